What follows belongs to an exercise in optimizing a design on an open flow for small area, a short achievable clock period and few clock cycles per item; a production flow would make more cautious choices. RTL that was checked went through simulation tests only; none was proved equivalent to the original. Order is by start time. A run may have started before the one above it ended, and the first run may already hold edits. Some runs may be left out. An edit can pass the tests and still lose a function that they never use. Function not checked in run 4: the RTL went through the layout flow alone.

<file path="flow/design.v">
module tryte_conv (
    input  wire       clk,
    input  wire       rst,
    input  wire       cmd_valid,
    input  wire [3:0] cmd_op,
    output wire       cmd_ready,
    input  wire       in_valid,
    input  wire [7:0] in_data,
    output wire       in_ready,
    output wire       out_valid,
    output reg  [7:0] out_data,
    input  wire       out_ready,
    output wire       done,
    output wire [1:0] err,
    output wire [7:0] err_index
);
    localparam integer KD = 2;      
    localparam integer KH = 2;      
    localparam integer NPH = 8 / KD;
    localparam integer NHC = 384 / KH;
    localparam [3:0] OP_T2B  = 4'd1;
    localparam [3:0] OP_TR2B = 4'd2;
    localparam [3:0] OP_B2T  = 4'd3;
    localparam [3:0] OP_B2TR = 4'd4;
    localparam [3:0] OP_ZLT  = 4'd5;
    localparam [1:0] ERR_NONE    = 2'd0;
    localparam [1:0] ERR_ILLEGAL = 2'd2;
    localparam [1:0] ERR_INVALID = 2'd3;
    localparam [383:0] HALF3 = 384'h5e69ebefa87fabdfaa06a805a9f6808b48bbae3679a4c70250979d570c24486e3ade00d91484504f9f007669a5ce8964;
    localparam [404:0] KINIT = 405'h11064b486ad68b4b8c31a016cb2a669035156273182dc7a6af33419838032c5346734faa4618bda6a45b0b821cfb58949b1d1;
    localparam [2:0] S_IDLE  = 3'd0;
    localparam [2:0] S_LOADT = 3'd1;    
    localparam [2:0] S_LOADB = 3'd2;    
    localparam [2:0] S_HALVE = 3'd3;
    localparam [2:0] S_OUTB  = 3'd4;    
    localparam [2:0] S_OUTT  = 3'd5;    
    localparam [2:0] S_DONE  = 3'd6;
    function sym_valid;
        input [7:0] s;
        sym_valid = (s == 8'h39) || (s >= 8'h41 && s <= 8'h5a);
    endfunction
    function [4:0] sym_to_digit;
        input [7:0] s;
        begin
            if (s == 8'h39)
                sym_to_digit = 5'd13;
            else if (s <= 8'h4d)
                sym_to_digit = s[4:0] - 5'h13;    
            else
                sym_to_digit = s[4:0] - 5'h0e;    
        end
    endfunction
    function [7:0] digit_to_sym;
        input [4:0] d;
        begin
            if (d == 5'd13)
                digit_to_sym = 8'h39;
            else if (d > 5'd13)
                digit_to_sym = 8'h33 + {3'b000, d};
            else
                digit_to_sym = 8'h4e + {3'b000, d};
        end
    endfunction
    function trit_valid;
        input [7:0] t;
        trit_valid = (t == 8'h00) || (t == 8'h01) || (t == 8'hff);
    endfunction
    function [1:0] trit_to_u;
        input [7:0] t;
        trit_to_u = (t == 8'h01) ? 2'd2 : (t == 8'hff) ? 2'd0 : 2'd1;
    endfunction
    function [7:0] u_to_trit;
        input [1:0] u;
        u_to_trit = (u == 2'd2) ? 8'h01 : (u == 2'd0) ? 8'hff : 8'h00;
    endfunction
    /*verilator lint_off UNUSEDSIGNAL*/
    function [1:0] digit_trit;
        input [4:0] d;
        input [1:0] k;
        reg [4:0] q;
        begin
            case (k)
                2'd0:    q = d % 5'd3;
                2'd1:    q = (d / 5'd3) % 5'd3;
                default: q = d / 5'd9;
            endcase
            digit_trit = q[1:0];
        end
    endfunction
    /*verilator lint_on UNUSEDSIGNAL*/
    function [404:0] dbl_step;
        input [404:0] x;
        input         b;
        reg [79:0] g, p;
        reg [80:0] s;
        reg [80:0] c;
        reg [4:0]  d;
        reg [5:0]  t;
        integer i;
        begin
            for (i = 0; i < 80; i = i + 1) begin
                d    = x[5*i +: 5];
                g[i] = (d >= 5'd14);
                p[i] = (d == 5'd13);
            end
            s = {1'b0, g} + {1'b0, g | p} + {80'd0, b};
            c[0] = b;
            for (i = 1; i < 80; i = i + 1)
                c[i] = s[i] ^ p[i];
            c[80] = s[80];
            for (i = 0; i < 80; i = i + 1) begin
                d = x[5*i +: 5];
                t = {d, c[i]} - (c[i+1] ? 6'd27 : 6'd0);
                dbl_step[5*i +: 5] = t[4:0];
            end
            d = x[400 +: 5];
            t = {d, c[80]};
            if (t >= 6'd9) t = t - 6'd9;
            dbl_step[400 +: 5] = t[4:0];
        end
    endfunction
    function [80:0] prefix_xor;      
        input [80:0] a;
        reg [80:0] x;
        integer l, j;
        begin
            x = a;
            for (l = 0; l < 7; l = l + 1)
                for (j = 0; j < 81; j = j + 1)
                    if (j[l])
                        x[j] = x[j] ^ x[((j >> l) << l) - 1];
            prefix_xor = x;
        end
    endfunction
    function [405:0] hlv_step;
        input [404:0] x;
        reg [80:0] a, pr;
        reg [4:0]  d;
        reg        r;
        integer i;
        begin
            for (i = 0; i < 81; i = i + 1)
                a[i] = x[5*(80-i)];           
            pr = prefix_xor(a);
            for (i = 0; i < 81; i = i + 1) begin
                r = (i == 80) ? 1'b0 : pr[79-i];    
                d = x[5*i +: 5];
                hlv_step[5*i +: 5] = r ? (5'd13 + {1'b0, d[4:1]} + {4'd0, d[0]})
                                       : {1'b0, d[4:1]};
            end
            hlv_step[405] = pr[80];
        end
    endfunction
    reg [2:0]   state;
    reg [3:0]   op;
    reg [7:0]   cnt;           
    reg [1:0]   tk;            
    reg [6:0]   ti;            
    reg [1:0]   u0, u1;        
    reg         bad;
    reg [7:0]   bad_idx;
    reg [1:0]   err_r;
    reg [404:0] D;
    reg [383:0] W;
    reg [7:0]   ibuf;          
    reg         ib_full;
    reg [1:0]   ph;            
    reg [5:0]   nb;            
    reg [7:0]   hc;            
    reg         brw;           
    assign cmd_ready = (state == S_IDLE);
    assign out_valid = (state == S_OUTB) || (state == S_OUTT);
    assign done      = (state == S_DONE);
    assign err       = err_r;
    assign err_index = bad_idx;
    wire ph_last  = (ph == NPH - 1);
    wire loadb_rd = (nb != 6'd48) && (!ib_full || ph_last);
    assign in_ready = (state == S_LOADT) || ((state == S_LOADB) && loadb_rd);
    wire in_fire  = in_valid && in_ready;
    wire out_fire = out_valid && out_ready;
    wire [7:0] in_count = (op == OP_T2B) ? 8'd81 : 8'd243;
    wire [KD-1:0] dchunk = ibuf[7 - ph*KD -: KD];
    reg  [404:0]  d_dbl;
    integer kd;
    always @(*) begin
        d_dbl = D;
        for (kd = 0; kd < KD; kd = kd + 1)
            d_dbl = dbl_step(d_dbl, dchunk[KD-1-kd]);
    end
    reg  [404:0]  d_hlv;
    reg  [KH-1:0] hbits;
    reg  [405:0]  hs;
    integer kh;
    always @(*) begin
        d_hlv = D;
        for (kh = 0; kh < KH; kh = kh + 1) begin
            hs        = hlv_step(d_hlv);
            d_hlv     = hs[404:0];
            hbits[kh] = hs[405];
        end
    end
    wire [KH-1:0] hk = HALF3[hc*KH +: KH];
    reg  [KH-1:0] rbits;
    reg           rb;
    integer ks;
    always @(*) begin
        rb = brw;
        for (ks = 0; ks < KH; ks = ks + 1) begin
            rbits[ks] = hbits[ks] ^ hk[ks] ^ rb;
            rb = (~hbits[ks] & (hk[ks] | rb)) | (hk[ks] & rb);
        end
    end
    wire [4:0] sdig  = sym_to_digit(in_data);
    wire [4:0] tdig  = {3'd0, u0} + 5'd3 * {3'd0, u1} + 5'd9 * {3'd0, trit_to_u(in_data)};
    wire [4:0] idig  = (op == OP_T2B) ? sdig : tdig;
    wire       itop  = (op == OP_T2B) ? (cnt == 8'd80) : (ti == 7'd80);
    wire [4:0] idig9 = itop ? (idig % 5'd9) : idig;
    wire       ishift = (op == OP_T2B) || (tk == 2'd2);
    wire       ivalid = (op == OP_T2B) ? sym_valid(in_data) : trit_valid(in_data);
    wire [4:0] odig = (ti == 7'd80) ? D[4:0] + 5'd9 : D[4:0];
    always @(*) begin
        case (state)
            S_OUTT:  out_data = (op == OP_B2T) ? digit_to_sym(odig)
                                               : u_to_trit(digit_trit(odig, tk));
            default: out_data = W[8*(47 - cnt[5:0]) +: 8];
        endcase
    end
    always @(posedge clk) begin
        if (rst) begin
            state   <= S_IDLE;
            err_r   <= ERR_NONE;
            bad     <= 1'b0;
            bad_idx <= 8'd0;
        end else begin
            case (state)
                S_IDLE: begin
                    if (cmd_valid) begin
                        op      <= cmd_op;
                        cnt     <= 8'd0;
                        tk      <= 2'd0;
                        ti      <= 7'd0;
                        bad     <= 1'b0;
                        bad_idx <= 8'd0;
                        err_r   <= ERR_NONE;
                        nb      <= 6'd0;
                        ib_full <= 1'b0;
                        ph      <= 2'd0;
                        hc      <= 8'd0;
                        brw     <= 1'b0;
                        D       <= KINIT;
                        if (cmd_op == OP_T2B || cmd_op == OP_TR2B)
                            state <= S_LOADT;
                        else if (cmd_op >= OP_B2T && cmd_op <= OP_ZLT)
                            state <= S_LOADB;
                        else begin
                            err_r <= ERR_ILLEGAL;
                            state <= S_DONE;
                        end
                    end
                end
                S_LOADT: begin
                    if (in_fire) begin
                        cnt <= cnt + 8'd1;
                        if (!ivalid && !bad) begin
                            bad     <= 1'b1;
                            bad_idx <= cnt;
                        end
                        if (op == OP_TR2B) begin
                            tk <= (tk == 2'd2) ? 2'd0 : tk + 2'd1;
                            if (tk == 2'd0) u0 <= trit_to_u(in_data);
                            if (tk == 2'd1) u1 <= trit_to_u(in_data);
                            if (tk == 2'd2) ti <= ti + 7'd1;
                        end
                        if (ishift)
                            D <= {idig9, D[404:5]};
                        if (cnt == in_count - 8'd1) begin
                            if (bad || !ivalid) begin
                                err_r <= ERR_INVALID;
                                state <= S_DONE;
                            end else begin
                                state <= S_HALVE;
                            end
                        end
                    end
                end
                S_LOADB: begin
                    if (ib_full) begin
                        D  <= d_dbl;
                        ph <= ph + 2'd1;
                        if (ph_last) begin
                            ib_full <= 1'b0;
                            ph      <= 2'd0;
                        end
                    end
                    if (in_fire) begin
                        ibuf    <= (nb == 6'd0) ? {~in_data[7], in_data[6:0]} : in_data;
                        ib_full <= 1'b1;
                        ph      <= 2'd0;
                        nb      <= nb + 6'd1;
                    end
                    if (nb == 6'd48 && ib_full && ph_last) begin
                        cnt <= 8'd0;
                        if (op == OP_ZLT)
                            state <= S_HALVE;
                        else
                            state <= S_OUTT;
                    end
                end
                S_HALVE: begin
                    D   <= d_hlv;
                    W   <= {rbits, W[383:KH]};
                    brw <= rb;
                    hc  <= hc + 8'd1;
                    if (hc == NHC - 1) begin
                        cnt   <= 8'd0;
                        state <= S_OUTB;
                    end
                end
                S_OUTB: begin
                    if (out_fire) begin
                        cnt <= cnt + 8'd1;
                        if (cnt == 8'd47)
                            state <= S_DONE;
                    end
                end
                S_OUTT: begin
                    if (out_fire) begin
                        if (op == OP_B2TR && tk != 2'd2) begin
                            tk <= tk + 2'd1;
                        end else begin
                            tk <= 2'd0;
                            ti <= ti + 7'd1;
                            D  <= {5'd0, D[404:5]};
                            if (ti == 7'd80)
                                state <= S_DONE;
                        end
                    end
                end
                S_DONE: begin
                    state <= S_IDLE;
                end
                default: state <= S_IDLE;
            endcase
        end
    end
endmodule
</file>
<file path="flow/run.sh">
#!/bin/bash
# synth_recipe.tcl (not shown) runs the flow's synth.tcl, then flattens the netlist and writes it again
# the make line also repeats each setting of config.mk as NAME=value (left out here)
make -C /OpenROAD-flow-scripts/flow DESIGN_CONFIG=/design/flow/config.mk WORK_HOME=/design/flow/orfs CLKGATE_MAP_FILE= SYNTH_SCRIPT=/design/flow/synth_recipe.tcl finish
</file>
<file path="flow/constraint.sdc">
create_clock -name core_clock -period 40.0 [get_ports {clk}]
set_input_delay 8.0000 -clock core_clock [delete_from_list [all_inputs] [get_ports {clk}]]
set_output_delay 8.0000 -clock core_clock [all_outputs]
set_load 0.01 [all_outputs]
</file>
<file path="flow/config.mk">
export PLATFORM = sky130hd
export DESIGN_NAME = tryte_conv
export DESIGN_NICKNAME = tryte_conv
export VERILOG_FILES = /design/flow/design.v
export SDC_FILE = /design/flow/constraint.sdc
export NUM_CORES = 4
export LEC_CHECK = 0
export CAP_MARGIN = 20
export CORE_MARGIN = 2
export CORE_UTILIZATION = 40
export SETUP_SLACK_MARGIN = 3
export SLEW_MARGIN = 20
</file>
==> summary.md, run 1 <==
| Metric | Value |
|---|---|
| Initial antenna violation count | `3` |
| Post-Route WL | `267000 um` |
| Post-synth ARST share | `0%` |
| Die W | `482 um` |
| Hold Slack | `approximately 430 ps` |
| Post_cts resized | `0` |
| Top-area cell type share of the netlist area | `27.6%` |
| Gr ovfl total | `0` |
| Slew @ Worst Pin | `1260 ps` |
| I/O pin cnt | `39` |
| Netlist cell types | `96` |
| Status | `timing/DRC/antenna clean` |
| Max cap viols | `0` |
| Port Buffer Count | `38` |
| Avg Inst Size Synth | `roughly 9.3 um^2` |
| Post-CTS setup buffer count | `0` |
| Final WS setup | `24010 ps` |
| Syn Inst Count | `about 9900` |
| Post-synthesis net count | `11100` |
| Post-DP HPWL | `just under 200000 um` |
| Area grow syn2layout | `7.51%` |
| Commonest cells after routing, fill and taps aside | `ha_1 (1003), inv_1 (896), edfxtp_1 (840)` |
| Post-synthesis simple-gate area fraction | `about 13%` |
| Largest family of logic cells by synthesized area | `adder cells` |
| Leading area contributor after synthesis | `edfxtp_1` |
| Max Root-Sink Buffers | `3` |
| TritonRoute pass-1 iters | `8` |
| Share of cells above drive strength 1 | `5.33%` |
| Die Ht | `a little under 500 um` |
| Largest cells by area after synthesis | `edfxtp_1 (28%), ha_1 (14%), xnor2_1 (7.8%), xor2_1 (4.1%), inv_1 (3.7%)` |
| Inserted Clock Buffers | `104` |
| # rows | `approximately 180` |
| Max H-tree Level | `3` |
| Post-synth EDFFs | `840` |
| CP required | `32000 ps` |
| Hold-fix buffers, CTS | `0` |
| Worst-Skew Late Latency | `about 810 ps` |
| Mux share of post-synthesis cell area | `5.54%` |
| Peak Freq | `62.5 MHz` |
| Mapped cell area | `between 90000 and 100000 um^2` |
| Critical-path top delay cell | `clkdlybuf4s50_1` |
| Relative slew margins | `between 10% and 20%` |
| Clock Tree Root | `clkbuf_16` |
| 1st-iter DRT viols | `6390` |
| Total track usage | `between 20% and 30%` |
| Minimum clock period | `15990 ps` |
| Adder-cell area share of the yosys netlist | `between 10% and 20%` |
| Crit-path max FO | `10` |
| Vias/cell | `between 5 and 6` |
| Critical path class | `reg2out` |
| Vias in the first global route | `74000` |
| Post-DR wirelength/cell | `20.8 um` |
| Clock sinks | `854` |
| Setup Viol. Count Final | `0` |
| Setup TNS | `0 ps` |
| Type of origin of the critical path | `register` |
| Pin count of the biggest net entering global routing | `211` |
| Reg clk slew, reported paths | `70 ps` |
| RSZ-0062 raised after global routing | `no` |
| XOR/XNOR Fraction of Synth Area | `14.8%` |
| Seq/Total Area, Yosys | `between 20 and 30%` |
| Flops & latches, synth | `~850` |
| Pre-CTS WS | `24940 ps` |
| Min-Delay Path Class | `reg2reg` |
| Crit path arrival time | `around 8000 ps` |
| Synthesized-area fraction occupied by ao, oa, aoi and oai cells | `15.7%` |
| Max-slew violation count | `0` |
| Most common cell after layout, fill and taps aside | `ha_1` |
| Core area | `227000 um^2` |
| Nets | `10900` |
| Routed via count | `73700` |
| Top FF cell, synth | `edfxtp_1` |
| DRC Markers | `0` |
| Placed Cells | `12600` |
| Final hold viol count | `0` |
| Post-route ant nets | `0` |
| CP Capture Type | `output port` |
| RePlAce Congestion | `a little over 0.9` |
| Die footprint | `232000 um^2` |
| Crit path largest cell delay | `around 570 ps` |
| Final worst-path cycle share | `40.0%` |
| CTS tree | `built` |
| Final non-filler cell total | `12800` |
| Synth warn | `1` |
| First-pass GRT wire length | `418000 um` |
| Post-Route Skew | `78.3 ps` |
| Starting Density | `40.2%` |
[worst paths after layout]
path	slack (ps)	from	cells after the start	end
setup / recovery	24010	ti[0]$_SDFFCE_PN0P_	33	out_data[3]
setup reg to reg	25190	ph[0]$_SDFFCE_PP0P_	48	D[394]$_DFFE_PP_
hold reg to reg	430	W[379]$_DFFE_PP_	0	W[377]$_DFFE_PP_
hold / removal	430	W[379]$_DFFE_PP_	0	W[377]$_DFFE_PP_
[logic make-up after synthesis]
| family | Yosys count |
|---|---|
| DFF | 854 |
| muxes | 352 |
| adders and majority gates | 1167 |
| xor gates and xnor gates | 1361 |
| buffers and inverters | 1286 |
| AOI/OAI and AO/OA | 2268 |
| and+or+nand+nor | 2583 |
[layer usage]
layer / global-route usage (%) / up-vias / routed length, um
met4: 8.18 / 0 / 9830
met1: 30.0 / 36000 / 118000
met5: 0 / - / 0
li1: - / 35000 / -
met2: 37.3 / 2184 / 125000
met3: 2.32 / 466 / 14700
[synthesized netlist by cell type, drive strengths merged (52+ instances only)]
library cell and instances:
nor2b 87, nand3 101, o22ai 126, a21oi 551, nor3b 77, or2 63, mux4 121, clkbuf 332
o221ai 81, inv 898, xnor2 847, o211ai 52, ha 1003, and2 58, nand2b 162, buf 52
xor2 444, fa 164, o21ai 618, nor3 187, mux2i 212, nor4 52, nor2 819, a22oi 184
a211oi 180, a31oi 69, nand2 741, edfxtp 840, xnor3 60
[final cells by class]
class | count | area, um^2
timing repair buffer | 102 | 976
clock inverter | 73 | 853
sequential | 854 | 25500
inverter | 900 | 3380
tap | 3009 | 3760
antenna | 2 | 5.00
multi-input combinational | 7731 | 61100
fill | 21700 | 129000
clock buffer | 124 | 2680
[through the flow]
| step | utilization, % | cell area, um^2 |
|---|---|---|
| 2_1_floorplan | - | 91400 |
| 3_3_place_gp | 41.7 | 94700 |
| 3_5_place_dp | 41.7 | 94700 |
| 4_1_cts | 43.2 | 98200 |
| 5_1_grt | 43.2 | 98300 |
| 6_report | 43.2 | 98300 |
[flip-flops by register name, indices dropped and copies added (netlist names)]
signal and count:
nb 6, ti 7, op 4, bad_idx 8
u1 2, tk 2, ib_full 1, cnt 8
hc 8, ph 2, W 384, u0 2
brw 1, D 405, err_r 2, ibuf 8
bad 1, state 3
[critical path: cells and delay by family (launching register included)]
family / cells / cell delay (ps)
adder cells (fa/ha/maj): 3 / 820
AND/OR/NAND/NOR: 11 / 1860
AO/OA/AOI/OAI: 13 / 2600
flip-flops: 1 / 430
XOR/XNOR: 2 / 340
buffers and inverters: 4 / 1110
Testbench counts, summed over its fixed seeds: cycles 125,248, items 320.
Power of run 1 is not shown: default switching activity piles up to over one toggle a cycle in this logic, so the estimate is an artifact.
==> inputs of run 2 (changes only) <==
==> flow/design.v (replaced) <==
module tryte_conv (
    input  wire       clk,
    input  wire       rst,
    input  wire       cmd_valid,
    input  wire [3:0] cmd_op,
    output wire       cmd_ready,
    input  wire       in_valid,
    input  wire [7:0] in_data,
    output wire       in_ready,
    output wire       out_valid,
    output reg  [7:0] out_data,
    input  wire       out_ready,
    output wire       done,
    output wire [1:0] err,
    output wire [7:0] err_index
);
    localparam integer KD = 1;      
    localparam integer KH = 2;      
    localparam integer NPH = 8 / KD;    
    localparam integer NHC = 384 / KH;
    localparam [3:0] OP_T2B  = 4'd1;
    localparam [3:0] OP_TR2B = 4'd2;
    localparam [3:0] OP_B2T  = 4'd3;
    localparam [3:0] OP_B2TR = 4'd4;
    localparam [3:0] OP_ZLT  = 4'd5;
    localparam [1:0] ERR_NONE    = 2'd0;
    localparam [1:0] ERR_ILLEGAL = 2'd2;
    localparam [1:0] ERR_INVALID = 2'd3;
    localparam [383:0] NEGHALF3 = 384'ha19614105780542055f957fa56097f74b74451c9865b38fdaf6862a8f3dbb791c521ff26eb7bafb060ff89965a31769c;
    localparam [383:0] TRIT243  = 384'hbcd3d7df50ff57bf540d500b53ed011691775c6cf3498e04a12f3aae184890dc75bc01b22908a09f3e00ecd34b9d12c9;
    localparam [383:0] HALF3 = 384'h5e69ebefa87fabdfaa06a805a9f6808b48bbae3679a4c70250979d570c24486e3ade00d91484504f9f007669a5ce8964;
    localparam [404:0] KINIT = 405'h11064b486ad68b4b8c31a016cb2a669035156273182dc7a6af33419838032c5346734faa4618bda6a45b0b821cfb58949b1d1;
    localparam [3:0] S_IDLE  = 4'd0;
    localparam [3:0] S_LOADT = 4'd1;    
    localparam [3:0] S_LOADB = 4'd2;    
    localparam [3:0] S_HALVE = 4'd3;
    localparam [3:0] S_OUTB  = 4'd4;    
    localparam [3:0] S_OUTT  = 4'd5;    
    localparam [3:0] S_DONE  = 4'd6;
    localparam [3:0] S_LOADZ = 4'd7;    
    localparam [3:0] S_FLUSH = 4'd8;    
    function sym_valid;
        input [7:0] s;
        sym_valid = (s == 8'h39) || (s >= 8'h41 && s <= 8'h5a);
    endfunction
    function [4:0] sym_to_digit;
        input [7:0] s;
        begin
            if (s == 8'h39)
                sym_to_digit = 5'd13;
            else if (s <= 8'h4d)
                sym_to_digit = s[4:0] - 5'h13;    
            else
                sym_to_digit = s[4:0] - 5'h0e;    
        end
    endfunction
    function trit_valid;
        input [7:0] t;
        trit_valid = (t == 8'h00) || (t == 8'h01) || (t == 8'hff);
    endfunction
    function [1:0] trit_to_u;
        input [7:0] t;
        trit_to_u = (t == 8'h01) ? 2'd2 : (t == 8'hff) ? 2'd0 : 2'd1;
    endfunction
    function [7:0] out_elem;
        input [8:0] a;
        begin
            case (a)
                9'd0: out_elem = 8'd78;
                9'd1: out_elem = 8'd79;
                9'd2: out_elem = 8'd80;
                9'd3: out_elem = 8'd81;
                9'd4: out_elem = 8'd82;
                9'd5: out_elem = 8'd83;
                9'd6: out_elem = 8'd84;
                9'd7: out_elem = 8'd85;
                9'd8: out_elem = 8'd86;
                9'd9: out_elem = 8'd87;
                9'd10: out_elem = 8'd88;
                9'd11: out_elem = 8'd89;
                9'd12: out_elem = 8'd90;
                9'd13: out_elem = 8'd57;
                9'd14: out_elem = 8'd65;
                9'd15: out_elem = 8'd66;
                9'd16: out_elem = 8'd67;
                9'd17: out_elem = 8'd68;
                9'd18: out_elem = 8'd69;
                9'd19: out_elem = 8'd70;
                9'd20: out_elem = 8'd71;
                9'd21: out_elem = 8'd72;
                9'd22: out_elem = 8'd73;
                9'd23: out_elem = 8'd74;
                9'd24: out_elem = 8'd75;
                9'd25: out_elem = 8'd76;
                9'd26: out_elem = 8'd77;
                9'd128: out_elem = 8'd87;
                9'd129: out_elem = 8'd88;
                9'd130: out_elem = 8'd89;
                9'd131: out_elem = 8'd90;
                9'd132: out_elem = 8'd57;
                9'd133: out_elem = 8'd65;
                9'd134: out_elem = 8'd66;
                9'd135: out_elem = 8'd67;
                9'd136: out_elem = 8'd68;
                9'd256: out_elem = 8'd255;
                9'd257: out_elem = 8'd0;
                9'd258: out_elem = 8'd1;
                9'd259: out_elem = 8'd255;
                9'd260: out_elem = 8'd0;
                9'd261: out_elem = 8'd1;
                9'd262: out_elem = 8'd255;
                9'd263: out_elem = 8'd0;
                9'd264: out_elem = 8'd1;
                9'd265: out_elem = 8'd255;
                9'd266: out_elem = 8'd0;
                9'd267: out_elem = 8'd1;
                9'd268: out_elem = 8'd255;
                9'd269: out_elem = 8'd0;
                9'd270: out_elem = 8'd1;
                9'd271: out_elem = 8'd255;
                9'd272: out_elem = 8'd0;
                9'd273: out_elem = 8'd1;
                9'd274: out_elem = 8'd255;
                9'd275: out_elem = 8'd0;
                9'd276: out_elem = 8'd1;
                9'd277: out_elem = 8'd255;
                9'd278: out_elem = 8'd0;
                9'd279: out_elem = 8'd1;
                9'd280: out_elem = 8'd255;
                9'd281: out_elem = 8'd0;
                9'd282: out_elem = 8'd1;
                9'd288: out_elem = 8'd255;
                9'd289: out_elem = 8'd255;
                9'd290: out_elem = 8'd255;
                9'd291: out_elem = 8'd0;
                9'd292: out_elem = 8'd0;
                9'd293: out_elem = 8'd0;
                9'd294: out_elem = 8'd1;
                9'd295: out_elem = 8'd1;
                9'd296: out_elem = 8'd1;
                9'd297: out_elem = 8'd255;
                9'd298: out_elem = 8'd255;
                9'd299: out_elem = 8'd255;
                9'd300: out_elem = 8'd0;
                9'd301: out_elem = 8'd0;
                9'd302: out_elem = 8'd0;
                9'd303: out_elem = 8'd1;
                9'd304: out_elem = 8'd1;
                9'd305: out_elem = 8'd1;
                9'd306: out_elem = 8'd255;
                9'd307: out_elem = 8'd255;
                9'd308: out_elem = 8'd255;
                9'd309: out_elem = 8'd0;
                9'd310: out_elem = 8'd0;
                9'd311: out_elem = 8'd0;
                9'd312: out_elem = 8'd1;
                9'd313: out_elem = 8'd1;
                9'd314: out_elem = 8'd1;
                9'd320: out_elem = 8'd255;
                9'd321: out_elem = 8'd255;
                9'd322: out_elem = 8'd255;
                9'd323: out_elem = 8'd255;
                9'd324: out_elem = 8'd255;
                9'd325: out_elem = 8'd255;
                9'd326: out_elem = 8'd255;
                9'd327: out_elem = 8'd255;
                9'd328: out_elem = 8'd255;
                9'd329: out_elem = 8'd0;
                9'd330: out_elem = 8'd0;
                9'd331: out_elem = 8'd0;
                9'd332: out_elem = 8'd0;
                9'd333: out_elem = 8'd0;
                9'd334: out_elem = 8'd0;
                9'd335: out_elem = 8'd0;
                9'd336: out_elem = 8'd0;
                9'd337: out_elem = 8'd0;
                9'd338: out_elem = 8'd1;
                9'd339: out_elem = 8'd1;
                9'd340: out_elem = 8'd1;
                9'd341: out_elem = 8'd1;
                9'd342: out_elem = 8'd1;
                9'd343: out_elem = 8'd1;
                9'd344: out_elem = 8'd1;
                9'd345: out_elem = 8'd1;
                9'd346: out_elem = 8'd1;
                9'd384: out_elem = 8'd255;
                9'd385: out_elem = 8'd0;
                9'd386: out_elem = 8'd1;
                9'd387: out_elem = 8'd255;
                9'd388: out_elem = 8'd0;
                9'd389: out_elem = 8'd1;
                9'd390: out_elem = 8'd255;
                9'd391: out_elem = 8'd0;
                9'd392: out_elem = 8'd1;
                9'd416: out_elem = 8'd255;
                9'd417: out_elem = 8'd255;
                9'd418: out_elem = 8'd255;
                9'd419: out_elem = 8'd0;
                9'd420: out_elem = 8'd0;
                9'd421: out_elem = 8'd0;
                9'd422: out_elem = 8'd1;
                9'd423: out_elem = 8'd1;
                9'd424: out_elem = 8'd1;
                9'd448: out_elem = 8'd0;
                9'd449: out_elem = 8'd0;
                9'd450: out_elem = 8'd0;
                9'd451: out_elem = 8'd0;
                9'd452: out_elem = 8'd0;
                9'd453: out_elem = 8'd0;
                9'd454: out_elem = 8'd0;
                9'd455: out_elem = 8'd0;
                9'd456: out_elem = 8'd0;
                default: out_elem = 8'd0;
            endcase
        end
    endfunction
    function [404:0] dbl_step;
        input [404:0] x;
        input         b;
        reg [79:0] g, p;
        reg [80:0] c;
        reg [4:0]  d;
        reg [5:0]  t;
        integer i, l, j, m;
        begin
            for (i = 0; i < 80; i = i + 1) begin
                d    = x[5*i +: 5];
                g[i] = (d >= 5'd14);
                p[i] = (d == 5'd13);
            end
            g[0] = g[0] | (p[0] & b);
            for (l = 0; l < 7; l = l + 1)
                for (j = 0; j < 80; j = j + 1)
                    if (j[l]) begin
                        m    = ((j >> l) << l) - 1;
                        g[j] = g[j] | (p[j] & g[m]);
                        p[j] = p[j] & p[m];
                    end
            c[0] = b;
            for (i = 1; i <= 80; i = i + 1)
                c[i] = g[i-1];
            for (i = 0; i < 80; i = i + 1) begin
                d = x[5*i +: 5];
                t = {d, c[i]} - (c[i+1] ? 6'd27 : 6'd0);
                dbl_step[5*i +: 5] = t[4:0];
            end
            d = x[400 +: 5];
            t = {d, c[80]};
            if (t >= 6'd9) t = t - 6'd9;
            dbl_step[400 +: 5] = t[4:0];
        end
    endfunction
    function [161:0] suffix_sum4;    
        input [161:0] e;
        reg [1:0] x [0:80];
        reg [1:0] y;
        integer l, j, m;
        begin
            for (j = 0; j < 81; j = j + 1)
                x[80 - j] = e[2*j +: 2];         
            for (l = 0; l < 7; l = l + 1)
                for (j = 0; j < 81; j = j + 1)
                    if (j[l]) begin
                        m    = ((j >> l) << l) - 1;
                        y    = x[m];
                        x[j] = x[j] + y;
                    end
            for (j = 0; j < 81; j = j + 1)
                suffix_sum4[2*j +: 2] = x[80 - j];
        end
    endfunction
    function [406:0] div4_step;
        input [404:0] x;
        reg [161:0] e, sfx;
        reg [4:0]   d;
        reg [1:0]   s, r;
        reg [6:0]   t;
        integer i;
        begin
            for (i = 0; i < 81; i = i + 1) begin
                d = x[5*i +: 5];
                e[2*i +: 2] = i[0] ? {d[1] ^ d[0], d[0]} : d[1:0];
            end
            sfx = suffix_sum4(e);
            for (i = 0; i < 81; i = i + 1) begin
                d = x[5*i +: 5];
                if (i == 80)
                    r = 2'd0;
                else begin
                    s = sfx[2*(i+1) +: 2];
                    r = i[0] ? s : {s[1] ^ s[0], s[0]};    
                end
                t = 7'd27 * {5'd0, r} + {2'd0, d};
                div4_step[5*i +: 5] = t[6:2];
            end
            s = sfx[1:0];
            div4_step[406:405] = s;           
        end
    endfunction
    reg [3:0]   state;
    reg [3:0]   op;
    reg [7:0]   cnt;           
    reg [1:0]   tk;            
    reg [6:0]   ti;            
    reg [1:0]   u0, u1;        
    reg         bad;
    reg [7:0]   bad_idx;
    reg [1:0]   err_r;
    reg [404:0] D;
    reg [383:0] W;
    reg         iv;            
    reg [7:0]   idat;          
    reg [7:0]   acc;           
    reg         in_open;       
    reg         isb;           
    reg [2:0]   ph;            
    reg [5:0]   nb;            
    reg [7:0]   hc;            
    reg         brw;           
    reg         zfix;          
    reg         zadd;          
    reg         zsg;           
    reg [1:0]   cmp_h;         
    reg [1:0]   cmp_n;         
    reg [7:0]   q0, q1;
    reg [1:0]   qn;
    reg         idle_r;        
    reg         done_r;        
    reg         qv;            
    reg         inrdy_r;       
    assign cmd_ready = idle_r;
    assign out_valid = qv;
    assign done      = done_r;
    assign err       = err_r;
    assign err_index = bad_idx;
    wire ph_last  = (ph == NPH - 1);
    wire consume  = iv && (!isb || ph_last);       
    assign in_ready = inrdy_r;
    wire in_fire  = in_valid && in_ready;
    wire pop      = out_valid && out_ready;
    wire [7:0] in_count = (op == OP_T2B) ? 8'd81 : (op == OP_TR2B) ? 8'd243 : 8'd48;
    wire [KD-1:0] dchunk = idat[7 -: KD];
    reg  [404:0]  d_dbl;
    integer kd;
    always @(*) begin
        d_dbl = D;
        for (kd = 0; kd < KD; kd = kd + 1)
            d_dbl = dbl_step(d_dbl, dchunk[KD-1-kd]);
    end
    wire [406:0]  hq    = div4_step(D);
    wire [404:0]  d_hlv = hq[404:0];
    wire [KH-1:0] hbits = hq[406:405];
    wire          fixing = (state != S_HALVE);
    wire [KH-1:0] sa = fixing ? W[KH-1:0] : hbits;
    wire [KH-1:0] hk = fixing ? TRIT243[hc*KH +: KH] : HALF3[hc*KH +: KH];
    wire [KH-1:0] sb = (fixing && zadd) ? hk : ~hk;
    reg  [KH-1:0] rbits;
    reg           rb;
    integer ks;
    always @(*) begin
        rb = brw;
        for (ks = 0; ks < KH; ks = ks + 1) begin
            rbits[ks] = sa[ks] ^ sb[ks] ^ rb;
            rb = (sa[ks] & sb[ks]) | (rb & (sa[ks] ^ sb[ks]));
        end
    end
    wire [7:0] kh_byte = HALF3[8*(47 - nb) +: 8];
    wire [7:0] kn_byte = NEGHALF3[8*(47 - nb) +: 8];
    wire       zsign   = (nb == 6'd0) ? idat[7] : zsg;
    wire [1:0] ncmp_h  = (cmp_h != 2'd0) ? cmp_h : (idat < kh_byte) ? 2'd1 : (idat > kh_byte) ? 2'd2 : 2'd0;
    wire [1:0] ncmp_n  = (cmp_n != 2'd0) ? cmp_n : (idat < kn_byte) ? 2'd1 : (idat > kn_byte) ? 2'd2 : 2'd0;
    wire [4:0] sdig  = sym_to_digit(idat);
    wire [4:0] tdig  = {3'd0, u0} + 5'd3 * {3'd0, u1} + 5'd9 * {3'd0, trit_to_u(idat)};
    wire [4:0] idig  = (op == OP_T2B) ? sdig : tdig;
    wire       itop  = (op == OP_T2B) ? (cnt == 8'd80) : (ti == 7'd80);
    wire [4:0] idig9 = itop ? (idig % 5'd9) : idig;
    wire       ishift = (op == OP_T2B) || (tk == 2'd2);
    wire       ivalid = (op == OP_T2B) ? sym_valid(idat) : trit_valid(idat);
    reg        otop;           
    reg        otr;            
    reg        oterm;          
    wire       pvalid = (state == S_OUTB) || (state == S_OUTT);
    wire       push   = pvalid && (qn != 2'd2);
    wire [7:0] pdata  = oterm ? out_elem({otr, otop, tk, D[4:0]}) : W[383:376];
    always @(*) out_data = q0;
    wire [1:0] qn_n = (push && !pop) ? qn + 2'd1 : (pop && !push) ? qn - 2'd1 : qn;
    always @(posedge clk) begin
        if (push && (qn == 2'd0 || (qn == 2'd1 && pop)))
            q0 <= pdata;
        else if (pop)
            q0 <= q1;
        if (push && qn == 2'd1 && !pop)
            q1 <= pdata;
        qn <= qn_n;
        qv <= (qn_n != 2'd0);
        if (rst) begin
            qn <= 2'd0;
            qv <= 1'b0;
        end
    end
    wire       acc_idle  = (state == S_IDLE);
    wire       open_n    = acc_idle ? (cmd_valid && (cmd_op >= OP_T2B && cmd_op <= OP_ZLT))
                                    : (in_open && !(in_fire && acc == in_count - 8'd1));
    wire       isb_n     = acc_idle ? (cmd_op == OP_B2T || cmd_op == OP_B2TR) : isb;
    wire       iv_n      = acc_idle ? 1'b0 : (in_fire || (iv && !consume));
    wire [2:0] ph_n      = acc_idle ? 3'd0 : (state == S_LOADB && iv) ? ph + 3'd1 : ph;
    always @(posedge clk) begin
        inrdy_r <= open_n && (!iv_n || !isb_n || ph_n == NPH - 1);
        if (rst)
            inrdy_r <= 1'b0;
    end
    always @(posedge clk) begin
        if (in_fire) begin
            idat <= (isb && acc == 8'd0) ? {~in_data[7], in_data[6:0]} : in_data;
            iv   <= 1'b1;
            acc  <= acc + 8'd1;
            if (acc == in_count - 8'd1)
                in_open <= 1'b0;
        end else begin
            if (consume)
                iv <= 1'b0;
            if (iv && isb)
                idat <= idat << KD;
        end
        if (state == S_IDLE) begin
            iv      <= 1'b0;
            acc     <= 8'd0;
            in_open <= cmd_valid && (cmd_op >= OP_T2B && cmd_op <= OP_ZLT);
            isb     <= (cmd_op == OP_B2T || cmd_op == OP_B2TR);
            op      <= cmd_op;
        end
        if (rst)
            in_open <= 1'b0;
    end
    always @(posedge clk) begin
        begin
            done_r <= 1'b0;
            case (state)
                S_IDLE: begin
                    cnt     <= 8'd0;
                    tk      <= 2'd0;
                    ti      <= 7'd0;
                    bad     <= 1'b0;
                    bad_idx <= 8'd0;
                    err_r   <= ERR_NONE;
                    nb      <= 6'd0;
                    zfix    <= 1'b0;
                    otop    <= 1'b0;
                    otr     <= (cmd_op == OP_B2TR);
                    oterm   <= 1'b0;
                    ph      <= 3'd0;
                    hc      <= 8'd0;
                    brw     <= 1'b1;
                    cmp_h   <= 2'd0;
                    cmp_n   <= 2'd0;
                    D       <= KINIT;
                    if (cmd_valid) begin
                        idle_r  <= 1'b0;
                        if (cmd_op == OP_T2B || cmd_op == OP_TR2B)
                            state <= S_LOADT;
                        else if (cmd_op == OP_ZLT)
                            state <= S_LOADZ;
                        else if (cmd_op == OP_B2T || cmd_op == OP_B2TR)
                            state <= S_LOADB;
                        else begin
                            err_r  <= ERR_ILLEGAL;
                            state  <= S_DONE;
                            done_r <= 1'b1;
                        end
                    end
                end
                S_LOADT: begin
                    if (iv) begin
                        cnt <= cnt + 8'd1;
                        if (!ivalid && !bad) begin
                            bad     <= 1'b1;
                            bad_idx <= cnt;
                        end
                        if (op == OP_TR2B) begin
                            tk <= (tk == 2'd2) ? 2'd0 : tk + 2'd1;
                            if (tk == 2'd0) u0 <= trit_to_u(idat);
                            if (tk == 2'd1) u1 <= trit_to_u(idat);
                            if (tk == 2'd2) ti <= ti + 7'd1;
                        end
                        if (ishift)
                            D <= {idig9, D[404:5]};
                        if (cnt == in_count - 8'd1) begin
                            tk <= 2'd0;
                            if (bad || !ivalid) begin
                                err_r  <= ERR_INVALID;
                                state  <= S_DONE;
                                done_r <= 1'b1;
                            end else begin
                                state <= S_HALVE;
                            end
                        end
                    end
                end
                S_LOADB: begin
                    if (iv) begin
                        D  <= d_dbl;
                        ph <= ph + 3'd1;
                        if (ph_last) begin
                            nb <= nb + 6'd1;
                            if (nb == 6'd47) begin
                                oterm <= 1'b1;
                                state <= S_OUTT;
                            end
                        end
                    end
                end
                S_LOADZ: begin
                    if (zfix) begin
                        W   <= {rbits, W[383:KH]};
                        brw <= rb;
                        hc  <= hc + 8'd1;
                        if (hc == NHC - 1) begin
                            cnt   <= 8'd0;
                            state <= S_OUTB;
                        end
                    end else if (iv) begin
                        W     <= {W[375:0], idat};
                        nb    <= nb + 6'd1;
                        zsg   <= zsign;
                        cmp_h <= ncmp_h;
                        cmp_n <= ncmp_n;
                        if (nb == 6'd47) begin
                            zadd <= zsign;
                            brw  <= !zsign;
                            if (zsign ? (ncmp_n == 2'd1) : (ncmp_h == 2'd2))
                                zfix <= 1'b1;
                            else begin
                                cnt   <= 8'd0;
                                state <= S_OUTB;
                            end
                        end
                    end
                end
                S_HALVE: begin
                    D   <= d_hlv;
                    W   <= {rbits, W[383:KH]};
                    brw <= rb;
                    hc  <= hc + 8'd1;
                    if (hc == NHC - 1) begin
                        cnt   <= 8'd0;
                        state <= S_OUTB;
                    end
                end
                S_OUTB: begin
                    if (push) begin
                        W   <= {W[375:0], 8'd0};
                        cnt <= cnt + 8'd1;
                        if (cnt == 8'd47)
                            state <= S_FLUSH;
                    end
                end
                S_OUTT: begin
                    if (push) begin
                        if (otr && tk != 2'd2) begin
                            tk <= tk + 2'd1;
                        end else begin
                            tk   <= 2'd0;
                            ti   <= ti + 7'd1;
                            D    <= {5'd0, D[404:5]};
                            otop <= (ti == 7'd79);
                            if (ti == 7'd80)
                                state <= S_FLUSH;
                        end
                    end
                end
                S_FLUSH: begin
                    if (qn == 2'd0 || (qn == 2'd1 && pop)) begin
                        state  <= S_DONE;
                        done_r <= 1'b1;
                    end
                end
                S_DONE: begin
                    state  <= S_IDLE;
                    idle_r <= 1'b1;
                end
                default: begin
                    state  <= S_IDLE;
                    idle_r <= 1'b1;
                end
            endcase
        end
        if (rst) begin
            state  <= S_IDLE;
            idle_r <= 1'b1;
            done_r <= 1'b0;
        end
    end
endmodule
==> flow/flow/run.sh (new file) <==
#!/bin/bash
# Layout flow: the standard flow (standard.sh), except that synthesis
# leaves the arithmetic to abc instead of extracting full/half adder cells
# (ADDER_MAP_FILE empty). Registers, flattening and renaming are unchanged.
ADDER_MAP_FILE= bash standard.sh synth > synth.log 2>&1 || exit 1
bash standard.sh > layout.log 2>&1 || exit 1
==> flow/standard.sh (new file) <==
#!/bin/bash
# synth_recipe.tcl (not shown) runs the flow's synth.tcl, then flattens the netlist and writes it again
# the make line also repeats each setting of config.mk as NAME=value (left out here)
make -C /OpenROAD-flow-scripts/flow DESIGN_CONFIG=/design/flow/config.mk WORK_HOME=/design/flow/orfs CLKGATE_MAP_FILE= SYNTH_SCRIPT=/design/flow/synth_recipe.tcl "${@:-finish}"
--- a/flow/config.mk
+++ b/flow/config.mk
@@ -6,4 +6,5 @@
 export NUM_CORES = 4
 export LEC_CHECK = 0
+export ABC_CLOCK_PERIOD_IN_PS = 8000
 export CAP_MARGIN = 20
 export CORE_MARGIN = 2
removed: flow/run.sh
==> run 2 against run 1 <==
Effect of this change:
- largest cell class unchanged
- hold slack improved by 50 ps
- final area fell by 11%
- flip-flop and latch count rose by 44
- highest routed layer is now met5
- count of clock-buffer cells in the layout rose by 22
- via count rose by 1.4%
- synthesized cell count rose by 1.8%
- synthesized area fell by 9.4%
==> summary.md, run 2 <==
| Metric | Value |
|---|---|
| Reg clk slew, reported paths | `60 ps` |
| Top FF cell, synth | `edfxtp_1` |
| Worst-Skew Late Latency | `810 ps` |
| RePlAce Congestion | `~0.85` |
| Slew @ Worst Pin | `1180 ps` |
| Top-area cell type share of the netlist area | `31.8%` |
| Core area | `206000 um^2` |
| Relative slew margins | `21.6%` |
| DRC Markers | `0` |
| Largest register FFs | `405` |
| Peak Freq | `approximately 100 MHz` |
| TritonRoute pass-1 iters | `7` |
| Post-synth EDFFs | `roughly 900` |
| Vias/cell | `6.13` |
| Post-route ant nets | `0` |
| Worst path bufs/invs | `1` |
| Max cap viols | `0` |
| Crit. Startpoint | `inrdy_r$_SDFF_PP0_` |
| CTS tree | `built` |
| Seq/Total Area, Yosys | `32.3%` |
| Crit path largest cell delay | `550 ps` |
| Max Root-Sink Buffers | `3` |
| Post-synthesis net count | `10100` |
| Mapped cell area | `82800 um^2` |
| Hold Path Sink | `in_open$_SDFFE_PP0P_` |
| Worst R2R Start | `D[400]$_DFFE_PP_` |
| Status | `timing/DRC/antenna clean` |
| Vias in the first global route | `about 70000` |
| Max H-tree Level | `3` |
| Die Ht | `459 um` |
| Max-slew violation count | `0` |
| Netlist cell types | `95` |
| Worst r2r dst | `D[4]$_DFFE_PP_` |
| Share of cells above drive strength 1 | `about 8.4%` |
| Minimum clock period | `9720 ps` |
| Pin count of the biggest net entering global routing | `173` |
| Setup Viol. Count Final | `0` |
| Avg Inst Size Synth | `8.24 um^2` |
| Syn Inst Count | `10100` |
| Crit-path leading delay family | `buffers and inverters` |
| Clock Tree Root | `clkbuf_16` |
| Post-Route Skew | `between 70 and 80 ps` |
| Post-CTS setup buffer count | `0` |
| 1st-iter DRT viols | `a little under 8000` |
| Routed via count | `74700` |
| Post-DR wirelength/cell | `about 19 um` |
| Top flop regs | `D: 405 flops, W: 384 flops` |
| Critical path class | `reg2out` |
| Die footprint | `about 210000 um^2` |
| Die W | `approximately 460 um` |
| Critical-path top delay cell | `clkdlybuf4s50_1` |
| Type of origin of the critical path | `register` |
| Crit-path cells | `clkdlybuf4s50_1` |
| Crit path arrival time | `1720 ps` |
| Port Buffer Count | `38` |
| Leading area contributor after synthesis | `edfxtp_1` |
| Crit-path max FO | `4` |
| CP required | `32000 ps` |
| Final hold viol count | `0` |
| Synth top cells by count | `o21ai_0 (1074), nand2_1 (1001), xnor2_1 (927)` |
| I/O pin cnt | `39` |
| Worst Reg2Reg Path Length in Cells | `22` |
| Post_cts resized | `0` |
| Reg-to-reg slack, setup | `31250 ps` |
| Hold-fix buffers, CTS | `0` |
| Hold Startpoint | `in_open$_SDFFE_PP0P_` |
| Commonest cells after routing, fill and taps aside | `o21ai_0 (1074), nand2_1 (999), xnor2_1 (921)` |
| First-pass GRT wire length | `371000 um` |
| Flops & latches, synth | `approximately 900` |
| Synth warn | `2` |
| Worst Hold Path Cells | `2` |
| Post-Route WL | `230000 um` |
| Initial antenna violation count | `3` |
| Inserted Clock Buffers | `roughly 110` |
| CP Capture Type | `output port` |
| Area grow syn2layout | `6.07%` |
| Total track usage | `20.7%` |
| Clock sinks | `~900` |
| Starting Density | `40.1%` |
| Nets | `9413` |
| Post-synth ARST share | `0%` |
| # rows | `167` |
| Largest cells by area after synthesis | `edfxtp_1 (32%), xnor2_1 (9.8%), o21ai_0 (6.5%), mux2_2 (5.4%), a21oi_1 (4.8%)` |
| RSZ-0062 raised after global routing | `no` |
| Largest Register | `D` |
| Post-DP HPWL | `144000 um` |
| Gr ovfl total | `0` |
| Final worst-path cycle share | `24.3%` |
| Most common cell after layout, fill and taps aside | `o21ai_0` |
| Min-Delay Path Class | `reg2reg` |
| Count leader, synth | `o21ai_0` |
| Setup TNS | `0 ps` |
## run 2: cell types whose count changed after synthesis, moves of 164 or more
cell / delta
ha_1: -1003
inv_1: -696
clkbuf_1: +511
o21ai_0: +463
mux2_2: +378
nand2_1: +260
a21oi_1: +241
fa_1: -164
## run 2: final cells by class
cell class | count | area [um^2]
tap | 2704 | 3380
inverter | 223 | 842
clock buffer | 146 | 2930
sequential | 898 | 26800
clock inverter | 53 | 664
timing repair buffer | 160 | 1360
antenna | 2 | 5.00
multi-input combinational | 8004 | 51900
fill | 20200 | 119000
## run 2: metrics by stage
step | cells | cell area [um^2] | setup WS, ps | hold WS [ps] | utilization (%)
floorplan | 10100 | 82800 | 5250 | 446 | -
global placement | 12000 | 84200 | 29590 | 470 | 40.8
detailed placement | 12000 | 84200 | 29600 | 474 | 40.8
CTS | 12200 | 87800 | 30200 | 484 | 42.5
global route | 12200 | 87900 | 30220 | 513 | 42.6
finish | 12200 | 87900 | 30280 | 483 | 42.6
## run 2: per-layer routing
layer,track usage (%),vias up,part of all wire [%]
li1,-,35600,-
met1,29.2,36200,46
met2,33.5,2573,46
met3,2.05,375,5.7
met4,6.29,2,2.5
met5,0,-,0.0056
## run 2: cell families (layout without fill, tap and decap cells)
| logic type | after synthesis | count (layout) | synth area share [%] |
|---|---|---|---|
| xor gates and xnor gates | 1321 | 1321 | 14.8 |
| muxes | 447 | 447 | 6.00 |
| AOI/OAI and AO/OA | 3358 | 3358 | 25.5 |
| and+or+nand+nor | 2817 | 2817 | 15.3 |
| adders and majority gates | 61 | 61 | 0.739 |
| other | 0 | 2 | 0 |
| DFF | 898 | 898 | 32.3 |
| buffers and inverters | 1150 | 582 | 5.25 |
## run 2: how the worst max path moves through the flow
stage	to	slack, ps	depth (start not counted)
finish	in_ready	30280	1
global route	state[1]$_SDFFE_PP0P_	30220	9
CTS	in_ready	30200	1
detailed placement	state[3]$_SDFFE_PP0P_	29600	9
global placement	state[3]$_SDFFE_PP0P_	29590	9
floorplan	D[0]$_DFFE_PP_	5250	3
Testbench counts for the RTL of run 2, summed over its fixed seeds: cycles 131,648, items 320.
Power of run 2 is left out for the same reason.
==> inputs of run 3 (changes only) <==
--- a/flow/design.v
+++ b/flow/design.v
@@ -27,6 +27,4 @@
     localparam [1:0] ERR_ILLEGAL = 2'd2;
     localparam [1:0] ERR_INVALID = 2'd3;
-    localparam [383:0] NEGHALF3 = 384'ha19614105780542055f957fa56097f74b74451c9865b38fdaf6862a8f3dbb791c521ff26eb7bafb060ff89965a31769c;
-    localparam [383:0] TRIT243  = 384'hbcd3d7df50ff57bf540d500b53ed011691775c6cf3498e04a12f3aae184890dc75bc01b22908a09f3e00ecd34b9d12c9;
     localparam [383:0] HALF3 = 384'h5e69ebefa87fabdfaa06a805a9f6808b48bbae3679a4c70250979d570c24486e3ade00d91484504f9f007669a5ce8964;
     localparam [404:0] KINIT = 405'h11064b486ad68b4b8c31a016cb2a669035156273182dc7a6af33419838032c5346734faa4618bda6a45b0b821cfb58949b1d1;
@@ -322,5 +320,5 @@
     reg         zsg;           
     reg [1:0]   cmp_h;         
-    reg [1:0]   cmp_n;         
+    reg         hprev;         
     reg [7:0]   q0, q1;
     reg [1:0]   qn;
@@ -353,5 +351,6 @@
     wire          fixing = (state != S_HALVE);
     wire [KH-1:0] sa = fixing ? W[KH-1:0] : hbits;
-    wire [KH-1:0] hk = fixing ? TRIT243[hc*KH +: KH] : HALF3[hc*KH +: KH];
+    wire [KH-1:0] hh = HALF3[hc*KH +: KH];
+    wire [KH-1:0] hk = fixing ? {hh[0], hprev} : hh;
     wire [KH-1:0] sb = (fixing && zadd) ? hk : ~hk;
     reg  [KH-1:0] rbits;
@@ -366,8 +365,7 @@
     end
     wire [7:0] kh_byte = HALF3[8*(47 - nb) +: 8];
-    wire [7:0] kn_byte = NEGHALF3[8*(47 - nb) +: 8];
     wire       zsign   = (nb == 6'd0) ? idat[7] : zsg;
-    wire [1:0] ncmp_h  = (cmp_h != 2'd0) ? cmp_h : (idat < kh_byte) ? 2'd1 : (idat > kh_byte) ? 2'd2 : 2'd0;
-    wire [1:0] ncmp_n  = (cmp_n != 2'd0) ? cmp_n : (idat < kn_byte) ? 2'd1 : (idat > kn_byte) ? 2'd2 : 2'd0;
+    wire [7:0] tbyte   = zsign ? ~idat : idat;
+    wire [1:0] ncmp_h  = (cmp_h != 2'd0) ? cmp_h : (tbyte < kh_byte) ? 2'd1 : (tbyte > kh_byte) ? 2'd2 : 2'd0;
     wire [4:0] sdig  = sym_to_digit(idat);
     wire [4:0] tdig  = {3'd0, u0} + 5'd3 * {3'd0, u1} + 5'd9 * {3'd0, trit_to_u(idat)};
@@ -452,6 +450,6 @@
                     hc      <= 8'd0;
                     brw     <= 1'b1;
+                    hprev   <= 1'b1;
                     cmp_h   <= 2'd0;
-                    cmp_n   <= 2'd0;
                     D       <= KINIT;
                     if (cmd_valid) begin
@@ -512,7 +510,8 @@
                 S_LOADZ: begin
                     if (zfix) begin
-                        W   <= {rbits, W[383:KH]};
-                        brw <= rb;
-                        hc  <= hc + 8'd1;
+                        W     <= {rbits, W[383:KH]};
+                        brw   <= rb;
+                        hc    <= hc + 8'd1;
+                        hprev <= hh[1];
                         if (hc == NHC - 1) begin
                             cnt   <= 8'd0;
@@ -524,9 +523,8 @@
                         zsg   <= zsign;
                         cmp_h <= ncmp_h;
-                        cmp_n <= ncmp_n;
                         if (nb == 6'd47) begin
                             zadd <= zsign;
                             brw  <= !zsign;
-                            if (zsign ? (ncmp_n == 2'd1) : (ncmp_h == 2'd2))
+                            if (zsign ? (ncmp_h != 2'd1) : (ncmp_h == 2'd2))
                                 zfix <= 1'b1;
                             else begin
@@ -549,5 +547,5 @@
                 S_OUTB: begin
                     if (push) begin
-                        W   <= {W[375:0], 8'd0};
+                        W   <= {W[375:0], idat};
                         cnt <= cnt + 8'd1;
                         if (cnt == 8'd47)
==> flow/flow/run.sh (replaced) <==
#!/bin/bash
# Layout flow: the standard flow (standard.sh) with two changes:
#  - synthesis leaves the arithmetic to abc instead of extracting full/half
#    adder cells (ADDER_MAP_FILE empty); registers, flattening and renaming
#    are unchanged;
#  - the timing repair steps aim for 31 ns of setup slack (a 9 ns period)
#    instead of 3 ns, so that the resizer also works on the paths that set
#    the achieved period. The clock, its period and the I/O constraints are
#    the design's (constraint.sdc is used as given).
sed 's/SETUP_SLACK_MARGIN=[^ ]*/SETUP_SLACK_MARGIN=31/' standard.sh > standard_repair.sh
ADDER_MAP_FILE= bash standard_repair.sh synth > synth.log 2>&1 || exit 1
bash standard_repair.sh > layout.log 2>&1 || exit 1
--- a/flow/config.mk
+++ b/flow/config.mk
@@ -9,5 +9,5 @@
 export CAP_MARGIN = 20
 export CORE_MARGIN = 2
-export CORE_UTILIZATION = 40
+export CORE_UTILIZATION = 45
 export SETUP_SLACK_MARGIN = 3
 export SLEW_MARGIN = 20
==> run 3 against run 2 <==
Effect of this change:
- count of clock-buffer cells in the layout fell by 18
- via count fell by 2.5%
- cell count fell by 5.1%
- setup slack improved by 380 ps
- maximum frequency rose by 4.1%
==> summary.md, run 3 <==
| Metric | Value |
|---|---|
| Die Ht | `between 400 and 500 um` |
| Avg Inst Size Synth | `approximately 8.4 um^2` |
| Commonest cells after routing, fill and taps aside | `o21ai_0 (994), xnor2_1 (905), nand2_1 (901)` |
| Max H-tree Level | `3` |
| Setup Viol. Count Final | `0` |
| Vias in the first global route | `between 60000 and 70000` |
| Max cap viols | `0` |
| Status | `timing/DRC/antenna clean` |
| Nets | `9117` |
| Gr ovfl total | `0` |
| 1st-iter DRT viols | `~7000` |
| Relative slew margins | `23.9%` |
| Top-area cell type share of the netlist area | `32.2%` |
| Netlist cell types | `100` |
| Worst-Skew Late Latency | `approximately 820 ps` |
| Worst path bufs/invs | `1` |
| Minimum clock period | `9340 ps` |
| Post-synth EDFFs | `876` |
| Final worst-path cycle share | `23.3%` |
| Critical-path top delay cell | `edfxtp_1` |
| Inserted Clock Buffers | `109` |
| Post-Route Skew | `82.7 ps` |
| Peak Freq | `107 MHz` |
| Crit path largest cell delay | `370 ps` |
| Crit. Startpoint | `err_r[0]$_SDFFCE_PP1P_` |
| Clock Tree Root | `clkbuf_16` |
| Share of cells above drive strength 1 | `9.16%` |
| Initial antenna violation count | `1` |
| Total track usage | `23.3%` |
| Final hold viol count | `0` |
| Pin count of the biggest net entering global routing | `204` |
| Mapped cell area | `81600 um^2` |
| Fin util | `47.8%` |
| Hold-fix buffers, CTS | `0` |
| Seq/Total Area, Yosys | `approximately 33%` |
| Critical path class | `reg2out` |
| I/O pin cnt | `39` |
| Setup TNS | `0 ps` |
| CP Capture Type | `output port` |
| Final WS setup | `between 30000 and 40000 ps` |
| Leading area contributor after synthesis | `edfxtp_1` |
| Port Buffer Count | `38` |
| Reg area | `26700 um^2` |
| Largest cells by area after synthesis | `edfxtp_1 (32%), xnor2_1 (9.8%), o21ai_0 (6.1%), mux2_2 (5.6%), a21oi_1 (5.0%)` |
| Flops & latches, synth | `897` |
| Starting Density | `45.2%` |
| Clock sinks | `897` |
| Max Root-Sink Buffers | `3` |
| Layout fillers | `17100` |
| Post-synthesis net count | `just under 10000` |
| First-pass GRT wire length | `364000 um` |
| Routed via count | `between 70000 and 80000` |
| Synth warn | `2` |
| Crit-path cells | `buf_2` |
| Type of origin of the critical path | `register` |
| # rows | `156` |
| Hold Startpoint | `idle_r$_SDFFE_PP1P_` |
| Worst R2R Start | `D[401]$_DFFE_PP_` |
| Area grow syn2layout | `5.76%` |
| ANT cells | `0` |
| Reg clk slew, reported paths | `60 ps` |
| Pre-CTS WS | `29730 ps` |
| Die footprint | `approximately 180000 um^2` |
| Post-DR wirelength/cell | `19.5 um` |
| Post-synth ARST share | `0%` |
| Synth top cells by count | `o21ai_0 (997), xnor2_1 (914), nand2_1 (903)` |
| TritonRoute pass-1 iters | `7` |
| Max-slew violation count | `0` |
| Top flop regs | `D: 405 flops, W: 384 flops` |
| Crit-path leading delay family | `flip-flops` |
| Slew @ Worst Pin | `~1100 ps` |
| Most common cell after layout, fill and taps aside | `o21ai_0` |
| Syn Inst Count | `9757` |
| Core area | `181000 um^2` |
| Post-route ant nets | `0` |
| DRC Markers | `0` |
| Largest Register | `D` |
| Min-Delay Path Class | `reg2reg` |
| Crit path arrival time | `1340 ps` |
| Die W | `around 430 um` |
| Footprint of the multi-input gates | `between 50000 and 60000 um^2` |
| Post-DP HPWL | `141000 um` |
| CP required | `32000 ps` |
| CTS tree | `built` |
| RSZ-0062 raised after global routing | `yes` |
| Vias/cell | `6.30` |
| Count leader, synth | `o21ai_0` |
| Crit-path max FO | `1` |
| RePlAce Congestion | `0.869` |
| Largest register FFs | `405` |
| Top FF cell, synth | `edfxtp_1` |
| Post-Route WL | `225000 um` |
-- run 3: cell count changes in the layout (fill, tap and decap cells not counted), sizes merged, moves of 21 or more --
cell           previous run  this run
xor2                    343       302
nor2                    851       785
a31oi                    97       131
clkdlybuf4s50            38        12
nand2                  1001       903
nand3                   210       161
a21oi                   790       811
o21ai                  1085      1012
or3                      30        54
-- run 3: repair_timing --
item	in CTS	in global routing
pin swaps	0	0
setup buffers	2	0
setup endpoints to repair	30	32
gates resized for setup	101	10
-- run 3: worst paths after layout --
path                         end  slack (ps)  cells past startpoint
min reg2reg  idle_r$_SDFFE_PP1P_         490                      1
max reg2reg       D[3]$_DFFE_PP_       31390                     21
max                       err[0]       30660                      1
min          idle_r$_SDFFE_PP1P_         490                      1
-- run 3: through the flow --
step / instances / area [um^2] / hold WS, ps
floorplan: 9757 / 81800 / 453
global placement: 11400 / 82600 / 472
detailed placement: 11400 / 82600 / 473
CTS: 11600 / 86200 / 494
global route: 11600 / 86300 / 512
finish: 11600 / 86300 / 492
-- run 3: layout make-up --
| cell class | instances | area share, % |
|---|---|---|
| sequential | 897 | 31.0 |
| clock inverter | 77 | 1.06 |
| clock buffer | 128 | 3.24 |
| inverter | 201 | 0.880 |
| tap | 2370 | 3.43 |
| timing repair buffer | 142 | 1.34 |
| multi-input combinational | 7749 | 59.1 |
-- run 3: logic make-up after synthesis --
group                      after synthesis  synth area share (%)
AOI/OAI and AO/OA                     3335                  25.8
adders and majority gates               55                 0.676
buffers and inverters                 1111                  5.15
muxes                                  463                  6.30
DFF                                    897                  32.7
and+or+nand+nor                       2624                  14.7
xor gates and xnor gates              1272                  14.6
-- run 3: per-layer routing --
metal,vias up,part of all wire [%],global-route usage (%)
li1,34800,-,-
met1,35300,45,32.2
met2,2435,47,38.3
met3,373,5.5,2.34
met4,0,2.6,7.18
met5,-,0,0
Testbench counts for the RTL of run 3, summed over its fixed seeds: cycles 131,648, items 320.
Power of run 3 is left out for the same reason.
==> inputs of run 4 (changes only) <==
--- a/flow/design.v
+++ b/flow/design.v
@@ -15,5 +15,5 @@
     output wire [7:0] err_index
 );
-    localparam integer KD = 1;      
+    localparam integer KD = 2;      
     localparam integer KH = 2;      
     localparam integer NPH = 8 / KD;    
@@ -312,5 +312,5 @@
     reg         in_open;       
     reg         isb;           
-    reg [2:0]   ph;            
+    reg [1:0]   ph;            
     reg [5:0]   nb;            
     reg [7:0]   hc;            
@@ -402,5 +402,5 @@
     wire       isb_n     = acc_idle ? (cmd_op == OP_B2T || cmd_op == OP_B2TR) : isb;
     wire       iv_n      = acc_idle ? 1'b0 : (in_fire || (iv && !consume));
-    wire [2:0] ph_n      = acc_idle ? 3'd0 : (state == S_LOADB && iv) ? ph + 3'd1 : ph;
+    wire [1:0] ph_n      = acc_idle ? 2'd0 : (state == S_LOADB && iv) ? ph + 2'd1 : ph;
     always @(posedge clk) begin
         inrdy_r <= open_n && (!iv_n || !isb_n || ph_n == NPH - 1);
@@ -447,5 +447,5 @@
                     otr     <= (cmd_op == OP_B2TR);
                     oterm   <= 1'b0;
-                    ph      <= 3'd0;
+                    ph      <= 2'd0;
                     hc      <= 8'd0;
                     brw     <= 1'b1;
@@ -498,5 +498,5 @@
                     if (iv) begin
                         D  <= d_dbl;
-                        ph <= ph + 3'd1;
+                        ph <= ph + 2'd1;
                         if (ph_last) begin
                             nb <= nb + 6'd1;
==> run 4 against run 3 <==
Effect of this change:
- still clean on timing, DRC and antenna
- first-iteration DRC count rose by 60%
- synthesized area rose by 18%
- final area rose by 20%
- setup slack got worse by 19 ps
- non-clock buffer count rose by 186
- core utilization rose by 0.91 points
- die area rose by 18%
- count of clock-buffer cells in the layout fell by 4
- hold slack improved by 22 ps
- maximum frequency fell by 0.20%
- critical path type unchanged
- highest routed layer unchanged
==> summary.md, run 4 <==
| Metric | Value |
|---|---|
| Post-route ant nets | `0` |
| RSZ-0062 raised after global routing | `yes` |
| Max-slew violation count | `0` |
| Reg-to-reg slack, setup | `approximately 31000 ps` |
| Flops & latches, synth | `896` |
| Critical-path top delay cell | `edfxtp_1` |
| Clock sinks | `896` |
| CTS tree | `built` |
| Layout fillers | `20400` |
| Crit-path leading delay family | `flip-flops` |
| Relative slew margins | `21.2%` |
| Clock Tree Root | `clkbuf_16` |
| Crit. Startpoint | `bad_idx[5]$_SDFFCE_PN0P_` |
| Count leader, synth | `o21ai_0` |
| Min-Delay Path Class | `reg2reg` |
| Post-synthesis net count | `12500` |
| Worst-Skew Late Latency | `830 ps` |
| Reg clk slew, reported paths | `roughly 60 ps` |
| Crit path largest cell delay | `380 ps` |
| Final worst-path cycle share | `between 20% and 30%` |
| Pre-CTS WS | `28010 ps` |
| Starting Density | `45.4%` |
| TritonRoute pass-1 iters | `9` |
| Minimum clock period | `just over 9000 ps` |
| Port Buffer Count | `38` |
| Max H-tree Level | `3` |
| Setup Viol. Count Final | `0` |
| 1st-iter DRT viols | `around 12000` |
| Core area | `212000 um^2` |
| Area grow syn2layout | `7.44%` |
| Top-area cell type share of the netlist area | `27.3%` |
| Final hold viol count | `0` |
| CP Capture Type | `output port` |
| Mapped cell area | `between 90000 and 100000 um^2` |
| Reg area | `26700 um^2` |
| Inserted Clock Buffers | `112` |
| Die footprint | `218000 um^2` |
| Fin util | `about 49%` |
| Footprint of the multi-input gates | `65500 um^2` |
| Peak Freq | `107 MHz` |
| Post-DR wirelength/cell | `20.7 um` |
| Setup TNS | `0 ps` |
| Nets | `11800` |
| Routed via count | `roughly 96000` |
| Leading area contributor after synthesis | `edfxtp_1` |
| Pin count of the biggest net entering global routing | `roughly 220` |
| Worst R2R Start | `D[63]$_DFFE_PP_` |
| Slew @ Worst Pin | `1170 ps` |
| Gr ovfl total | `0` |
| Synth warn | `2` |
| CP required | `32000 ps` |
| Vias/cell | `6.51` |
| Largest register FFs | `between 400 and 500` |
| Top FF cell, synth | `edfxtp_1` |
| Seq/Total Area, Yosys | `between 20% and 30%` |
| Total track usage | `26.2%` |
| Max Root-Sink Buffers | `3` |
| Initial antenna violation count | `1` |
| Critical path class | `reg2out` |
| Die Ht | `467 um` |
| Post-DP HPWL | `198000 um` |
| Synth top cells by count | `o21ai_0 (1412), nand2_1 (1164), nor2_1 (1123)` |
| Netlist cell types | `roughly 110` |
| # rows | `between 150 and 200` |
| Largest Register | `D` |
| Max cap viols | `0` |
| Most common cell after layout, fill and taps aside | `o21ai_0` |
| Die W | `467 um` |
| Vias in the first global route | `86300` |
| Crit-path max FO | `1` |
| Post-Route WL | `304000 um` |
| RePlAce Congestion | `between 0.9 and 1` |
| Worst path bufs/invs | `1` |
| Post-Route Skew | `approximately 68 ps` |
| Crit-path cells | `buf_2` |
| Post-synth EDFFs | `875` |
| Post-synth ARST share | `0%` |
| Top flop regs | `D: 405 flops, W: 384 flops` |
| Avg Inst Size Synth | `7.73 um^2` |
| Status | `timing/DRC/antenna clean` |
| Hold-fix buffers, CTS | `0` |
| Type of origin of the critical path | `register` |
| Largest cells by area after synthesis | `edfxtp_1 (27%), xnor2_1 (9.9%), o21ai_0 (7.3%), a21oi_1 (5.6%), mux2_2 (4.8%)` |
| Share of cells above drive strength 1 | `between 10% and 20%` |
| First-pass GRT wire length | `479000 um` |
| Final WS setup | `30640 ps` |
| Syn Inst Count | `12500` |
| Crit path arrival time | `1360 ps` |
| Hold Startpoint | `isb$_DFF_P_` |
| I/O pin cnt | `39` |
| DRC Markers | `0` |
| Commonest cells after routing, fill and taps aside | `o21ai_0 (1404), nand2_1 (1156), nor2_1 (1115)` |
[run 4: changes by cell type after synthesis, sizes merged, moves of 41 or more]
cell	delta
a2111oi	+41
a21oi	+276
a221oi	+42
clkbuf	+201
inv	+65
nand2	+261
nand3	+104
nor2	+338
nor3	+92
o21ai	+449
o22ai	+47
xnor2	+188
[run 4: per-stage QoR]
| stage | std cells | hold slack, ps | cell area, um^2 |
|---|---|---|---|
| global route | 14700 | 542 | 103000 |
| detailed placement | 14400 | 476 | 97500 |
| floorplan | 12500 | 448 | 96400 |
| global placement | 14400 | 494 | 97500 |
| CTS | 14600 | 516 | 102000 |
| finish | 14700 | 514 | 103000 |
[run 4: logic make-up after synthesis]
family | Yosys count | share of synthesized area (%)
AOI/OAI and AO/OA | 4535 | 29.7
xor gates and xnor gates | 1444 | 13.5
buffers and inverters | 1426 | 5.62
and+or+nand+nor | 3614 | 17.1
muxes | 502 | 5.79
DFF | 896 | 27.7
adders and majority gates | 45 | 0.469
[run 4: final timing paths]
| path | endpoint | cells past startpoint |
|---|---|---|
| worst max-delay path | err_index[5] | 1 |
| worst min-delay path | inrdy_r$_SDFF_PP0_ | 1 |
| worst max register to register | D[399]$_DFFE_PP_ | 27 |
| worst min register to register | inrdy_r$_SDFF_PP0_ | 1 |
[run 4: final cells by class]
type	instances	area share (%)
Antenna cell	1	0.00242
Clock buffer	124	2.77
Clock inverter	88	1.01
Inverter	281	1.02
Multi-Input combinational cell	10100	63.3
Sequential cell	896	25.8
Tap cell	2821	3.41
Timing Repair Buffer	328	2.63
[run 4: routing by layer]
metal | vias to the layer above | global-route usage, % | share of wire, %
met5 | - | 0 | 0
met2 | 4101 | 41.0 | 45
met3 | 545 | 3.02 | 7.4
met4 | 0 | 8.31 | 2.8
li1 | 44800 | - | -
met1 | 46100 | 37.6 | 45
[run 4: what timing repair did]
action / 4_1_cts / 5_1_grt
pin swaps: 18 / 22
setup endpoints to repair: 421 / 226
gates cloned: 1 / 1
setup buffers: 41 / 69
resized for setup: 215 / 122
hold endpoints to repair: 0 / 0
Power of run 4 is left out for the same reason.
==> inputs of run 5 (changes only) <==
--- a/flow/design.v
+++ b/flow/design.v
@@ -15,5 +15,5 @@
     output wire [7:0] err_index
 );
-    localparam integer KD = 2;      
+    localparam integer KD = 1;      
     localparam integer KH = 2;      
     localparam integer NPH = 8 / KD;    
@@ -312,5 +312,5 @@
     reg         in_open;       
     reg         isb;           
-    reg [1:0]   ph;            
+    reg [2:0]   ph;            
     reg [5:0]   nb;            
     reg [7:0]   hc;            
@@ -402,5 +402,5 @@
     wire       isb_n     = acc_idle ? (cmd_op == OP_B2T || cmd_op == OP_B2TR) : isb;
     wire       iv_n      = acc_idle ? 1'b0 : (in_fire || (iv && !consume));
-    wire [1:0] ph_n      = acc_idle ? 2'd0 : (state == S_LOADB && iv) ? ph + 2'd1 : ph;
+    wire [2:0] ph_n      = acc_idle ? 3'd0 : (state == S_LOADB && iv) ? ph + 3'd1 : ph;
     always @(posedge clk) begin
         inrdy_r <= open_n && (!iv_n || !isb_n || ph_n == NPH - 1);
@@ -447,5 +447,5 @@
                     otr     <= (cmd_op == OP_B2TR);
                     oterm   <= 1'b0;
-                    ph      <= 2'd0;
+                    ph      <= 3'd0;
                     hc      <= 8'd0;
                     brw     <= 1'b1;
@@ -498,5 +498,5 @@
                     if (iv) begin
                         D  <= d_dbl;
-                        ph <= ph + 2'd1;
+                        ph <= ph + 3'd1;
                         if (ph_last) begin
                             nb <= nb + 6'd1;
--- a/flow/config.mk
+++ b/flow/config.mk
@@ -6,5 +6,5 @@
 export NUM_CORES = 4
 export LEC_CHECK = 0
-export ABC_CLOCK_PERIOD_IN_PS = 8000
+export ABC_AREA = 1
 export CAP_MARGIN = 20
 export CORE_MARGIN = 2
==> run 5 against run 4 <==
Effect of this change:
- still clean
- wire length is 23% lower
- sequential share of layout area is 5.3 points higher
- critical path depth stayed put
- highest routed layer unchanged
==> summary.md, run 5 <==
| Metric | Value |
|---|---|
| Status | `timing/DRC/antenna clean` |
| Synth top cells by count | `nand2_1 (3999), inv_1 (1508), nor2_1 (1112)` |
| Die footprint | `181000 um^2` |
| Worst R2R Start | `D[400]$_DFFE_PP_` |
| Vias in the first global route | `73900` |
| Largest family of logic cells by synthesized area | `simple AND/OR/NAND/NOR gates` |
| Die W | `425 um` |
| Routed via count | `79000` |
| Gr ovfl total | `0` |
| Largest register FFs | `slightly above 400` |
| Post-Route WL | `233000 um` |
| Crit-path max FO | `1` |
| Min-Delay Path Class | `reg2reg` |
| RSZ-0062 raised after global routing | `yes` |
| Crit path arrival time | `1420 ps` |
| Final worst-path cycle share | `a little under a quarter` |
| Mapped cell area | `79800 um^2` |
| Top flop regs | `D: 405 flops, W: 384 flops` |
| Post-route ant nets | `0` |
| Post-synth EDFFs | `~880` |
| Hold-fix buffers, CTS | `0` |
| Critical-path top delay cell | `edfxtp_1` |
| Post-DP HPWL | `approximately 160000 um` |
| Count leader, synth | `nand2_1` |
| Top FF cell, synth | `edfxtp_1` |
| First-pass GRT wire length | `377000 um` |
| Layout fillers | `about 18000` |
| CP required | `32000 ps` |
| Vias/cell | `5.50` |
| Setup TNS | `0 ps` |
| Synthesized-area fraction occupied by ao, oa, aoi and oai cells | `15.6%` |
| Core area | `176000 um^2` |
| Minimum clock period | `between 9000 and 10000 ps` |
| Clock sinks | `897` |
| Area grow syn2layout | `7.79%` |
| Die Ht | `approximately 430 um` |
| CP Capture Type | `output port` |
| Crit. Startpoint | `q0[2]$_DFFE_PP_` |
| Post-DR wirelength/cell | `16.2 um` |
| Synth warn | `2` |
| Flops & latches, synth | `897` |
| Leading area contributor after synthesis | `edfxtp_1` |
| Avg Inst Size Synth | `6.62 um^2` |
| RePlAce Congestion | `~0.90` |
| Post-Route Skew | `115 ps` |
| Mux share of post-synthesis cell area | `under 10%` |
| Max H-tree Level | `3` |
| Most common cell after layout, fill and taps aside | `nand2_1` |
| Largest cells by area after synthesis | `edfxtp_1 (33%), nand2_1 (19%), inv_1 (7.1%), nand3_1 (5.5%), o21ai_0 (5.5%)` |
| # rows | `154` |
| Crit-path cells | `buf_2` |
| Critical path class | `reg2out` |
| Commonest cells after routing, fill and taps aside | `nand2_1 (3992), inv_1 (1503), nor2_1 (1099)` |
| Total track usage | `around 25%` |
| Initial antenna violation count | `1` |
| Max Root-Sink Buffers | `3` |
| DRC Markers | `0` |
| 1st-iter DRT viols | `7020` |
| Share of cells above drive strength 1 | `6.04%` |
| Max-slew violation count | `0` |
| Nets | `11900` |
| Top-area cell type share of the netlist area | `32.9%` |
| Worst-Skew Late Latency | `830 ps` |
| Final hold viol count | `0` |
| Inserted Clock Buffers | `111` |
| Reg clk slew, reported paths | `70 ps` |
| Hold Startpoint | `state[2]$_SDFFE_PP0P_` |
| TritonRoute pass-1 iters | `6` |
| Adder-cell area share of the yosys netlist | `less than 1%` |
| Crit path largest cell delay | `about 460 ps` |
| Relative slew margins | `a little under a quarter` |
| Slew @ Worst Pin | `1140 ps` |
| CTS tree | `built` |
| Crit-path leading delay family | `flip-flops` |
| Post-synth ARST share | `0%` |
| Max cap viols | `0` |
| Port Buffer Count | `38` |
| Worst path bufs/invs | `1` |
| Netlist cell types | `90` |
| Syn Inst Count | `12100` |
| Post-synthesis simple-gate area fraction | `approximately a third` |
| Seq/Total Area, Yosys | `33.5%` |
| Pin count of the biggest net entering global routing | `~180` |
| XOR/XNOR Fraction of Synth Area | `5.72%` |
| Peak Freq | `106 MHz` |
| Starting Density | `45.3%` |
| ANT cells | `0` |
| Clock Tree Root | `clkbuf_16` |
| Type of origin of the critical path | `register` |
| I/O pin cnt | `39` |
| Setup Viol. Count Final | `0` |
| Post-synthesis net count | `around 12000` |
| Largest Register | `D` |
[run 5: cell types whose count changed in the layout (fill, tap and decap cells not counted), moves of 155 or more]
cell	change
nor3_1	-210
nand3_1	+611
inv_1	+1252
o22ai_1	-155
mux2_2	-269
buf_4	-213
nand2_1	+2836
o21ai_0	-532
a22oi_1	-228
a221oi_1	-190
a21oi_1	-541
xnor2_1	-964
[run 5: timing repair]
| action | in CTS | in global routing |
|---|---|---|
| endpoints found under the setup margin | 50 | 25 |
| pin swaps | 0 | 1 |
| gates resized for setup | 103 | 7 |
| setup buffers | 1 | 1 |
[run 5: worst paths after layout]
check	endpoint	slack (ps)	depth (start not counted)
min reg2reg	state[2]$_SDFFE_PP0P_	490	2
max reg2reg	D[66]$_DFFE_PP_	32050	44
min	state[2]$_SDFFE_PP0P_	490	2
max	out_data[2]	30580	1
[run 5: per-stage QoR]
step | hold WS [ps] | cell area [um^2] | utilization, % | setup WS, ps | std cells
finish | 494 | 86100 | 48.8 | 30580 | 14400
global placement | 478 | 82400 | 46.7 | 29680 | 14200
floorplan | 450 | 80000 | - | 28850 | 12100
detailed placement | 477 | 82400 | 46.7 | 29650 | 14200
global route | 507 | 86100 | 48.8 | 30520 | 14400
CTS | 486 | 86000 | 48.8 | 30480 | 14400
[run 5: kinds of logic after synthesis]
group                    Yosys count
buffers and inverters           1910
AND/OR/NAND/NOR                 6535
adder cells (fa/ha/maj)            8
multiplexers                     132
AO/OA/AOI/OAI                   2086
XOR/XNOR                         490
flip-flops                       897
[run 5: cell type report]
type	instances	area (um^2)	area share, %
Clock buffer	131	2870	3.34
Clock inverter	74	863	1.00
Inverter	1573	5930	6.89
Multi-Input combinational cell	9251	45900	53.4
Sequential cell	897	26700	31.1
Tap cell	2340	2930	3.40
Timing Repair Buffer	93	790	0.917
[run 5: worst register-to-register path: cells and delay by family (launching register included)]
family          cells  cell delay (ps)
simple gates       33             4560
flops               1              510
xor+xnor            2              400
buf+inv             6             1670
compound gates      3              430
[run 5: per-layer routing]
layer / part of all wire, % / vias up / routed length [um] / track usage, %
li1: - / 39800 / - / -
met1: 47 / 36800 / 109000 / 34.9
met2: 46 / 2117 / 107000 / 41.1
met3: 5.4 / 341 / 12500 / 2.55
met4: 2.0 / 0 / 4720 / 6.12
met5: 0 / - / 0 / 0
Testbench counts for the RTL of run 5, summed over its fixed seeds: cycles 131,648, items 320.
Power of run 5 is left out for the same reason.
==> inputs of run 6 (changes only) <==
--- a/flow/design.v
+++ b/flow/design.v
@@ -15,5 +15,5 @@
     output wire [7:0] err_index
 );
-    localparam integer KD = 1;      
+    localparam integer KD = 2;      
     localparam integer KH = 2;      
     localparam integer NPH = 8 / KD;    
@@ -262,5 +262,5 @@
                         m    = ((j >> l) << l) - 1;
                         y    = x[m];
-                        x[j] = x[j] + y;
+                        x[j] = {x[j][1] ^ y[1] ^ (x[j][0] & y[0]), x[j][0] ^ y[0]};
                     end
             for (j = 0; j < 81; j = j + 1)
@@ -268,4 +268,13 @@
         end
     endfunction
+    function [4:0] qdig;           
+        input [1:0] r;
+        input [4:0] d;
+        reg   [6:0] t;
+        begin
+            t    = {1'b0, r, 4'd0} + {2'd0, r, 3'd0} + {4'd0, r, 1'b0} + {5'd0, r} + {5'd0, d[1:0]};
+            qdig = t[6:2] + {2'd0, d[4:2]};
+        end
+    endfunction
     function [406:0] div4_step;
         input [404:0] x;
@@ -273,5 +282,4 @@
         reg [4:0]   d;
         reg [1:0]   s, r;
-        reg [6:0]   t;
         integer i;
         begin
@@ -289,6 +297,5 @@
                     r = i[0] ? s : {s[1] ^ s[0], s[0]};    
                 end
-                t = 7'd27 * {5'd0, r} + {2'd0, d};
-                div4_step[5*i +: 5] = t[6:2];
+                div4_step[5*i +: 5] = qdig(r, d);
             end
             s = sfx[1:0];
@@ -312,5 +319,5 @@
     reg         in_open;       
     reg         isb;           
-    reg [2:0]   ph;            
+    reg [1:0]   ph;            
     reg [5:0]   nb;            
     reg [7:0]   hc;            
@@ -402,5 +409,5 @@
     wire       isb_n     = acc_idle ? (cmd_op == OP_B2T || cmd_op == OP_B2TR) : isb;
     wire       iv_n      = acc_idle ? 1'b0 : (in_fire || (iv && !consume));
-    wire [2:0] ph_n      = acc_idle ? 3'd0 : (state == S_LOADB && iv) ? ph + 3'd1 : ph;
+    wire [1:0] ph_n      = acc_idle ? 2'd0 : (state == S_LOADB && iv) ? ph + 2'd1 : ph;
     always @(posedge clk) begin
         inrdy_r <= open_n && (!iv_n || !isb_n || ph_n == NPH - 1);
@@ -447,5 +454,5 @@
                     otr     <= (cmd_op == OP_B2TR);
                     oterm   <= 1'b0;
-                    ph      <= 3'd0;
+                    ph      <= 2'd0;
                     hc      <= 8'd0;
                     brw     <= 1'b1;
@@ -498,5 +505,5 @@
                     if (iv) begin
                         D  <= d_dbl;
-                        ph <= ph + 3'd1;
+                        ph <= ph + 2'd1;
                         if (ph_last) begin
                             nb <= nb + 6'd1;
--- a/flow/config.mk
+++ b/flow/config.mk
@@ -6,5 +6,5 @@
 export NUM_CORES = 4
 export LEC_CHECK = 0
-export ABC_AREA = 1
+export ABC_CLOCK_PERIOD_IN_PS = 8000
 export CAP_MARGIN = 20
 export CORE_MARGIN = 2
==> run 6 against run 5 <==
Effect of this change:
- register-to-register slack worse by 650 ps
- non-clock buffer count is 137 higher
- cell count is 6.0% lower
- synthesized area is 13% higher
- sequential share of layout area is 3.4 points lower
- critical endpoint is now out_data[6]
==> summary.md, run 6 <==
| Metric | Value |
|---|---|
| Status | `timing/DRC/antenna clean` |
| Max cap viols | `0` |
| Worst Reg2Reg Path Length in Cells | `22` |
| Post-DP HPWL | `179000 um` |
| Crit path arrival time | `1380 ps` |
| Post-route ant nets | `0` |
| Reg-to-reg slack, setup | `31400 ps` |
| Synth warn | `2` |
| Starting Density | `between 40% and 50%` |
| Crit-path leading delay family | `flip-flops` |
| Area grow syn2layout | `6.45%` |
| Most common cell after layout, fill and taps aside | `o21ai_0` |
| Worst R2R Start | `D[396]$_DFFE_PP_` |
| Worst path bufs/invs | `1` |
| Die footprint | `205000 um^2` |
| Type of origin of the critical path | `register` |
| Clock sinks | `896` |
| Nets | `10800` |
| Syn Inst Count | `between 10000 and 15000` |
| Critical-path top delay cell | `edfxtp_1` |
| Clock Tree Root | `clkbuf_16` |
| Crit path largest cell delay | `400 ps` |
| Hold-fix buffers, CTS | `0` |
| Final hold viol count | `0` |
| Max H-tree Level | `3` |
| Top-area cell type share of the netlist area | `between 20 and 30%` |
| Post-Route WL | `between 200000 and 300000 um` |
| Avg Inst Size Synth | `7.94 um^2` |
| Flops & latches, synth | `896` |
| Critical path class | `reg2out` |
| TritonRoute pass-1 iters | `7` |
| Gr ovfl total | `0` |
| Peak Freq | `around 110 MHz` |
| Slew @ Worst Pin | `1140 ps` |
| Max Root-Sink Buffers | `3` |
| Top flop regs | `D: 405 flops, W: 384 flops` |
| Design area | `~96000 um^2` |
| Crit-path cells | `buf_2` |
| Post-Route Skew | `about 77 ps` |
| RePlAce Congestion | `between 0.9 and 1` |
| Mapped cell area | `approximately 91000 um^2` |
| Hold Path Sink | `idle_r$_SDFFE_PP1P_` |
| Count leader, synth | `o21ai_0` |
| Commonest cells after routing, fill and taps aside | `o21ai_0 (1163), nand2_1 (1115), nor2_1 (1074)` |
| Max-slew violation count | `0` |
| Worst r2r dst | `D[49]$_DFFE_PP_` |
| 1st-iter DRT viols | `9747` |
| Die W | `453 um` |
| Vias in the first global route | `79200` |
| Initial antenna violation count | `3` |
| Crit-path max FO | `1` |
| Inserted Clock Buffers | `108` |
| Relative slew margins | `22.9%` |
| Seq/Total Area, Yosys | `29.5%` |
| Die Ht | `453 um` |
| Largest register FFs | `405` |
| RSZ-0062 raised after global routing | `yes` |
| Post-DP Area | `92100 um^2` |
| CP required | `approximately 32000 ps` |
| # rows | `roughly 160` |
| First-pass GRT wire length | `432000 um` |
| I/O pin cnt | `39` |
| Post-synthesis net count | `11400` |
| Worst-Skew Late Latency | `830 ps` |
| Final worst-path cycle share | `between 20% and 30%` |
| Vias/cell | `6.41` |
| Worst Hold Path Cells | `2` |
| Largest Register | `D` |
| CP Capture Type | `output port` |
| Setup TNS | `0 ps` |
| Leading area contributor after synthesis | `edfxtp_1` |
| Reg clk slew, reported paths | `60 ps` |
| Share of cells above drive strength 1 | `approximately a tenth` |
| Pin count of the biggest net entering global routing | `195` |
| Post-synth ARST share | `0%` |
| Post-synth EDFFs | `875` |
| Routed via count | `86500` |
| Core area | `200000 um^2` |
| Minimum clock period | `9380 ps` |
| CTS tree | `built` |
| Top FF cell, synth | `edfxtp_1` |
| Min-Delay Path Class | `reg2reg` |
| Post-DR wirelength/cell | `20.2 um` |
| Synth top cells by count | `o21ai_0 (1174), nand2_1 (1122), nor2_1 (1082)` |
| Port Buffer Count | `38` |
| DRC Markers | `0` |
| Netlist cell types | `100` |
| Setup Viol. Count Final | `0` |
| Total track usage | `between 20 and 30%` |
| Largest cells by area after synthesis | `edfxtp_1 (29%), xnor2_1 (9.5%), o21ai_0 (6.5%), a21oi_1 (5.0%), mux2_2 (5.0%)` |
| Hold Startpoint | `idle_r$_SDFFE_PP1P_` |
## run 6: worst max-delay path by stage
| stage | startpoint | endpoint | slack, ps | cells after the start |
|---|---|---|---|---|
| finish | q0[6]$_DFFE_PP_ | out_data[6] | 30620 | 1 |
| detailed placement | out_ready | state[0]$_SDFFE_PP0P_ | 29970 | 9 |
| global route | q0[1]$_DFFE_PP_ | out_data[1] | 30560 | 1 |
| CTS | q0[1]$_DFFE_PP_ | out_data[1] | 30550 | 1 |
| floorplan | op[2]$_DFFE_PP_ | D[0]$_DFFE_PP_ | 28770 | 5 |
| global placement | out_ready | state[0]$_SDFFE_PP0P_ | 29980 | 9 |
## run 6: per-stage QoR
stage | hold WS [ps] | worst slack, ps | cells | util (%)
6_report | 460 | 30620 | 13500 | 48.3
5_1_grt | 475 | 30560 | 13500 | 48.3
4_1_cts | 458 | 30550 | 13500 | 48.0
3_5_place_dp | 443 | 29970 | 13300 | 46.1
3_3_place_gp | 443 | 29980 | 13300 | 46.1
2_1_floorplan | 438 | 28770 | 11400 | -
## run 6: what timing repair did
item | 4_1_cts | 5_1_grt
resized for setup | 144 | 73
gates cloned | 0 | 0
pin swaps | 2 | 4
setup buffers | 14 | 15
setup endpoints to repair | 182 | 191
## run 6: layout make-up
class                           count  area, um^2
Fill cell                       19300      103000
Multi-Input combinational cell   9254       59900
Sequential cell                   896       26700
Tap cell                         2656        3320
Clock buffer                      129        2780
Timing Repair Buffer              230        1890
Inverter                          265        1000
Clock inverter                     71         818
Antenna cell                        3        7.51
## run 6: routing by layer
metal / GRT usage [%] / vias to the layer above / wire (um)
li1: - / 40800 / -
met1: 35.6 / 41700 / 122000
met2: 39.7 / 3528 / 124000
met3: 3.44 / 491 / 19800
met4: 7.47 / 0 / 6650
met5: 0 / - / 0
## run 6: cells by family after synthesis
family | Yosys count | share of synthesized area (%)
AOI/OAI and AO/OA | 3922 | 27.5
and+or+nand+nor | 3436 | 17.4
xor gates and xnor gates | 1303 | 13.3
buffers and inverters | 1263 | 5.27
DFF | 896 | 29.5
muxes | 518 | 6.31
adders and majority gates | 75 | 0.831
Testbench counts for the RTL of run 6, summed over its fixed seeds: cycles 107,072, items 320.
Power of run 6 is left out for the same reason.
==> inputs of run 7 (changes only) <==
--- a/flow/design.v
+++ b/flow/design.v
@@ -15,5 +15,5 @@
     output wire [7:0] err_index
 );
-    localparam integer KD = 2;      
+    localparam integer KD = 1;      
     localparam integer KH = 2;      
     localparam integer NPH = 8 / KD;    
@@ -319,5 +319,5 @@
     reg         in_open;       
     reg         isb;           
-    reg [1:0]   ph;            
+    reg [2:0]   ph;            
     reg [5:0]   nb;            
     reg [7:0]   hc;            
@@ -409,5 +409,5 @@
     wire       isb_n     = acc_idle ? (cmd_op == OP_B2T || cmd_op == OP_B2TR) : isb;
     wire       iv_n      = acc_idle ? 1'b0 : (in_fire || (iv && !consume));
-    wire [1:0] ph_n      = acc_idle ? 2'd0 : (state == S_LOADB && iv) ? ph + 2'd1 : ph;
+    wire [2:0] ph_n      = acc_idle ? 3'd0 : (state == S_LOADB && iv) ? ph + 3'd1 : ph;
     always @(posedge clk) begin
         inrdy_r <= open_n && (!iv_n || !isb_n || ph_n == NPH - 1);
@@ -454,5 +454,5 @@
                     otr     <= (cmd_op == OP_B2TR);
                     oterm   <= 1'b0;
-                    ph      <= 2'd0;
+                    ph      <= 3'd0;
                     hc      <= 8'd0;
                     brw     <= 1'b1;
@@ -505,5 +505,5 @@
                     if (iv) begin
                         D  <= d_dbl;
-                        ph <= ph + 2'd1;
+                        ph <= ph + 3'd1;
                         if (ph_last) begin
                             nb <= nb + 6'd1;
==> run 7 against run 6 <==
Effect of this change:
- sequential share of layout area grew 5.9 points
- count of clock-buffer cells in the layout grew 8
- synthesized cell count shrank 25%
- critical endpoint is now err[1]
- core utilization is 0.060 points lower
- maximum frequency is 0.76% higher
- critical path depth stayed put
- largest cell class unchanged
==> summary.md, run 7 <==
| Metric | Value |
|---|---|
| 1st-iter DRT viols | `roughly 5700` |
| Clock Tree Root | `clkbuf_16` |
| Status | `timing/DRC/antenna clean` |
| Critical-path top delay cell | `edfxtp_1` |
| Largest cells by area after synthesis | `edfxtp_1 (35%), xnor2_1 (9.0%), mux2_2 (6.1%), o21ai_0 (5.6%), a21oi_1 (4.3%)` |
| Inserted Clock Buffers | `108` |
| Worst R2R Start | `D[270]$_DFFE_PP_` |
| Setup TNS | `0 ps` |
| Die footprint | `around 170000 um^2` |
| Largest Register | `D` |
| Worst path bufs/invs | `1` |
| Post-Route Skew | `approximately 63 ps` |
| Reg-to-reg slack, setup | `31780 ps` |
| Leading area contributor after synthesis | `edfxtp_1` |
| Hold Startpoint | `idle_r$_SDFFE_PP1P_` |
| Post-route ant nets | `0` |
| CP Capture Type | `output port` |
| Post-synth ARST share | `0%` |
| Area grow syn2layout | `6.29%` |
| First-pass GRT wire length | `318000 um` |
| Crit-path cells | `buf_2` |
| Commonest cells after routing, fill and taps aside | `edfxtp_1 (876), o21ai_0 (840), nand2_1 (784)` |
| Vias in the first global route | `58800` |
| Gr ovfl total | `0` |
| DRC Markers | `0` |
| Met1 usage | `between 30% and 40%` |
| Seq/Total Area, Yosys | `35.7%` |
| Post-DP HPWL | `126000 um` |
| Top-area cell type share of the netlist area | `between 30% and 40%` |
| Crit-path leading delay family | `flip-flops` |
| Max cap viols | `0` |
| TritonRoute pass-1 iters | `8` |
| Hold-fix buffers, CTS | `0` |
| Post-synth EDFFs | `876` |
| Count leader, synth | `edfxtp_1` |
| Share of cells above drive strength 1 | `10.9%` |
| Crit-path max FO | `1` |
| Synth top cells by count | `edfxtp_1 (876), o21ai_0 (840), nand2_1 (788)` |
| Routed via count | `62800` |
| Worst Hold Path Cells | `1` |
| GRT Max-Usage Layer | `met2` |
| Top flop regs | `D: 405 flops, W: 384 flops` |
| Vias/cell | `6.11` |
| Netlist cell types | `103` |
| Syn Inst Count | `roughly 8500` |
| Synth warn | `2` |
| Crit path largest cell delay | `370 ps` |
| Setup Viol. Count Final | `0` |
| Avg Inst Size Synth | `8.80 um^2` |
| Crit path arrival time | `about 1300 ps` |
| Mapped cell area | `about 75000 um^2` |
| I/O pin cnt | `39` |
| Crit. Startpoint | `err_r[1]$_SDFFCE_PP1P_` |
| GR Util met3 | `2.59%` |
| Peak Freq | `107 MHz` |
| Relative slew margins | `about 25%` |
| CTS tree | `built` |
| Type of origin of the critical path | `register` |
| Worst-Skew Late Latency | `790 ps` |
| Reg clk slew, reported paths | `60 ps` |
| RePlAce Congestion | `0.839` |
| Flops & latches, synth | `897` |
| Critical path class | `reg2out` |
| Initial antenna violation count | `0` |
| Nets | `8012` |
| Core area | `165000 um^2` |
| Port Buffer Count | `38` |
| Total track usage | `around 22%` |
| Grt met2 use | `roughly 37%` |
| Max Root-Sink Buffers | `3` |
| Largest register FFs | `between 400 and 500` |
| # rows | `between 100 and 150` |
| Die W | `412 um` |
| Hold Path Sink | `idle_r$_SDFFE_PP1P_` |
| CP required | `about 32000 ps` |
| Worst r2r dst | `D[30]$_DFFE_PP_` |
| Pin count of the biggest net entering global routing | `194` |
| Final hold viol count | `0` |
| Worst Reg2Reg Path Length in Cells | `18` |
| Min-Delay Path Class | `reg2reg` |
| Slew @ Worst Pin | `1120 ps` |
| Starting Density | `45.4%` |
| Layout fillers | `15600` |
| Post-DR wirelength/cell | `19.2 um` |
| Clock sinks | `roughly 900` |
| Most common cell after layout, fill and taps aside | `edfxtp_1` |
| RSZ-0062 raised after global routing | `yes` |
| Die Ht | `412 um` |
| Top FF cell, synth | `edfxtp_1` |
| Post-synthesis net count | `8532` |
| Max H-tree Level | `3` |
| Post-Route WL | `198000 um` |
| Minimum clock period | `9310 ps` |
| Final worst-path cycle share | `23.3%` |
| Max-slew violation count | `0` |
==> run 7: cell count changes after synthesis, moves of 49 or more <==
cell      previous run  this run
nor2_1            1082       736
nand2_1           1122       788
o21ai_0           1174       840
a21oi_1            913       639
clkbuf_1           909       676
xnor2_1            985       768
nor3_1             234       112
nand3_1            219       133
inv_1              246       164
o211ai_1           123        59
a31oi_1            156        99
a221oi_1           194       144
a211oi_1           117        68
==> run 7: area by class of cell <==
cell class	count	area (um^2)	share of cell area, %
Multi-Input combinational cell	6691	44900	56.4
Sequential cell	897	26700	33.6
Clock buffer	137	2840	3.57
Tap cell	2189	2740	3.44
Timing Repair Buffer	124	1010	1.27
Clock inverter	65	766	0.962
Inverter	173	654	0.822
Antenna cell	1	2.50	0.00314
==> run 7: logic make-up after synthesis <==
group | Yosys count | synth area share, %
flip-flops | 897 | 35.7
AND/OR/NAND/NOR | 2290 | 13.9
buffers and inverters | 927 | 4.76
multiplexers | 489 | 7.22
adder cells (fa/ha/maj) | 74 | 0.999
AO/OA/AOI/OAI | 2698 | 22.7
XOR/XNOR | 1140 | 14.7
==> run 7: per-stage QoR <==
step | cells | cell area [um^2] | utilization, % | worst slack [ps] | hold WS (ps)
global placement | 10100 | 76000 | 46.0 | 30000 | 471
floorplan | 8515 | 75100 | - | 28670 | 464
finish | 10300 | 79600 | 48.2 | 30690 | 497
detailed placement | 10100 | 76000 | 46.0 | 30010 | 483
CTS | 10300 | 79600 | 48.2 | 30620 | 502
global route | 10300 | 79600 | 48.2 | 30610 | 521
==> run 7: what timing repair did <==
action	CTS	global route
pin swaps	0	1
setup buffers	0	3
gates resized for setup	99	7
setup endpoints to repair	24	24
==> run 7: worst max-delay path by stage <==
stage                            end  slack (ps)  depth (start not counted)
4_1_cts                       err[0]       30620                          1
3_3_place_gp   state[0]$_SDFFE_PP0P_       30000                          9
6_report                      err[1]       30690                          1
3_5_place_dp   state[0]$_SDFFE_PP0P_       30010                          9
2_1_floorplan         D[0]$_DFFE_PP_       28670                         10
5_1_grt                       err[1]       30610                          1
==> run 7: worst reg2reg max path: cells and delay by family, from the launching register on <==
family	cells	cell delay [ps]
flops	1	710
buf+inv	2	1180
compound gates	4	850
simple gates	2	800
xor+xnor	10	4440
==> run 7: routing by layer <==
metal	vias to the layer above	part of all wire, %	routed length (um)
met1	30500	46	90600
met4	0	2.2	4260
li1	30100	-	-
met2	1872	47	92600
met3	291	5.1	10200
met5	-	0	0
Testbench counts for the RTL of run 7, summed over its fixed seeds: cycles 131,648, items 320.
Power of run 7 is left out for the same reason.

## afterwards: timing with drivers on the ports
In the flow no input, the clock included, has a driving cell. The finished layouts below were timed again as built, in two steps. Step 1 (the two cells are an assumption about what drives the block):
set clk [get_ports {clk}]
set_driving_cell -lib_cell sky130_fd_sc_hd__clkbuf_16 $clk
set_driving_cell -lib_cell sky130_fd_sc_hd__buf_2 [delete_from_list [all_inputs] $clk]
Step 2 moves the port delays by t, midway between the first and last clock arrival at a register: inputs arrive t later, outputs are due t later. That takes back most of the time a late clock gives input paths. Three values: ideal, step 1, step 2; two values: the first two.
run | t (ns) | slack for setup (ns) | latest minus earliest clock arrival (ns) | worst slew at a driven data input, ns | cell pins on the clock port's net
run 1 | 0.861 | 24.009 / 23.918 / 24.779 | 0.079 / 0.080 | 0.04 | 1
run 2 | 0.860 | 30.280 / 30.192 / 29.596 | 0.077 / 0.078 | 0.04 | 1
run 3 | 0.857 | 30.662 / 30.581 / 30.230 | 0.083 / 0.083 | 0.03 | 1
run 4 | 0.877 | 30.644 / 30.559 / 30.241 | 0.069 / 0.069 | 0.04 | 1
run 5 | 0.860 | 30.578 / 30.491 / 30.361 | 0.115 / 0.115 | 0.03 | 1
run 6 | 0.871 | 30.617 / 30.539 / 30.314 | 0.077 / 0.077 | 0.04 | 1
run 7 | 0.845 | 30.688 / 30.605 / 30.261 | 0.069 / 0.069 | 0.05 | 1
After both steps every run listed still meets setup and hold. The setup slack of run 2, which loses most, moves by -0.088 ns with the drivers and by -0.684 ns with both steps.
